Context: an optimization exercise on an open-source flow, tuned for small area, a short achievable clock period and few clock cycles per item. The choices shown serve that exercise and are no tape-out recipe. In this exercise RTL edits were held to simulation tests only and were not proved equivalent to the original. The runs stand in the order in which they began. Some may have run side by side, so a run need not build on the results above it, and the first need not be the original design. The series may have gaps, and a smaller design here may also do less where the tests do not look.

File: flow/design.v
module fp64_mul (
    input  wire [63:0] a,
    input  wire [63:0] b,
    output reg  [63:0] y
);
    wire        sa = a[63];
    wire        sb = b[63];
    wire [10:0] ea = a[62:52];
    wire [10:0] eb = b[62:52];
    wire [51:0] fa = a[51:0];
    wire [51:0] fb = b[51:0];
    wire        sy = sa ^ sb;
    wire a_nan  = (ea == 11'h7ff) && (fa != 0);
    wire b_nan  = (eb == 11'h7ff) && (fb != 0);
    wire a_inf  = (ea == 11'h7ff) && (fa == 0);
    wire b_inf  = (eb == 11'h7ff) && (fb == 0);
    wire a_zero = (ea == 0) && (fa == 0);
    wire b_zero = (eb == 0) && (fb == 0);
    wire [52:0] ma = {ea != 0, fa};
    wire [52:0] mb = {eb != 0, fb};
    wire [12:0] xa = (ea == 0) ? 13'd1 : {2'b00, ea};
    wire [12:0] xb = (eb == 0) ? 13'd1 : {2'b00, eb};
    wire [105:0] prod = ma * mb;
    reg [6:0] lz;
    integer i;
    always @* begin
        lz = 7'd0;
        for (i = 0; i <= 105; i = i + 1)
            if (prod[i]) lz = 7'd105 - i[6:0];
    end
    wire [105:0] pn = prod << lz;
    wire signed [13:0] er = $signed({1'b0, xa}) + $signed({1'b0, xb})
                          - $signed({7'd0, lz}) - 14'sd1022;
    wire signed [13:0] rsh_full = 14'sd1 - er;
    wire [6:0] rsh = (er >= 14'sd1) ? 7'd0 :
                     (rsh_full > 14'sd127) ? 7'd127 : rsh_full[6:0];
    wire [212:0] wide = {pn, 107'd0} >> rsh;
    wire [105:0] pr = wide[212:107];
    wire         sticky_sh = |wide[106:0];
    wire [51:0] frac   = pr[104:53];
    wire        guard  = pr[52];
    wire        sticky = (|pr[51:0]) | sticky_sh;
    wire        rinc   = guard & (sticky | frac[0]);
    wire [10:0] efield = (er >= 14'sd1) ? er[10:0] : 11'd0;
    wire [62:0] rounded = {efield, frac} + {62'd0, rinc};
    always @* begin
        if (a_nan || b_nan || (a_inf && b_zero) || (a_zero && b_inf))
            y = 64'h7ff8000000000000;
        else if (a_inf || b_inf)
            y = {sy, 11'h7ff, 52'd0};
        else if (a_zero || b_zero)
            y = {sy, 63'd0};
        else if (er >= 14'sd2047)
            y = {sy, 11'h7ff, 52'd0};
        else
            y = {sy, rounded};
    end
endmodule
module fp64_add (
    input  wire [63:0] a,
    input  wire [63:0] b,
    input  wire        sub,
    output reg  [63:0] y
);
    wire        sa = a[63];
    wire        sb = b[63] ^ sub;
    wire [10:0] ea = a[62:52];
    wire [10:0] eb = b[62:52];
    wire [51:0] fa = a[51:0];
    wire [51:0] fb = b[51:0];
    wire a_nan = (ea == 11'h7ff) && (fa != 0);
    wire b_nan = (eb == 11'h7ff) && (fb != 0);
    wire a_inf = (ea == 11'h7ff) && (fa == 0);
    wire b_inf = (eb == 11'h7ff) && (fb == 0);
    wire        swap = {eb, fb} > {ea, fa};
    wire        sx = swap ? sb : sa;
    wire        sy = swap ? sa : sb;
    wire [10:0] ex = swap ? eb : ea;
    wire [10:0] ey = swap ? ea : eb;
    wire [51:0] fx = swap ? fb : fa;
    wire [51:0] fy = swap ? fa : fb;
    wire [10:0] xx = (ex == 0) ? 11'd1 : ex;
    wire [10:0] xy = (ey == 0) ? 11'd1 : ey;
    wire [10:0] d  = xx - xy;
    wire [55:0] mx = {ex != 0, fx, 3'b000};
    wire [55:0] my = {ey != 0, fy, 3'b000};
    wire [6:0]   dsh     = (d > 11'd63) ? 7'd63 : d[6:0];
    wire [119:0] ywide   = {my, 64'd0} >> dsh;
    wire [55:0]  my_al   = {ywide[119:65], ywide[64] | (|ywide[63:0])};
    wire        eff_sub = sx ^ sy;
    wire [56:0] sum = eff_sub ? ({1'b0, mx} - {1'b0, my_al})
                              : ({1'b0, mx} + {1'b0, my_al});
    reg [5:0] lz;
    integer i;
    always @* begin
        lz = 6'd56;
        for (i = 0; i <= 55; i = i + 1)
            if (sum[i]) lz = 6'd55 - i[5:0];
    end
    wire [11:0] lmax = {1'b0, xx} - 12'd1;
    wire [5:0]  lsh  = ({6'd0, lz} > lmax) ? lmax[5:0] : lz;
    wire [55:0] nl   = sum[55:0] << lsh;
    wire [55:0] nr   = {sum[56:2], sum[1] | sum[0]};
    wire [55:0] nm   = sum[56] ? nr : nl;
    wire [11:0] en   = sum[56] ? ({1'b0, xx} + 12'd1) : ({1'b0, xx} - {6'd0, lsh});
    wire [51:0] frac   = nm[54:3];
    wire        guard  = nm[2];
    wire        sticky = nm[1] | nm[0];
    wire        rinc   = guard & (sticky | frac[0]);
    wire [10:0] efield = nm[55] ? en[10:0] : 11'd0;
    wire [62:0] rounded = {efield, frac} + {62'd0, rinc};
    wire zero_a = (ea == 0) && (fa == 0);
    wire zero_b = (eb == 0) && (fb == 0);
    always @* begin
        if (a_nan || b_nan || (a_inf && b_inf && (sa != sb)))
            y = 64'h7ff8000000000000;
        else if (a_inf)
            y = {sa, 11'h7ff, 52'd0};
        else if (b_inf)
            y = {sb, 11'h7ff, 52'd0};
        else if (zero_a && zero_b)
            y = {sa & sb, 63'd0};
        else if (sum == 0)
            y = 64'd0;
        else if (en >= 12'd2047)
            y = {sx, 11'h7ff, 52'd0};
        else
            y = {sx, rounded};
    end
endmodule
module cplx_alu (
    input  wire         clk,
    input  wire         rst,
    input  wire         in_valid,
    output wire         in_ready,
    input  wire [1:0]   op,
    input  wire [127:0] a,
    input  wire [127:0] b,
    input  wire [127:0] c,
    output reg          out_valid,
    output wire [127:0] y
);
    localparam OP_CADD = 2'd0;
    localparam OP_CMUL = 2'd1;
    localparam OP_CMAC = 2'd2;
    reg [1:0]  op_r;
    reg [63:0] ar, ai, br, bi, cr, ci;
    reg [63:0] t0, t1, t2, t3;
    reg [63:0] yr, yi;
    reg       busy;
    reg [2:0] step;
    assign in_ready = !busy;
    assign y        = {yi, yr};
    reg [63:0] mul_a, mul_b;
    reg [63:0] add_a, add_b;
    reg        add_sub;
    wire [63:0] mul_y, add_y;
    always @* begin
        mul_a = ar;
        mul_b = br;
        case (step)
            3'd1: begin mul_a = ai; mul_b = bi; end
            3'd2: begin mul_a = ar; mul_b = bi; end
            3'd3: begin mul_a = ai; mul_b = br; end
            default: ;
        endcase
    end
    always @* begin
        add_a   = t0;
        add_b   = t1;
        add_sub = 1'b0;
        if (op_r == OP_CADD) begin
            add_a = (step == 3'd0) ? ar : ai;
            add_b = (step == 3'd0) ? br : bi;
        end else begin
            case (step)
                3'd4: begin add_a = t0; add_b = t1; add_sub = 1'b1; end
                3'd5: begin add_a = t2; add_b = t3; end
                3'd6: begin add_a = cr; add_b = yr; end
                3'd7: begin add_a = ci; add_b = yi; end
                default: ;
            endcase
        end
    end
    fp64_mul u_mul (.a(mul_a), .b(mul_b), .y(mul_y));
    fp64_add u_add (.a(add_a), .b(add_b), .sub(add_sub), .y(add_y));
    wire [2:0] last_step = (op_r == OP_CADD) ? 3'd1 :
                           (op_r == OP_CMUL) ? 3'd5 : 3'd7;
    always @(posedge clk) begin
        if (rst) begin
            busy      <= 1'b0;
            step      <= 3'd0;
            out_valid <= 1'b0;
        end else begin
            out_valid <= 1'b0;
            if (!busy) begin
                if (in_valid) begin
                    busy <= 1'b1;
                    step <= 3'd0;
                end
            end else begin
                if (step == last_step) begin
                    busy      <= 1'b0;
                    out_valid <= 1'b1;
                end
                step <= step + 3'd1;
            end
        end
    end
    always @(posedge clk) begin
        if (!busy && in_valid) begin
            op_r <= op;
            ar <= a[63:0];  ai <= a[127:64];
            br <= b[63:0];  bi <= b[127:64];
            cr <= c[63:0];  ci <= c[127:64];
        end
        if (busy) begin
            case (step)
                3'd0: if (op_r == OP_CADD) yr <= add_y; else t0 <= mul_y;
                3'd1: if (op_r == OP_CADD) yi <= add_y; else t1 <= mul_y;
                3'd2: t2 <= mul_y;
                3'd3: t3 <= mul_y;
                3'd4: yr <= add_y;
                3'd5: yi <= add_y;
                3'd6: yr <= add_y;
                3'd7: yi <= add_y;
            endcase
        end
    end
endmodule
File: flow/run.sh
#!/bin/bash
# synth_recipe.tcl (not shown) runs the flow's synth.tcl, then flattens the netlist and writes it again
# the make line also repeats each setting of config.mk as NAME=value (left out here)
make -C /OpenROAD-flow-scripts/flow DESIGN_CONFIG=/design/flow/config.mk WORK_HOME=/design/flow/orfs CLKGATE_MAP_FILE= SYNTH_SCRIPT=/design/flow/synth_recipe.tcl finish
File: flow/constraint.sdc
create_clock -name core_clock -period 26.0 [get_ports {clk}]
set_input_delay 5.2000 -clock core_clock [delete_from_list [all_inputs] [get_ports {clk}]]
set_output_delay 5.2000 -clock core_clock [all_outputs]
set_load 0.01 [all_outputs]
File: flow/config.mk
export PLATFORM = sky130hd
export DESIGN_NAME = cplx_alu
export DESIGN_NICKNAME = cplx_alu
export VERILOG_FILES = /design/flow/design.v
export SDC_FILE = /design/flow/constraint.sdc
export NUM_CORES = 8
export LEC_CHECK = 0
export CAP_MARGIN = 20
export CORE_MARGIN = 2
export CORE_UTILIZATION = 25
export SETUP_SLACK_MARGIN = 1.0
export SLEW_MARGIN = 20
==> summary.md, run 1 <==
| Metric | Value |
|---|---|
| Post-layout nets | 25600 |
| Synthesized instance count | 20200 |
| H-tree levels | 3 |
| DP Cell Count | 30800 |
| Initial drt markers | 22900 |
| FP Rows | 302 |
| Die area | 0.685 mm² |
| Routed WL per cell | 33.5 µm |
| Largest net degree at the start of global routing | 118 |
| Total iterations of the first detailed-routing run | 13 |
| DRC | 0 |
| Seq/Total Area, Yosys | 13.7% |
| Placed cell area | 0.202 mm² |
| Critical path arrival | 24.89 ns |
| DP Wirelength | 871000 µm |
| TritonCTS clock tree | done |
| Grt ovf | 0 |
| Critical Path Start | step[1]$_SDFFE_PP0P_ |
| Count of cell types in the netlist | 140 |
| Routability Congestion | 1.09 |
| Fillers | 71600 |
| Slowest stage cell, crit path | mux2i_2 |
| Total wire length | 1040000 µm |
| Setup CP Type | register to register |
| Async SR Flop Fraction | 0% |
| Area leader, netlist | fa_1 |
| Met2 usage | 45.5% |
| Fin util | 30.4% |
| Area of the multi-input gates | 0.133 mm² |
| # IOs | 519 |
| Mapped cell area | 0.170 mm² |
| Global Route Usage Sum | 29.3% |
| Clk buf depth | 3 |
| Fin crit share | 94.2% |
| CTS Sinks | 775 |
| Met3 Usage GRT | 7.73% |
| Ys flop type | edfxtp_1 |
| Slew Viols, Final | 0 |
| Vias in the first global route | 175000 |
| Antenna viol nets, final | 0 |
| Max incr delay on CP | 0.96 ns |
| Critical Path RT | 26.40 ns |
| # port buffers | 518 |
| Most used cell, CP | buf_4 |
| Hold buffers post-CTS | 0 |
| Chip width | 828 µm |
| Initial Utilization | 25.1% |
| Yosys warnings | 3 |
| Final setup violation count | 0 |
| Status | timing/DRC/antenna clean |
| Min Clock Period, post-route | 24.49 ns |
| Vias per inst | 5.66 |
| Clk root buf | clkbuf_16 |
| Worst-skew pair later-pin latency | 0.87 ns |
| Tightest Pin Transition | 1.29 ns |
| Most Used Layer, Global Route | met2 |
| Core footprint | 0.676 mm² |
| Hold Path Class | register to register |
| EDFF count, synth | 770 |
| Antenna violations before repair | 113 |
| Post-Syn Area per Cell | 8.40 µm² |
| Seq cells post-synth | 775 |
| Clk slew on worst S/H paths | 0.06 ns |
| Crit path max fanout | 26 |
| Vias post-DR | 175000 |
| Fmax | 40.8 MHz |
| Clk_skew | 0.200 ns |
| First-pass GRT wire length | 1420000 µm |
| Die height | 828 µm |
| Setup crit start kind | register |
| Maxcap violations | 0 |
| Synthesized Nets | 23900 |
| Area delta synth->final | 21.3% |
| Reg area | 0.0232 mm² |
| Yosys top cell area share | 30.8% |
| Hold Crit Start | step[0]$_SDFFE_PP0P_ |
| CTS buffer count | 82 |
| CP endpoint kind | register |
| Top cells by area, synth | fa_1 (31%), edfxtp_1 (14%), nor2_1 (8.2%) |
| Layout Cells excl Fill | 31000 |
| Final Hold Fails | 0 |
| M1 GR Usage | 36.4% |
| RSZ-0062 raised after global routing | false |
| Critical R2R Launch | step[1]$_SDFFE_PP0P_ |
| Cell area after layout | 0.206 mm² |
| Dpl ws | -0.00547 ns |
| Slew headroom | 13.0% |
| Layout cell share with drive strength beyond 1 | 15.3% |
| Worst Slack Setup Final | 1.51 ns |
-- synth_stat cells (53+ instances only) --
library cell and number:
a2111oi_0 58, a211o_1 65, a211oi_1 251, a21o_1 195, a21oi_1 830, a221oi_1 110, a222oi_1 112, a22oi_1 113
a31oi_1 157, a32oi_1 59, and2_1 114, and3_1 96, buf_1 118, buf_2 135, clkbuf_1 1098, edfxtp_1 770
fa_1 2613, ha_1 717, inv_1 2682, mux2_2 111, mux2i_1 569, nand2_1 1121, nand2b_1 132, nand3_1 409
nand4_1 210, nor2_1 3724, nor3_1 387, nor4_1 143, o2111ai_1 58, o211ai_1 301, o21a_1 86, o21ai_0 586
o21ai_1 60, o21bai_1 78, o221ai_1 70, o22ai_1 221, o31ai_1 109, or2_2 166, or3_1 101, or4_1 53
xnor2_1 176, xor2_1 109
-- logic make-up after synthesis --
logic type,after synthesis,synth area share [%]
buffers and inverters,4081,9.24
and+or+nand+nor,6863,17.9
AOI/OAI and AO/OA,4176,17.4
DFF,775,13.7
adders and majority gates,3330,36.1
muxes,690,4.20
xor gates and xnor gates,288,1.51
-- through the flow --
step / hold WS (ns) / TNS (ns)
finish: 0.580 / 0
global route: 0.634 / 0
CTS: 0.575 / 0
detailed placement: 0.560 / -0.0109
global placement: 0.562 / -3.91
floorplan: 0.536 / 0
-- final timing paths --
path | endpoint | slack [ns] | depth (start not counted)
worst max-delay path | yi[51]$_DFFE_PP_ | 1.51 | 97
worst min-delay path | step[0]$_SDFFE_PP0P_ | 0.58 | 2
worst max register to register | yi[51]$_DFFE_PP_ | 1.51 | 97
worst min register to register | step[0]$_SDFFE_PP0P_ | 0.58 | 2
-- per-layer routing --
layer | routed length, µm | vias up
met1 | 398000 | 89500
met3 | 107000 | 2566
li1 | - | 72200
met4 | 77600 | 66
met5 | 442 | -
met2 | 454000 | 11000
-- cells in the final DEF, fill, tap and decap left out, drive strengths merged, types with 223 or more instances in the layout --
| cell type | synthesis | layout |
|---|---|---|
| nand3 | 410 | 410 |
| inv | 2689 | 2699 |
| fa | 2613 | 2613 |
| o211ai | 302 | 302 |
| a211oi | 258 | 258 |
| a21oi | 836 | 836 |
| nor2 | 3727 | 3727 |
| mux2i | 570 | 570 |
| o21ai | 650 | 650 |
| ha | 717 | 717 |
| clkdlybuf4s50 | 0 | 518 |
| o22ai | 223 | 223 |
| edfxtp | 770 | 770 |
| nor3 | 391 | 391 |
| nand2 | 1121 | 1122 |
| buf | 289 | 2483 |
-- area by class of cell --
class                           instances  area share [%]
Sequential cell                       775            11.3
Clock buffer                           93            1.02
Multi-Input combinational cell      15400            64.8
Timing Repair Buffer                 3003            12.2
Antenna cell                           48          0.0584
Inverter                             2693            4.91
Clock inverter                         57           0.325
Tap cell                             8968            5.45
-- worst max-delay path, delay by kind of cell, from the launching register on --
family | cells | cell delay (ns)
compound gates | 44 | 10.88
buf+inv | 24 | 4.76
simple gates | 19 | 4.42
fa+ha+maj | 7 | 2.03
mux | 2 | 1.14
flops | 1 | 0.37
xor+xnor | 1 | 0.33
-- repair_timing --
item / in CTS / in global routing
gates resized for setup: 11 / 30
setup endpoints to repair: 126 / 130
setup buffers: 0 / 5
cloned: 0 / 3
pin swaps: 0 / 6
Testbench counts, summed over its fixed seeds: cycles 24,312, items 3,200.
Power of run 1 is not shown: default switching activity piles up to over one toggle a cycle in this logic, so the estimate is an artifact.
## Run 2: large edit since run 1, in outline
flow/design.v: 230 -> 3273 lines; modules unchanged: 0
  fp64_mul: edited, 58 -> 103 lines
  mul53_cs: new, 2861 lines, shown in part
  fp64_add: edited, 72 -> 137 lines
  add_pfx: new, 26 lines
  lzc64: new, 43 lines
  cplx_alu: edited, 100 -> 103 lines
==> module fp64_mul as of run 2 <==
module fp64_mul (
    input  wire        clk,
    input  wire        xs,
    input  wire [11:0] xe,
    input  wire [52:0] xm,
    input  wire        ys,
    input  wire [11:0] ye,
    input  wire [52:0] ym,
    input  wire        yone,
    output reg  [63:0] y
);
    wire x_zero = (xm == 53'd0);
    wire y_zero = !yone & (ym == 53'd0);
    wire x_spec = (xe == 12'd2047);
    wire y_spec = !yone & (ye == 12'd2047);
    wire x_nan  = x_spec & (xm[51:0] != 52'd0);
    wire y_nan  = y_spec & (ym[51:0] != 52'd0);
    wire x_inf  = x_spec & (xm[51:0] == 52'd0);
    wire y_inf  = y_spec & (ym[51:0] == 52'd0);
    wire [105:0] r0, r1;
    mul53_cs u_cs (.x(xm), .y(ym), .yone(yone), .r0(r0), .r1(r1));
    wire [12:0] ex13 = {xe[11], xe};
    wire [12:0] ey13 = yone ? 13'd1023 : {ye[11], ye};
    wire [12:0] ek   = 13'h1c01;                      
    wire [12:0] cs_s = ex13 ^ ey13 ^ ek;
    wire [12:0] cs_c = {(ex13[11:0] & ey13[11:0]) | (ek[11:0] & (ex13[11:0] ^ ey13[11:0])), 1'b0};
    wire [12:0] er0_u;
    wire        er0_co;
    add_pfx #(13) u_er (.a(cs_s), .b(cs_c), .ci(1'b0), .s(er0_u), .co(er0_co));
    wire signed [12:0] er0 = er0_u;
    wire signed [12:0] dsh_full = 13'sd1 - er0;
    wire [25:0] l1_s;
    wire        l1_c;
    add_pfx #(26) u_l1 (.a(r0[25:0]), .b(r1[25:0]), .ci(1'b0), .s(l1_s), .co(l1_c));
    wire        l1_nz = ((r0[25:0] ^ r1[25:0]) != {r0[24:0] | r1[24:0], 1'b0});
    reg  [105:26] b_r0, b_r1;
    reg          b_c26, b_nz26;
    reg          b_s, b_nan, b_inf, b_zero, b_tiny, b_ovf0, b_ovf1;
    reg  [5:0]   b_dsh;
    reg  [10:0]  b_e0;
    always @(posedge clk) begin
        b_r0   <= r0[105:26];
        b_r1   <= r1[105:26];
        b_c26  <= l1_c;
        b_nz26 <= l1_nz;
        b_s    <= xs ^ ys;
        b_nan  <= x_nan | y_nan | (x_inf & y_zero) | (x_zero & y_inf);
        b_inf  <= x_inf | y_inf;
        b_zero <= x_zero | y_zero;
        b_tiny <= (er0 < 13'sd1);
        b_dsh  <= (er0 < -13'sd62) ? 6'd63 : dsh_full[5:0];
        b_e0   <= er0[10:0];
        b_ovf0 <= (er0 > 13'sd2046);
        b_ovf1 <= (er0 > 13'sd2045);
    end
    wire [24:0] lo_s;
    wire        lo_c;
    add_pfx #(25) u_lo (.a(b_r0[50:26]), .b(b_r1[50:26]), .ci(b_c26), .s(lo_s), .co(lo_c));
    wire        lo_st = b_nz26 |
                        ((b_r0[50:26] ^ b_r1[50:26]) != {b_r0[49:26] | b_r1[49:26], b_c26});
    wire [54:0] p;
    wire        p_co;
    add_pfx #(55) u_hi (.a(b_r0[105:51]), .b(b_r1[105:51]), .ci(lo_c), .s(p), .co(p_co));
    reg  [54:0]  c_p;
    reg          c_st, c_s, c_nan, c_inf, c_zero, c_tiny, c_ovf0, c_ovf1;
    reg  [5:0]   c_dsh;
    reg  [10:0]  c_e0, c_e1;
    always @(posedge clk) begin
        c_p    <= p;
        c_st   <= lo_st;
        c_s    <= b_s;
        c_nan  <= b_nan;
        c_inf  <= b_inf;
        c_zero <= b_zero;
        c_tiny <= b_tiny;
        c_dsh  <= b_dsh;
        c_e0   <= b_e0;
        c_e1   <= b_e0 + 11'd1;
        c_ovf0 <= b_ovf0;
        c_ovf1 <= b_ovf1;
    end
    wire [5:0]  sh = c_tiny ? c_dsh : {5'd0, c_p[54]};
    wire [54:0] q  = c_p >> sh;
    wire [54:0] lowmask = ~(55'h7fffffffffffff << sh);
    wire        st  = c_st | ((c_p & lowmask) != 55'd0);
    wire [52:0] m   = q[53:1];
    wire        g   = q[0];
    wire        rinc = g & (st | m[0]);
    wire [10:0] ef  = c_p[54] ? c_e1 : c_e0;
    wire [62:0] base = c_tiny ? {10'd0, m} : {ef, m[51:0]};
    wire [62:0] rounded = base + {62'd0, rinc};
    wire        ovf = !c_tiny & (c_p[54] ? c_ovf1 : c_ovf0);
    always @(posedge clk) begin
        if (c_nan)
            y <= 64'h7ff8000000000000;
        else if (c_inf || (ovf && !c_zero))
            y <= {c_s, 11'h7ff, 52'd0};
        else if (c_zero)
            y <= {c_s, 63'd0};
        else
            y <= {c_s, rounded};
    end
endmodule
==> module mul53_cs as of run 2, first 36 of 2861 lines <==
module mul53_cs (
    input  wire [52:0]  x,
    input  wire [52:0]  y,
    input  wire         yone,    
    output wire [105:0] r0,
    output wire [105:0] r1
);
    wire [54:0] yy = {1'b0, y, 1'b0};    
    wire [53:0] xx = {1'b0, x};
    wire [26:0] one, two, neg;
    genvar g;
    generate
        for (g = 0; g < 27; g = g + 1) begin : enc
            wire b0 = yy[2*g];
            wire b1 = yy[2*g+1];
            wire b2 = (2*g+2 <= 53) ? yy[2*g+2] : 1'b0;
            if (g == 26) begin : top
                assign one[g] = yone | (b1 ^ b0);
                assign two[g] = !yone & ((b2 & ~b1 & ~b0) | (~b2 & b1 & b0));
                assign neg[g] = !yone & b2;
            end else begin : low
                assign one[g] = !yone & (b1 ^ b0);
                assign two[g] = !yone & ((b2 & ~b1 & ~b0) | (~b2 & b1 & b0));
                assign neg[g] = !yone & b2;
            end
        end
    endgenerate
    wire [53:0] pp0 = ((xx & {54{one[0]}}) | ({xx[52:0], 1'b0} & {54{two[0]}})) ^ {54{neg[0]}};
    wire [53:0] pp1 = ((xx & {54{one[1]}}) | ({xx[52:0], 1'b0} & {54{two[1]}})) ^ {54{neg[1]}};
    wire [53:0] pp2 = ((xx & {54{one[2]}}) | ({xx[52:0], 1'b0} & {54{two[2]}})) ^ {54{neg[2]}};
    wire [53:0] pp3 = ((xx & {54{one[3]}}) | ({xx[52:0], 1'b0} & {54{two[3]}})) ^ {54{neg[3]}};
    wire [53:0] pp4 = ((xx & {54{one[4]}}) | ({xx[52:0], 1'b0} & {54{two[4]}})) ^ {54{neg[4]}};
    wire [53:0] pp5 = ((xx & {54{one[5]}}) | ({xx[52:0], 1'b0} & {54{two[5]}})) ^ {54{neg[5]}};
    wire [53:0] pp6 = ((xx & {54{one[6]}}) | ({xx[52:0], 1'b0} & {54{two[6]}})) ^ {54{neg[6]}};
    wire [53:0] pp7 = ((xx & {54{one[7]}}) | ({xx[52:0], 1'b0} & {54{two[7]}})) ^ {54{neg[7]}};
    wire [53:0] pp8 = ((xx & {54{one[8]}}) | ({xx[52:0], 1'b0} & {54{two[8]}})) ^ {54{neg[8]}};
==> module fp64_add as of run 2 <==
module fp64_add (
    input  wire        clk,
    input  wire [63:0] a,
    input  wire [63:0] b,
    output reg  [63:0] y
);
    wire        sa = a[63];
    wire        sb = b[63];
    wire [10:0] ea = a[62:52];
    wire [10:0] eb = b[62:52];
    wire [51:0] fa = a[51:0];
    wire [51:0] fb = b[51:0];
    wire a_e0 = (ea == 11'd0);
    wire b_e0 = (eb == 11'd0);
    wire a_e1 = (ea == 11'h7ff);
    wire b_e1 = (eb == 11'h7ff);
    wire a_f0 = (fa == 52'd0);
    wire b_f0 = (fb == 52'd0);
    wire [10:0] xa = {ea[10:1], ea[0] | a_e0};
    wire [10:0] xb = {eb[10:1], eb[0] | b_e0};
    wire [52:0] ma = {!a_e0, fa};
    wire [52:0] mb = {!b_e0, fb};
    wire [11:0] dab = {1'b0, xa} - {1'b0, xb};
    wire [11:0] dba = {1'b0, xb} - {1'b0, xa};
    wire        swap = dab[11] | ((xa == xb) & (mb > ma));
    wire [11:0] dd   = swap ? dba : dab;
    wire [5:0]  d    = (dd[11:6] != 6'd0) ? 6'd63 : dd[5:0];
    wire [52:0] mx = swap ? mb : ma;
    wire [52:0] my = swap ? ma : mb;
    wire [54:0] y1h = {my, 2'b00} >> {d[5:3], 3'b000};
    reg  [52:0] m1;
    always @* begin
        case (d[5:3])
            3'd0: m1 = 53'd0;
            3'd1: m1 = 53'h3f;
            3'd2: m1 = {{39{1'b0}}, {14{1'b1}}};
            3'd3: m1 = {{31{1'b0}}, {22{1'b1}}};
            3'd4: m1 = {{23{1'b0}}, {30{1'b1}}};
            3'd5: m1 = {{15{1'b0}}, {38{1'b1}}};
            3'd6: m1 = {{7{1'b0}}, {46{1'b1}}};
            default: m1 = {53{1'b1}};
        endcase
    end
    wire st1 = |(my & m1);
    wire eff_sub = sa ^ sb;
    reg  [52:0] s_mx;
    reg  [55:0] s_y1;
    reg  [2:0]  s_d;
    reg  [10:0] s_xx;
    reg         s_sx, s_sub, s_nan, s_inf, s_is, s_zz, s_zs;
    always @(posedge clk) begin
        s_mx  <= mx;
        s_y1  <= {y1h, st1};
        s_d   <= d[2:0];
        s_xx  <= swap ? xb : xa;
        s_sx  <= swap ? sb : sa;
        s_sub <= eff_sub;
        s_nan <= (a_e1 & !a_f0) | (b_e1 & !b_f0) | (a_e1 & b_e1 & eff_sub);
        s_inf <= a_e1 | b_e1;
        s_is  <= a_e1 ? sa : sb;
        s_zz  <= a_e0 & a_f0 & b_e0 & b_f0;
        s_zs  <= sa & sb;
    end
    wire [55:0] y2 = s_y1 >> s_d;
    reg  [6:0]  m2;
    always @* begin
        case (s_d)
            3'd0: m2 = 7'h00;
            3'd1: m2 = 7'h01;
            3'd2: m2 = 7'h03;
            3'd3: m2 = 7'h07;
            3'd4: m2 = 7'h0f;
            3'd5: m2 = 7'h1f;
            3'd6: m2 = 7'h3f;
            default: m2 = 7'h7f;
        endcase
    end
    wire        st2 = |(s_y1[6:0] & m2);
    wire [56:0] ox = {1'b0, s_mx, 3'b000};
    wire [56:0] oy = {1'b0, y2[55:1], y2[0] | st2};
    wire [56:0] sum;
    wire        sum_co;
    add_pfx #(57) u_sum (.a(ox), .b(s_sub ? ~oy : oy), .ci(s_sub), .s(sum), .co(sum_co));
    wire [55:0] f = (ox[55:0] ^ oy[55:0]) & ({ox[54:0], 1'b1} | ~{oy[54:0], 1'b0});
    wire [11:0] lmax = {1'b0, s_xx} - 12'd1;
    wire [55:0] marker = (lmax > 12'd55) ? 56'd0 : (56'h80000000000000 >> lmax[5:0]);
    wire [55:0] lzin = s_sub ? (f | marker) : 56'h80000000000000;
    wire [6:0]  lzn;
    lzc64 u_lzc (.v({lzin, 8'hff}), .n(lzn));
    wire        at_max = (lmax == {6'd0, lzn[5:0]});
    reg  [56:0] t_sum;
    reg  [5:0]  t_lz;
    reg         t_max;
    reg  [10:0] t_xx;
    reg         t_sx, t_nan, t_inf, t_is, t_zz, t_zs;
    always @(posedge clk) begin
        t_sum <= sum;
        t_lz  <= lzn[5:0];
        t_max <= at_max;
        t_xx  <= s_xx;
        t_sx  <= s_sx;
        t_nan <= s_nan;
        t_inf <= s_inf;
        t_is  <= s_is;
        t_zz  <= s_zz;
        t_zs  <= s_zs;
    end
    wire [55:0] nl0  = t_sum[55:0] << t_lz;
    wire        corr = !nl0[55] & !t_max;
    wire [55:0] nl   = corr ? {nl0[54:0], 1'b0} : nl0;
    wire [55:0] nr   = {t_sum[56:2], t_sum[1] | t_sum[0]};
    wire [55:0] nm   = t_sum[56] ? nr : nl;
    wire [11:0] en_l;
    wire        en_co;
    add_pfx #(12) u_en (.a({1'b0, t_xx}), .b(~{6'd0, t_lz}), .ci(!corr), .s(en_l), .co(en_co));
    wire [11:0] en   = t_sum[56] ? ({1'b0, t_xx} + 12'd1) : en_l;
    wire [51:0] frac   = nm[54:3];
    wire        guard  = nm[2];
    wire        sticky = nm[1] | nm[0];
    wire        rinc   = guard & (sticky | frac[0]);
    wire [10:0] efield = nm[55] ? en[10:0] : 11'd0;
    wire [62:0] rounded = {efield, frac} + {62'd0, rinc};
    always @(posedge clk) begin
        if (t_nan)
            y <= 64'h7ff8000000000000;
        else if (t_inf)
            y <= {t_is, 11'h7ff, 52'd0};
        else if (t_zz)
            y <= {t_zs, 63'd0};
        else if (t_sum == 57'd0)
            y <= 64'd0;
        else if (en >= 12'd2047)
            y <= {t_sx, 11'h7ff, 52'd0};
        else
            y <= {t_sx, rounded};
    end
endmodule
==> module add_pfx as of run 2 <==
module add_pfx #(parameter W = 8) (
    input  wire [W-1:0] a,
    input  wire [W-1:0] b,
    input  wire         ci,
    output wire [W-1:0] s,
    output wire         co
);
    reg [W-1:0] p, g, gp, pp;
    integer l, j, k;
    always @* begin
        p  = a ^ b;
        g  = a & b;
        gp = g;
        pp = p;
        for (l = 0; (1 << l) < W; l = l + 1)
            for (j = 0; j < W; j = j + 1)
                if ((j >> l) & 1) begin
                    k = ((j >> (l + 1)) << (l + 1)) + (1 << l) - 1;
                    gp[j] = gp[j] | (pp[j] & gp[k]);
                    pp[j] = pp[j] & pp[k];
                end
    end
    wire [W:0] c = {gp | (pp & {W{ci}}), ci};
    assign s  = p ^ c[W-1:0];
    assign co = c[W];
endmodule
==> module lzc64 as of run 2 <==
module lzc64 (
    input  wire [63:0] v,
    output wire [6:0]  n
);
    wire [63:0] z0;
    wire [31:0] z1, c1;
    wire [15:0] z2;
    wire [31:0] c2;
    wire [7:0]  z3;
    wire [23:0] c3;
    wire [3:0]  z4;
    wire [15:0] c4;
    wire [1:0]  z5;
    wire [9:0]  c5;
    genvar g;
    generate
        for (g = 0; g < 64; g = g + 1) begin : l0
            assign z0[g] = ~v[63 - g];
        end
        for (g = 0; g < 32; g = g + 1) begin : l1
            assign z1[g] = z0[2*g] & z0[2*g+1];
            assign c1[g] = z0[2*g];
        end
        for (g = 0; g < 16; g = g + 1) begin : l2
            assign z2[g] = z1[2*g] & z1[2*g+1];
            assign c2[2*g +: 2] = z1[2*g] ? {1'b1, c1[2*g+1]} : {1'b0, c1[2*g]};
        end
        for (g = 0; g < 8; g = g + 1) begin : l3
            assign z3[g] = z2[2*g] & z2[2*g+1];
            assign c3[3*g +: 3] = z2[2*g] ? {1'b1, c2[2*(2*g+1) +: 2]} : {1'b0, c2[2*(2*g) +: 2]};
        end
        for (g = 0; g < 4; g = g + 1) begin : l4
            assign z4[g] = z3[2*g] & z3[2*g+1];
            assign c4[4*g +: 4] = z3[2*g] ? {1'b1, c3[3*(2*g+1) +: 3]} : {1'b0, c3[3*(2*g) +: 3]};
        end
        for (g = 0; g < 2; g = g + 1) begin : l5
            assign z5[g] = z4[2*g] & z4[2*g+1];
            assign c5[5*g +: 5] = z4[2*g] ? {1'b1, c4[4*(2*g+1) +: 4]} : {1'b0, c4[4*(2*g) +: 4]};
        end
    endgenerate
    wire [5:0] c6 = z5[0] ? {1'b1, c5[9:5]} : {1'b0, c5[4:0]};
    assign n = (z5[0] & z5[1]) ? 7'd64 : {1'b0, c6};
endmodule
==> module cplx_alu as of run 2 <==
module cplx_alu (
    input  wire         clk,
    input  wire         rst,
    input  wire         in_valid,
    output wire         in_ready,
    input  wire [1:0]   op,
    input  wire [127:0] a,
    input  wire [127:0] b,
    input  wire [127:0] c,
    output wire         out_valid,
    output wire [127:0] y
);
    localparam OP_CADD = 2'd0;
    localparam OP_CMAC = 2'd2;
    reg         rdy;         
    reg         iv;          
    reg         cadd0, cadd1, cadd2, ncadd3, ncadd4;
    reg [127:0] c_q;
    reg         s_ar, s_ai, s_br, s_bi;
    reg [11:0]  e_ar, e_ai, e_br, e_bi;
    reg [52:0]  m_ar, m_ai, m_br, m_bi;
    function [11:0] in_exp(input [10:0] e);
        in_exp = {1'b0, e[10:1], e[0] | (e == 11'd0)};
    endfunction
    wire sub_in = (a[62:52] == 11'd0) | (a[126:116] == 11'd0) |
                  (b[62:52] == 11'd0) | (b[126:116] == 11'd0);
    wire done_ar = m_ar[52] | (m_ar == 53'd0);
    wire done_ai = m_ai[52] | (m_ai == 53'd0);
    wire done_br = m_br[52] | (m_br == 53'd0);
    wire done_bi = m_bi[52] | (m_bi == 53'd0);
    wire all_done = done_ar & done_ai & done_br & done_bi;
    wire issue = iv & all_done;
    always @(posedge clk) begin
        if (rst) begin
            rdy <= 1'b1;
            iv  <= 1'b0;
        end else if (rdy) begin
            iv  <= in_valid;
            rdy <= !(in_valid && sub_in);
        end else if (all_done) begin
            iv  <= 1'b0;
            rdy <= 1'b1;
        end
    end
    always @(posedge clk) begin
        if (rdy) begin
            cadd0  <= (op == OP_CADD);
            cadd1  <= (op == OP_CADD) & in_valid;
            cadd2  <= (op == OP_CADD) | !in_valid;
            ncadd3 <= (op != OP_CADD);
            ncadd4 <= (op != OP_CADD) | !in_valid;
            c_q    <= (op == OP_CMAC) ? c : {1'b1, 63'd0, 1'b1, 63'd0};
            s_ar <= a[63];   e_ar <= in_exp(a[62:52]);   m_ar <= {a[62:52] != 11'd0, a[51:0]};
            s_ai <= a[127];  e_ai <= in_exp(a[126:116]); m_ai <= {a[126:116] != 11'd0, a[115:64]};
            s_br <= b[63];   e_br <= in_exp(b[62:52]);   m_br <= {b[62:52] != 11'd0, b[51:0]};
            s_bi <= b[127];  e_bi <= in_exp(b[126:116]); m_bi <= {b[126:116] != 11'd0, b[115:64]};
        end else begin
            if (!done_ar) begin m_ar <= {m_ar[51:0], 1'b0}; e_ar <= e_ar - 12'd1; end
            if (!done_ai) begin m_ai <= {m_ai[51:0], 1'b0}; e_ai <= e_ai - 12'd1; end
            if (!done_br) begin m_br <= {m_br[51:0], 1'b0}; e_br <= e_br - 12'd1; end
            if (!done_bi) begin m_bi <= {m_bi[51:0], 1'b0}; e_bi <= e_bi - 12'd1; end
        end
    end
    wire [63:0] t0, t1, t2, t3;
    fp64_mul u_m0 (.clk(clk),
        .xs(s_ar), .xe(e_ar), .xm(m_ar),
        .ys(s_br & !cadd0), .ye(e_br), .ym(m_br), .yone(cadd0),
        .y(t0));
    fp64_mul u_m1 (.clk(clk),
        .xs(cadd1 ? s_br : s_ai), .xe(cadd1 ? e_br : e_ai), .xm(cadd1 ? m_br : m_ai),
        .ys(s_bi | !ncadd4), .ye(e_bi), .ym(m_bi), .yone(!ncadd4),
        .y(t1));
    fp64_mul u_m2 (.clk(clk),
        .xs(s_bi), .xe(e_bi), .xm(m_bi),
        .ys(s_ar & !cadd2), .ye(e_ar), .ym(m_ar), .yone(cadd2),
        .y(t2));
    fp64_mul u_m3 (.clk(clk),
        .xs(s_ai), .xe(e_ai), .xm(m_ai),
        .ys(s_br & ncadd3), .ye(e_br), .ym(m_br), .yone(!ncadd3),
        .y(t3));
    wire [63:0] pr, pi, yr, yi;
    fp64_add u_a0 (.clk(clk), .a(t0), .b({~t1[63], t1[62:0]}), .y(pr));
    fp64_add u_a1 (.clk(clk), .a(t2), .b(t3), .y(pi));
    reg [127:0] c_d1, c_d2, c_d3, c_d4, c_d5, c_d6;
    always @(posedge clk) begin
        c_d1 <= c_q;
        c_d2 <= c_d1;
        c_d3 <= c_d2;
        c_d4 <= c_d3;
        c_d5 <= c_d4;
        c_d6 <= c_d5;
    end
    fp64_add u_a2 (.clk(clk), .a(c_d6[63:0]),   .b(pr), .y(yr));
    fp64_add u_a3 (.clk(clk), .a(c_d6[127:64]), .b(pi), .y(yi));
    assign y = {yi, yr};
    reg [8:0] vld;
    always @(posedge clk) begin
        if (rst) vld <= 9'd0;
        else     vld <= {vld[7:0], issue};
    end
    assign out_valid = vld[8];
    assign in_ready  = rdy;
endmodule
removed: flow/run.sh
==> flow/flow/run.sh (new file) <==
#!/bin/bash
# Own layout flow: the standard layout (standard.sh), except that the
# synthesis maps the combinational logic with the ABC script in this folder
# (an area-oriented mapping) in place of ORFS's abc_speed/abc_area script.
# Everything else -- the synthesis script synth_recipe.tcl, registers, names,
# floorplan, power grid, placement, clock tree, routing -- is standard.sh's.
set -euo pipefail
W=$PWD
F=$W/flow

cat > "$W/own_synth.tcl" <<EOS
# synth_recipe.tcl with Yosys's abc command given this flow's ABC script
proc abc {args} {
  set i [lsearch -exact \$args -script]
  if { \$i >= 0 } {
    set args [lreplace \$args [expr {\$i + 1}] [expr {\$i + 1}] {$F/abc.script}]
  }
  yosys abc {*}\$args
}
source {$W/synth_recipe.tcl}
EOS

bash "$W/standard.sh" "SYNTH_SCRIPT=$W/own_synth.tcl" synth > "$W/synth.log" 2>&1
bash "$W/standard.sh" > "$W/layout.log" 2>&1
==> flow/flow/abc.script (new file) <==
strash
&get -n
&dch -f
&nf
&put
==> flow/standard.sh (new file) <==
#!/bin/bash
# synth_recipe.tcl (not shown) runs the flow's synth.tcl, then flattens the netlist and writes it again
# the make line also repeats each setting of config.mk as NAME=value (left out here)
make -C /OpenROAD-flow-scripts/flow DESIGN_CONFIG=/design/flow/config.mk WORK_HOME=/design/flow/orfs CLKGATE_MAP_FILE= SYNTH_SCRIPT=/design/flow/synth_recipe.tcl "${@:-finish}"
--- a/flow/config.mk
+++ b/flow/config.mk
@@ -8,5 +8,5 @@
 export CAP_MARGIN = 20
 export CORE_MARGIN = 2
-export CORE_UTILIZATION = 25
+export CORE_UTILIZATION = 50
 export SETUP_SLACK_MARGIN = 1.0
 export SLEW_MARGIN = 20
==> run 2 against run 1 <==
Effect of this change:
- via count increased by 120%
- routed wire length increased by 94%
- sequential share of layout area increased by 5.2 points
- global-route usage increased by 17 points
- still clean on timing, DRC and antenna
- highest routed layer unchanged
- count of clock-buffer cells in the layout increased by 409
==> summary.md, run 2 <==
| Metric | Value |
|---|---|
| Post-synthesis mux area share | 7.62% |
| Mapped cell area | 0.419 mm² |
| Fin crit share | 33.4% |
| Most used cell, CP | fa_1 |
| Hold Path End | u_a1.t_is$_DFF_P_ |
| Setup TNS | 0 ns |
| Xor/xnor cell area share of the yosys netlist | 14.6% |
| Capture point of the worst reg-to-reg path | u_m1.b_r0[46]$_DFF_P_ |
| Seq cells post-synth | 3640 |
| Area delta synth->final | 11.1% |
| Slowest stage cell, crit path | inv_2 |
| Seq/Total Area, Yosys | 18.3% |
| Fmax | 115 MHz |
| Synthesized instance count | 41500 |
| Worst hold margin | 0.262 ns |
| Critical Path Start | ncadd4$_DFFE_PP_ |
| Grt ovf | 0 |
| Most common cell after layout, fill and taps aside | xnor2_1 |
| Clk buf depth | 4 |
| Worst Slack Setup Final | 17.31 ns |
| Simple-gate share of the synthesized area | 8.63% |
| Antenna viol nets, final | 0 |
| Clk_skew | 0.144 ns |
| Critical Path RT | 27.01 ns |
| CTS buffer count | 415 |
| Slew Viols, Final | 0 |
| Crit path max fanout | 55 |
| First-pass GRT wire length | 2860000 µm |
| Vias per inst | 7.07 |
| Yosys top cell area share | 25.0% |
| DRC | 0 |
| Chip width | 920 µm |
| Post-Syn Area per Cell | 10.1 µm² |
| Setup crit start kind | register |
| Hold buffers post-CTS | 0 |
| H-tree levels | 5 |
| Hold Crit Start | u_a1.s_is$_DFF_P_ |
| Total iterations of the first detailed-routing run | 14 |
| RSZ-0062 raised after global routing | false |
| CP cell instances | buf_4 > buf_4 > buf_4 > nand2_1 > inv_2 > buf_4 > xnor2_1 > fa_1 > fa_1 > fa_1 > fa_1 > clkinv_1 > fa_1 > clkinv_1 > fa_1 > clkinv_1 > fa_1 |
| Ys flop type | dfxtp_1 |
| Post-layout nets | 51100 |
| Largest net degree at the start of global routing | 212 |
| Top cells by area, synth | fa_1 (25%), dfxtp_1 (16%), xnor2_1 (11%) |
| Max incr delay on CP | 0.95 ns |
| TritonCTS clock tree | done |
| CP endpoint kind | register |
| Critical R2R Launch | ncadd4$_DFFE_PP_ |
| DP Wirelength | 1410000 µm |
| Clk slew on worst S/H paths | 0.06 ns |
| CP Buf/Inv Count | 8 |
| CTS Sinks | 3640 |
| Status | timing/DRC/antenna clean |
| Global Route Usage Sum | 46.1% |
| Fillers | 74400 |
| Critical path arrival | 9.70 ns |
| Slew headroom | 7.05% |
| R2R Setup Slk | 17.31 ns |
| Async SR Flop Fraction | 0% |
| Vias in the first global route | 393000 |
| Top Family by Delay on Critical Path | adder cells |
| # IOs | 519 |
| Maxcap violations | 0 |
| Hold depth | 0 |
| Initial drt markers | 59000 |
| Die height | 920 µm |
| Final Hold Fails | 0 |
| Routability Congestion | 1.05 |
| Clk root buf | clkbuf_16 |
| Final setup violation count | 0 |
| Min Clock Period, post-route | 8.69 ns |
| Top Layer Used | met5 |
| Metal-1 WL | 709000 µm |
| Initial Utilization | 50.1% |
| Total wire length | 2020000 µm |
| Routed WL per cell | 36.4 µm |
| EDFF count, synth | 393 |
| Most frequent cells in the layout | xnor2_1 (5422), fa_1 (5244), a22oi_1 (4197), clkinv_1 (3879), dfxtp_1 (3214) |
| Adder-Cell Fraction of Synth Area | 30.6% |
| Tightest Pin Transition | 1.38 ns |
| Antenna violations before repair | 176 |
| Postcts setup bufs | 0 |
| Synth top cells by count | xnor2_1 (5430), fa_1 (5244), a22oi_1 (4197) |
| Core footprint | 0.836 mm² |
| FP Rows | 336 |
| Layout cell share with drive strength beyond 1 | 7.28% |
| Worst R2R Path Depth | 17 |
| Hold Path Class | register to register |
| Dpl ws | 17.81 ns |
| Synthesized Nets | 49000 |
| CTS resizes | 0 |
| Area leader, netlist | fa_1 |
| Worst-skew pair later-pin latency | 1.15 ns |
| Yosys warnings | 9 |
| Met2 WL | 820000 µm |
| Most frequent cell after synthesis | xnor2_1 |
| Count of cell types in the netlist | 78 |
| Post-synthesis compound-gate area fraction | 16.7% |
| Setup CP Type | register to register |
| Metal3 WL | 299000 µm |
| Vias post-DR | 391000 |
| # port buffers | 518 |
| Largest family of logic cells by synthesized area | adder cells |
| Die area | 0.846 mm² |
run 2: cell count changes after synthesis, sizes merged, moves of 1265 or more:
| cell | change |
|---|---|
| xnor2 | +5253 |
| a22oi | +4084 |
| clkinv | +3908 |
| dfxtp | +3242 |
| inv | -2689 |
| fa | +2631 |
| nor2 | -1568 |
| xor2 | +1438 |
| o22ai | +1265 |
run 2: worst max-delay path by stage:
stage	endpoint	slack, ns	cells past startpoint
2_1_floorplan	u_a3.s_y1[0]$_DFF_P_	9.63	13
3_3_place_gp	m_ai[52]$_DFFE_PP_	17.31	4
4_1_cts	u_m2.b_nz26$_DFF_P_	17.81	22
6_report	u_m1.b_r0[46]$_DFF_P_	17.31	17
5_1_grt	u_m1.b_nz26$_DFF_P_	17.21	21
3_5_place_dp	u_m1.b_r0[46]$_DFF_P_	17.81	17
run 2: cell type report:
type	count	area, µm²	area share (%)
inverter	3912	14700	3.16
tap	11200	14000	3.00
multi-input combinational	33900	330000	70.9
timing repair buffer	1728	14500	3.11
antenna	203	508	0.109
sequential	3640	76900	16.5
clock buffer	502	11300	2.44
clock inverter	275	3560	0.766
run 2: metal layers:
metal,vias up,GRT usage [%]
met5,-,1.35
met4,145,32.1
met3,10800,19.2
met2,34100,65.9
met1,192000,56.3
li1,154000,-
run 2: logic make-up (layout without fill, tap and decap cells):
group	count (synthesis)	after routing
multiplexers	2183	2183
flip-flops	3640	3640
other	0	203
AO/OA/AOI/OAI	10200	10200
AND/OR/NAND/NOR	7418	7418
XOR/XNOR	6977	6977
adder cells (fa/ha/maj)	7115	7115
buffers and inverters	3912	6417
run 2: metrics by stage:
stage                     util [%]  instances  instance area, µm²
after floorplan                  -      41500              419000
after global placement        53.8      54400              450000
after detailed placement      53.8      54400              450000
after CTS                     55.6      55200              465000
after global routing          55.6      55300              465000
final                         55.7      55400              465000
Testbench counts for the RTL of run 2, summed over its fixed seeds: cycles 3,280, items 3,200.
Power of run 2 is not shown: the default activity estimate is doubtful for this run.
==> inputs of run 3 (changes only) <==
--- a/flow/design.v
+++ b/flow/design.v
@@ -30,18 +30,18 @@
     wire signed [12:0] er0 = er0_u;
     wire signed [12:0] dsh_full = 13'sd1 - er0;
-    wire [25:0] l1_s;
+    wire [15:0] l1_s;
     wire        l1_c;
-    add_pfx #(26) u_l1 (.a(r0[25:0]), .b(r1[25:0]), .ci(1'b0), .s(l1_s), .co(l1_c));
-    wire        l1_nz = ((r0[25:0] ^ r1[25:0]) != {r0[24:0] | r1[24:0], 1'b0});
-    reg  [105:26] b_r0, b_r1;
-    reg          b_c26, b_nz26;
+    add_pfx #(16) u_l1 (.a(r0[15:0]), .b(r1[15:0]), .ci(1'b0), .s(l1_s), .co(l1_c));
+    wire        l1_nz = ((r0[15:0] ^ r1[15:0]) != {r0[14:0] | r1[14:0], 1'b0});
+    reg  [105:16] b_r0, b_r1;
+    reg          b_c16, b_nz16;
     reg          b_s, b_nan, b_inf, b_zero, b_tiny, b_ovf0, b_ovf1;
     reg  [5:0]   b_dsh;
     reg  [10:0]  b_e0;
     always @(posedge clk) begin
-        b_r0   <= r0[105:26];
-        b_r1   <= r1[105:26];
-        b_c26  <= l1_c;
-        b_nz26 <= l1_nz;
+        b_r0   <= r0[105:16];
+        b_r1   <= r1[105:16];
+        b_c16  <= l1_c;
+        b_nz16 <= l1_nz;
         b_s    <= xs ^ ys;
         b_nan  <= x_nan | y_nan | (x_inf & y_zero) | (x_zero & y_inf);
@@ -54,9 +54,9 @@
         b_ovf1 <= (er0 > 13'sd2045);
     end
-    wire [24:0] lo_s;
+    wire [34:0] lo_s;
     wire        lo_c;
-    add_pfx #(25) u_lo (.a(b_r0[50:26]), .b(b_r1[50:26]), .ci(b_c26), .s(lo_s), .co(lo_c));
-    wire        lo_st = b_nz26 |
-                        ((b_r0[50:26] ^ b_r1[50:26]) != {b_r0[49:26] | b_r1[49:26], b_c26});
+    add_pfx #(35) u_lo (.a(b_r0[50:16]), .b(b_r1[50:16]), .ci(b_c16), .s(lo_s), .co(lo_c));
+    wire        lo_st = b_nz16 |
+                        ((b_r0[50:16] ^ b_r1[50:16]) != {b_r0[49:16] | b_r1[49:16], b_c16});
     wire [54:0] p;
     wire        p_co;
@@ -65,5 +65,5 @@
     reg          c_st, c_s, c_nan, c_inf, c_zero, c_tiny, c_ovf0, c_ovf1;
     reg  [5:0]   c_dsh;
-    reg  [10:0]  c_e0, c_e1;
+    reg  [10:0]  c_e0;
     always @(posedge clk) begin
         c_p    <= p;
@@ -76,5 +76,4 @@
         c_dsh  <= b_dsh;
         c_e0   <= b_e0;
-        c_e1   <= b_e0 + 11'd1;
         c_ovf0 <= b_ovf0;
         c_ovf1 <= b_ovf1;
@@ -87,4 +86,5 @@
     wire        g   = q[0];
     wire        rinc = g & (st | m[0]);
+    wire [10:0] c_e1 = c_e0 + 11'd1;
     wire [10:0] ef  = c_p[54] ? c_e1 : c_e0;
     wire [62:0] base = c_tiny ? {10'd0, m} : {ef, m[51:0]};
@@ -3184,4 +3184,5 @@
     localparam OP_CMAC = 2'd2;
     reg         rdy;         
+    reg         nrdy;        
     reg         iv;          
     reg         cadd0, cadd1, cadd2, ncadd3, ncadd4;
@@ -3203,16 +3204,19 @@
     always @(posedge clk) begin
         if (rst) begin
-            rdy <= 1'b1;
-            iv  <= 1'b0;
-        end else if (rdy) begin
-            iv  <= in_valid;
-            rdy <= !(in_valid && sub_in);
+            rdy  <= 1'b1;
+            nrdy <= 1'b0;
+            iv   <= 1'b0;
+        end else if (!nrdy) begin
+            iv   <= in_valid;
+            rdy  <= !(in_valid && sub_in);
+            nrdy <= in_valid && sub_in;
         end else if (all_done) begin
-            iv  <= 1'b0;
-            rdy <= 1'b1;
+            iv   <= 1'b0;
+            rdy  <= 1'b1;
+            nrdy <= 1'b0;
         end
     end
     always @(posedge clk) begin
-        if (rdy) begin
+        if (!nrdy) begin
             cadd0  <= (op == OP_CADD);
             cadd1  <= (op == OP_CADD) & in_valid;
==> flow/flow/run.sh (replaced) <==
#!/bin/bash
set -euo pipefail
W=$PWD
F=$W/flow
R=$W/orfs/results/$FLOW_PLATFORM/cplx_alu/base

MARGIN=$(awk -v p="$FLOW_PERIOD_NS" 'BEGIN { printf "%.3f", p - 6.8 }')

bash "$W/standard.sh" "$R/1_2_yosys.v" > "$W/synth.log" 2>&1
python3 "$F/fainv.py" "$R/1_2_yosys.v" "$W/1_2_yosys_fainv.v" > "$W/fainv.log" 2>&1
cp "$W/1_2_yosys_fainv.v" "$R/1_2_yosys.v"
bash "$W/standard.sh" synth > "$W/synth_odb.log" 2>&1
bash "$W/standard.sh" floorplan place "BUFFER_PORTS_ARGS=-buffer_cell sky130_fd_sc_hd__buf_2" > "$W/place.log" 2>&1
bash "$W/standard.sh" "SETUP_SLACK_MARGIN=$MARGIN" MATCH_CELL_FOOTPRINT=0 > "$W/layout.log" 2>&1
==> flow/flow/fainv.py (new file) <==
#!/usr/bin/env python3
"""Remove inverters around full adders in a mapped sky130hd netlist.

A full adder is self-dual: FA(~a, ~b, ~c) = (~sum, ~cout). Each fa cell may
therefore be built on the complements of its inputs, giving the complements
of its outputs. This script picks, for every fa cell, the polarity that needs
the fewest inverters overall (local search), then rebuilds the inverters:
one per signal and needed polarity. Registers and all other cells are kept.

usage: fainv.py IN.v OUT.v
"""
import re
import sys
from collections import defaultdict

INV_RE = re.compile(r"^sky130_fd_sc_hd__(clk)?inv_\d+$")
FA_RE = re.compile(r"^sky130_fd_sc_hd__fa_\d+$")
# xor/xnor cells take either polarity of an input: swap xor for xnor
XSWAP = {"sky130_fd_sc_hd__xor2_1": ("sky130_fd_sc_hd__xnor2_1", "X", "Y"),
         "sky130_fd_sc_hd__xnor2_1": ("sky130_fd_sc_hd__xor2_1", "Y", "X"),
         "sky130_fd_sc_hd__xor3_1": ("sky130_fd_sc_hd__xnor3_1", "X", "X"),
         "sky130_fd_sc_hd__xnor3_1": ("sky130_fd_sc_hd__xor3_1", "X", "X")}
OUT_PINS = {"X", "Y", "Q", "Q_N", "SUM", "COUT", "HI", "LO"}

src = open(sys.argv[1]).read()
m = re.search(r"^module\s+(\S+)\s*\((.*?)\);\n", src, re.S | re.M)
head_end = m.end()
end = src.rindex("endmodule")
body = src[head_end:end]

# split the body into declarations and cell instances
decl_lines = []
insts = []   # [type, name, [(pin, net)], order]
inst_re = re.compile(r"^\s*(sky130_fd_sc_hd__\w+)\s+(\S+)\s*\((.*?)\);\s*$", re.S | re.M)
pos = 0
for im in inst_re.finditer(body):
    decl_lines.append(body[pos:im.start()])
    pins = [(p, n.strip()) for p, n in re.findall(r"\.(\w+)\(([^()]*)\)", im.group(3))]
    insts.append([im.group(1), im.group(2), pins])
    pos = im.end()
tail = body[pos:]
decls = "".join(decl_lines)
if re.search(r"^\s*assign\b", decls + tail, re.M):
    sys.exit("netlist has assign statements; not handled")

outputs = set()
for dm in re.finditer(r"^\s*output\s+(\[(\d+):(\d+)\]\s+)?(\S+)\s*;", decls, re.M):
    name = dm.group(4)
    if dm.group(1):
        hi, lo = int(dm.group(2)), int(dm.group(3))
        for i in range(min(hi, lo), max(hi, lo) + 1):
            outputs.add(f"{name}[{i}]")
    else:
        outputs.add(name)

driver = {}
for k, (typ, name, pins) in enumerate(insts):
    for p, n in pins:
        if p in OUT_PINS:
            driver[n] = (k, p)

is_inv = [bool(INV_RE.match(t)) for t, _, _ in insts]
is_fa = [bool(FA_RE.match(t)) for t, _, _ in insts]
is_x = [t in XSWAP for t, _, _ in insts]

# keep inverters that drive output ports (and everything feeding them stays)
keep_inv = set()
for k, (typ, name, pins) in enumerate(insts):
    if is_inv[k]:
        y = dict(pins)["Y"]
        if y in outputs:
            keep_inv.add(k)

def resolve(net):
    """(base net, inverted) following removable inverters"""
    inv = 0
    seen = 0
    while net in driver:
        k, p = driver[net]
        if is_inv[k] and k not in keep_inv:
            net = dict(insts[k][2])["A"]
            inv ^= 1
            seen += 1
            if seen > 100:
                sys.exit("inverter loop")
        else:
            break
    return net, inv

# loads: (inst index, pin) -> (base, inv); output ports too
loads = defaultdict(list)      # base -> list of [key, orig_inv]
load_of = {}
for k, (typ, name, pins) in enumerate(insts):
    if is_inv[k] and k not in keep_inv:
        continue
    for p, n in pins:
        if p in OUT_PINS:
            continue
        b, inv = resolve(n)
        loads[b].append(((k, p), inv))
        load_of[(k, p)] = (b, inv)
for o in outputs:
    if o in driver and is_inv[driver[o][0]] and driver[o][0] not in keep_inv:
        sys.exit("output driven by removable inverter")

pol = [0] * len(insts)   # 1: fa built on complemented signals

def native(b):
    if b in driver:
        k, p = driver[b]
        if is_fa[k]:
            return pol[k]
    return 0

def req(key, orig):
    k, p = key
    return orig ^ (pol[k] if is_fa[k] else 0)

def cost(b):
    nat = native(b)
    return 1 if any(not is_x[key[0]] and req(key, o) != nat for key, o in loads[b]) else 0

def fa_bases(k):
    bs = set()
    for p, n in insts[k][2]:
        if p in OUT_PINS:
            bs.add(n)
        else:
            bs.add(load_of[(k, p)][0])
    return bs

base_count0 = sum(cost(b) for b in list(loads))
fas = [k for k in range(len(insts)) if is_fa[k]]
improved = True
rounds = 0
while improved and rounds < 50:
    improved = False
    rounds += 1
    for k in fas:
        bs = fa_bases(k)
        before = sum(cost(b) for b in bs)
        pol[k] ^= 1
        after = sum(cost(b) for b in bs)
        if after < before:
            improved = True
        else:
            pol[k] ^= 1
base_count1 = sum(cost(b) for b in list(loads))

# rebuild
newnet_inv = {}
extra_decls = []
extra_insts = []
def net_for(b, want):
    nat = native(b)
    if want == nat:
        return b
    if b not in newnet_inv:
        nn = f"_fainv{len(newnet_inv)}_"
        newnet_inv[b] = nn
        extra_decls.append(f"  wire {nn};\n")
        extra_insts.append(f"  sky130_fd_sc_hd__clkinv_1 _fainv_i{len(extra_insts)}_ (\n    .A({esc(b)}),\n    .Y({nn})\n  );\n")
    return newnet_inv[b]

def esc(n):
    return n + " " if n.startswith("\\") else n

nswap = [0]
out_insts = []
for k, (typ, name, pins) in enumerate(insts):
    if is_inv[k] and k not in keep_inv:
        continue
    newpins = []
    parity = 0
    for p, n in pins:
        if p in OUT_PINS:
            newpins.append((p, n))
        elif is_x[k]:
            b, o = load_of[(k, p)]
            parity ^= o ^ native(b)
            newpins.append((p, b))
        else:
            b, o = load_of[(k, p)]
            newpins.append((p, net_for(b, req((k, p), o))))
    if is_x[k] and parity:
        typ, oldo, newo = XSWAP[typ][0], XSWAP[typ][1], XSWAP[typ][2]
        newpins = [(newo if p == oldo else p, n) for p, n in newpins]
        nswap[0] += 1
    pin_txt = ",\n".join(f"    .{p}({esc(n)})" for p, n in newpins)
    out_insts.append(f"  {typ} {name} (\n{pin_txt}\n  );\n")

out = src[:head_end] + decls + "".join(extra_decls) + "".join(out_insts) + "".join(extra_insts) + tail + src[end:]
open(sys.argv[2], "w").write(out)
ninv0 = sum(1 for k in range(len(insts)) if is_inv[k])
sys.stderr.write(f"xor/xnor swapped {nswap[0]}; fa cells {len(fas)}, flipped {sum(pol)}, inverters {ninv0} -> {len(extra_insts) + len(keep_inv)} "
                 f"(cost {base_count0} -> {base_count1}, {rounds} rounds)\n")
removed: flow/flow/abc.script
==> run 3 against run 2 <==
Effect of this change:
- hold slack lost 0.026 ns
- fmax grew 24%
- synthesized area grew 3.3%
- utilization shrank 1.5 points
- sequential cell count grew 37
- clock skew grew 0.038 ns
- worst setup slack gained 1.7 ns
- synthesized cell count grew 9.2%
- die area grew 3.3%
- final area grew 0.43%
==> summary.md, run 3 <==
| Metric | Value |
|---|---|
| Status | timing/DRC/antenna clean |
| Antenna violations before repair | 175 |
| Die height | 935 µm |
| DP Wirelength | 1490000 µm |
| Vias post-DR | 394000 |
| Min Clock Period, post-route | 7.02 ns |
| Fmax | 142 MHz |
| TritonCTS clock tree | done |
| Total iterations of the first detailed-routing run | 17 |
| RSZ-0062 raised after global routing | true |
| Most common cell after layout, fill and taps aside | xnor2_1 |
| Tightest Pin Transition | 1.38 ns |
| Antenna viol nets, final | 0 |
| Clk buf depth | 4 |
| DRC | 0 |
| Setup crit start kind | register |
| Placed cell area | 0.448 mm² |
| Mapped cell area | 0.433 mm² |
| Global Route Usage Sum | 47.9% |
| Maxcap violations | 0 |
| Post-layout nets | 51100 |
| Total wire length | 2170000 µm |
| Hold Path Class | register to register |
| Crit path max fanout | 29 |
| Vias per inst | 7.08 |
| CTS buffer count | 427 |
| Yosys warnings | 9 |
| Post-Syn Area per Cell | 9.56 µm² |
| FP Rows | 341 |
| Setup CP Type | register to register |
| # port buffers | 518 |
| Clk root buf | clkbuf_16 |
| Clk slew on worst S/H paths | 0.06 ns |
| First-pass GRT wire length | 3010000 µm |
| Layout cell share with drive strength beyond 1 | 11.2% |
| Final setup violation count | 0 |
| CP endpoint kind | register |
| Synthesized instance count | 45300 |
| Routed WL per cell | 38.9 µm |
| Hold Path End | c_d6[58]$_DFF_P_ |
| Synthesized Nets | 52800 |
| CTS Sinks | 3677 |
| Fin util | 54.2% |
| Hold depth | 0 |
| Final Hold Fails | 0 |
| Slew Viols, Final | 0 |
| Critical R2R Launch | m_ar[42]$_DFFE_PP_ |
| Worst-skew pair later-pin latency | 1.27 ns |
| Critical path arrival | 8.04 ns |
| H-tree levels | 5 |
| Routability Congestion | 1.06 |
| Die area | 0.873 mm² |
| Worst R2R Path Depth | 13 |
| Initial drt markers | 61100 |
| Worst hold margin | 0.236 ns |
| Clk_skew | 0.181 ns |
| Largest net degree at the start of global routing | 150 |
| R2R Setup Slk | 18.98 ns |
| Fillers | 77400 |
| Critical Path Start | m_ar[42]$_DFFE_PP_ |
| Core footprint | 0.863 mm² |
| Grt ovf | 0 |
| Hold Crit Start | c_d5[58]$_DFF_P_ |
| Most frequent cells in the layout | xnor2_1 (5765), fa_1 (5244), a22oi_1 (4145), dfxtp_1 (3200), clkinv_1 (2797) |
| Capture point of the worst reg-to-reg path | u_m2.b_r0[67]$_DFF_P_ |
| Setup TNS | 0 ns |
| Fin crit share | 27.0% |
| Area delta synth->final | 7.97% |
| # IOs | 519 |
| Vias in the first global route | 391000 |
| Initial Utilization | 50.2% |
| Chip width | 935 µm |
| Critical Path RT | 27.01 ns |
| Cell area after layout | 0.467 mm² |
| Slew headroom | 7.36% |
==> run 3: per-stage QoR <==
| stage | instances | setup slack (ns) |
|---|---|---|
| floorplan | 45300 | 19.32 |
| global placement | 54500 | 17.95 |
| detailed placement | 54500 | 17.94 |
| CTS | 55400 | 19.11 |
| global route | 55500 | 19.12 |
| finish | 55600 | 18.98 |
==> run 3: area by class of cell <==
cell class	instances	area, µm²	share of cell area [%]
antenna	215	538	0.115
multi-input combinational	34600	333000	71.2
tap	11500	14400	3.08
inverter	2831	10700	2.29
sequential	3677	77700	16.6
clock buffer	548	11900	2.55
timing repair buffer	2013	16400	3.51
clock inverter	251	3070	0.657
==> run 3: how the worst max path moves through the flow <==
stage,endpoint
final,u_m2.b_r0[67]$_DFF_P_
after global routing,y[124]
after CTS,y[62]
after detailed placement,u_m1.b_r0[52]$_DFF_P_
after global placement,u_m1.b_r0[55]$_DFF_P_
after floorplan,u_m1.b_r0[46]$_DFF_P_
==> run 3: critical path, stage by stage (launching register included) <==
cell and delay (ns):
edfxtp_1 0.75, buf_4 0.49, xnor2_2 0.38, nor2_4 0.80
buf_4 0.61, a22oi_1 0.21, xnor2_1 0.21, fa_1 0.57
fa_1 0.46, fa_1 0.54, fa_1 0.56, fa_1 0.52
fa_1 0.52, clkinv_1 0.16
==> run 3: timing repair <==
item / in CTS / in global routing
endpoints found under the setup margin: 855 / 687
endpoints found under the hold margin: 0 / 0
resized for setup: 351 / 366
setup buffers: 64 / 51
hold buffers: 0 / 0
gates cloned: 24 / 4
pin swaps: 12 / 8
==> run 3: routing by layer <==
metal  global-route usage (%)  routed length (µm)
met1                     56.4              740000
met2                     68.0              874000
met3                     20.8              319000
met4                     38.2              231000
met5                     2.46                3350
Testbench counts for the RTL of run 3, summed over its fixed seeds: cycles 3,280, items 3,200.
Power of run 3 is not shown: the default activity estimate is doubtful for this run.
==> inputs of run 4 (changes only) <==
--- a/flow/flow/run.sh
+++ b/flow/flow/run.sh
@@ -5,5 +5,5 @@
 R=$W/orfs/results/$FLOW_PLATFORM/cplx_alu/base
 
-MARGIN=$(awk -v p="$FLOW_PERIOD_NS" 'BEGIN { printf "%.3f", p - 6.8 }')
+MARGIN=$(awk -v p="$FLOW_PERIOD_NS" 'BEGIN { printf "%.3f", p - 6.6 }')
 
 bash "$W/standard.sh" "$R/1_2_yosys.v" > "$W/synth.log" 2>&1
==> run 4 against run 3 <==
Effect of this change:
- highest routed layer unchanged
- fmax rose by 2.3%
- sequential share of layout area fell by 0.076 points
- clock skew rose by 0.0072 ns
- synthesized cell count did not move
- final area rose by 0.46%
- sequential cell count did not move
- register-to-register slack improved by 0.21 ns
- non-clock buffer count rose by 67
==> summary.md, run 4 <==
| Metric | Value |
|---|---|
| Worst-skew pair later-pin latency | 1.27 ns |
| Yosys warnings | 9 |
| Tightest Pin Transition | 1.44 ns |
| Critical path arrival | 1.66 ns |
| Layout cell share with drive strength beyond 1 | 11.4% |
| CP Buf/Inv Count | 1 |
| CTS Sinks | 3677 |
| CP cell instances | buf_6 |
| DRC | 0 |
| H-tree levels | 5 |
| Vias per inst | 7.09 |
| Fin crit share | 26.4% |
| Slew Viols, Final | 0 |
| Worst path depth | 1 |
| Slew headroom | 3.05% |
| Vias in the first global route | 392000 |
| Min Clock Period, post-route | 6.86 ns |
| Largest net degree at the start of global routing | 150 |
| TritonCTS clock tree | done |
| Setup TNS | 0 ns |
| Total iterations of the first detailed-routing run | 14 |
| Chip width | 935 µm |
| Global Route Usage Sum | 48.0% |
| # port buffers | 518 |
| Clk buf depth | 4 |
| Clk_skew | 0.189 ns |
| Max incr delay on CP | 0.39 ns |
| Post-Syn Area per Cell | 9.56 µm² |
| Crit path max fanout | 1 |
| Fmax | 146 MHz |
| Routability Congestion | 1.06 |
| # IOs | 519 |
| Post-layout nets | 51100 |
| Cell area after layout | 0.470 mm² |
| Worst Slack Setup Final | 19.14 ns |
| Grt ovf | 0 |
| Final setup violation count | 0 |
| Top Family by Delay on Critical Path | flip-flops |
| Area delta synth->final | 8.47% |
| Placed cell area | 0.448 mm² |
| Hold Path Class | register to register |
| Critical Path RT | 20.80 ns |
| Critical R2R Launch | m_ar[15]$_DFFE_PP_ |
| Initial Utilization | 50.2% |
| FP Rows | 341 |
| RSZ-0062 raised after global routing | true |
| Maxcap violations | 0 |
| CTS buffer count | 427 |
| Slowest stage cell, crit path | dfxtp_4 |
| DP Wirelength | 1490000 µm |
| Core footprint | 0.863 mm² |
| Final Hold Fails | 0 |
| Most common cell after layout, fill and taps aside | xnor2_1 |
| CP endpoint kind | output port |
| Initial drt markers | 61800 |
| Mapped cell area | 0.433 mm² |
| Die height | 935 µm |
| Most frequent cells in the layout | xnor2_1 (5762), fa_1 (5244), a22oi_1 (4145), dfxtp_1 (3199), clkinv_1 (2789) |
| Dpl ws | 17.94 ns |
| First-pass GRT wire length | 3010000 µm |
| Total wire length | 2170000 µm |
| R2R Setup Slk | 19.19 ns |
| Worst hold margin | 0.235 ns |
| Synthesized instance count | 45300 |
| Vias post-DR | 395000 |
| Die area | 0.873 mm² |
| Status | timing/DRC/antenna clean |
| Clk slew on worst S/H paths | 0.07 ns |
| Synthesized Nets | 52800 |
| Capture point of the worst reg-to-reg path | u_m2.b_r0[47]$_DFF_P_ |
| Setup crit start kind | register |
| Antenna viol nets, final | 0 |
| Routed WL per cell | 38.9 µm |
| Clk root buf | clkbuf_16 |
| Worst R2R Path Depth | 14 |
| Critical Path End | y[62] |
| Antenna violations before repair | 174 |
| Critical Path Start | u_a2.y[62]$_SDFF_PP1_ |
| Setup CP Type | register to output port |
## run 4: layout make-up
cell class                 instances  area, µm²
inverter                        2831      10700
fill                           77200     393000
timing repair buffer            2080      18100
antenna                          242        606
sequential                      3677      77700
clock buffer                     548      11900
tap                            11500      14400
multi-input combinational      34600     333000
clock inverter                   251       3070
## run 4: what timing repair did
item,CTS,global route
endpoints found under the hold margin,0,0
pin swaps,13,17
endpoints found under the setup margin,982,793
hold buffers,0,0
gates cloned,27,13
gates resized for setup,578,537
setup buffers,84,92
## run 4: worst min path at each step
stage | to | from | cells past startpoint
final | c_d6[58]$_DFF_P_ | c_d5[58]$_DFF_P_ | 0
after CTS | u_m2.c_e0[10]$_DFF_P_ | u_m2.b_e0[10]$_DFF_P_ | 0
after detailed placement | c_d2[33]$_DFF_P_ | c_d1[33]$_DFF_P_ | 0
after global routing | u_m2.c_e0[10]$_DFF_P_ | u_m2.b_e0[10]$_DFF_P_ | 0
after floorplan | c_d2[0]$_DFF_P_ | c_d1[0]$_DFF_P_ | 0
after global placement | c_d6[75]$_DFF_P_ | c_d5[75]$_DFF_P_ | 0
## run 4: routing by layer
metal	global-route usage (%)	vias up	wire length, µm	share of wire (%)
met5	2.33	-	3150	0.15
met4	38.3	142	231000	11
met3	20.9	10800	318000	15
met2	68.0	34900	875000	40
met1	56.4	195000	742000	34
li1	-	154000	-	-
## run 4: per-stage QoR
step,cells,utilization [%]
after global routing,55600,54.4
final,55700,54.4
after global placement,54500,51.9
after CTS,55400,54.0
after floorplan,45300,-
after detailed placement,54500,51.9
## run 4: worst register-to-register path, delay by kind of cell, from the launching register on
family	cells	cell delay, ns
fa+ha+maj	7	3.80
buf+inv	3	1.18
xor+xnor	2	0.76
simple gates	1	0.42
flops	1	0.34
compound gates	1	0.29
Power of run 4 is not shown: the default activity estimate is doubtful for this run.

afterwards: timing with drivers on the ports:
In the flow no input, the clock included, has a driving cell. The finished layouts below were timed again as built, in two steps.
Step 1 (the two cells are an assumption about what drives the block):
set clk [get_ports {clk}]
set_driving_cell -lib_cell sky130_fd_sc_hd__clkbuf_16 $clk
set_driving_cell -lib_cell sky130_fd_sc_hd__buf_2 [delete_from_list [all_inputs] $clk]
Step 2 also shifts input and output timing later by t, the mid clock arrival at the registers, as if the neighbouring blocks saw the same clock.
Slacks: ideal ports / drivers / drivers and shift; pairs: ideal ports / drivers.
run | t, ns | setup WS [ns] | hold slack, ns | worst setup path at the end | latest minus earliest clock arrival (ns)
run 1 | 0.869 | 1.514 / 1.514 / 1.514 | 0.580 / 0.580 / 0.580 | register to register | 0.201 / 0.201
run 2 | 1.252 | 17.314 / 17.314 / 17.314 | 0.262 / 0.262 / 0.262 | register to register | 0.157 / 0.157
run 3 | 1.358 | 18.979 / 18.966 / 18.413 | 0.236 / 0.236 / 0.236 | input to register | 0.187 / 0.187
run 4 | 1.355 | 19.138 / 18.956 / 18.410 | 0.235 / 0.235 / 0.235 | input to register | 0.189 / 0.189
After both steps every run listed still meets setup and hold. The setup slack of run 4, which loses most, moves by -0.182 ns with the drivers and by -0.728 ns with both steps.
